Context: an optimization exercise on an open-source flow, tuned for small area, a short achievable clock period and few clock cycles per item. The choices shown serve that exercise and are no tape-out recipe. At most, simulation tests tie the RTL to the original design; equivalence was not proved. Order is by start time. A run may have started before the one above it ended, and the first run may already hold edits. Some runs may be left out. An edit can pass the tests and still lose a function that they never use. Only the layout flow was run in runs 2 to 4 and 8; the RTL was not checked for function there. Power figures rest on the tool's default switching activity, not on a simulated workload.

--- flow/design.v ---
module lotus_wlim (
    input  wire [3:0] j,
    input  wire [3:0] t,
    output reg  [6:0] wlim
);
    integer i;
    reg [6:0] b;
    always @(*) begin
        b = (j >= 4'd6) ? 7'd64 : (7'd1 << j);
        for (i = 1; i <= 15; i = i + 1) begin
            if (i <= t) begin
                if (b >= 7'd6) b = 7'd64;
                else           b = (7'd2 << b) - 7'd4;
            end
        end
        wlim = b;
    end
endmodule
module lotus_encpay (
    input  wire [63:0] value,
    output reg  [6:0]  width,
    output wire [63:0] payload
);
    wire [64:0] m  = {1'b0, value} + 65'd1;
    wire [65:0] m2 = {1'b0, m} + 66'd2;
    integer i;
    always @(*) begin
        width = 7'd1;
        for (i = 1; i <= 64; i = i + 1)
            if (m2[i]) width = i[6:0];
    end
    wire [65:0] start = (66'd1 << width) - 66'd2;
    wire [65:0] diff  = {1'b0, m} - start;
    assign payload = diff[63:0];
endmodule
module lotus_decpay (
    input  wire [63:0] field,
    input  wire [6:0]  width,
    output wire [64:0] value,
    output wire        m_zero
);
    wire [65:0] start = (66'd1 << width) - 66'd2;
    wire [65:0] m     = start + {2'b0, field};
    wire [65:0] v     = m - 66'd1;
    assign m_zero = (m == 66'd0);
    assign value  = v[64:0];
endmodule
module lotus_bitwriter (
    input  wire         clk,
    input  wire         clear,
    input  wire         en,
    input  wire [63:0]  val,
    input  wire [6:0]   wid,
    output wire [127:0] code_next,
    output wire [7:0]   pos_next
);
    reg [127:0] code;
    reg [7:0]   pos;
    wire [63:0]  mask    = (wid >= 7'd64) ? {64{1'b1}} : ((64'd1 << wid) - 64'd1);
    wire [127:0] aligned = {val & mask, 64'd0} << (7'd64 - wid);
    wire [127:0] placed  = aligned >> pos;
    assign code_next = en ? (code | placed) : code;
    assign pos_next  = en ? (pos + {1'b0, wid}) : pos;
    always @(posedge clk) begin
        if (clear) begin
            code <= 128'd0;
            pos  <= 8'd0;
        end else begin
            code <= code_next;
            pos  <= pos_next;
        end
    end
endmodule
module lotus_bitreader (
    input  wire         clk,
    input  wire         clear,
    input  wire         en,
    input  wire [127:0] data,
    input  wire [7:0]   nbits,
    input  wire [6:0]   wid,
    output wire [63:0]  val,
    output wire         eof,
    output wire [7:0]   pos
);
    reg [7:0] cursor;
    wire [127:0] window = data << cursor;
    assign val = window[127:64] >> (7'd64 - wid);
    assign eof = ({1'b0, cursor} + {2'b0, wid}) > {1'b0, nbits};
    assign pos = cursor;
    always @(posedge clk) begin
        if (clear)
            cursor <= 8'd0;
        else if (en && !eof)
            cursor <= cursor + {1'b0, wid};
    end
endmodule
module lotus_codec (
    input  wire         clk,
    input  wire         rst,
    input  wire         in_valid,
    output wire         in_ready,
    input  wire         in_op,
    input  wire [3:0]   in_j,
    input  wire [3:0]   in_t,
    input  wire [63:0]  in_value,
    input  wire [127:0] in_data,
    input  wire [4:0]   in_len,
    output wire         out_valid,
    input  wire         out_ready,
    output reg  [2:0]   out_status,
    output reg  [63:0]  out_value,
    output reg  [127:0] out_code,
    output reg  [7:0]   out_bits
);
    localparam [2:0] ST_OK     = 3'd0,
                     ST_INVAL  = 3'd1,
                     ST_JSOVF  = 3'd2,
                     ST_TOOBIG = 3'd3,
                     ST_EOF    = 3'd4;
    localparam [3:0] S_IDLE     = 4'd0,
                     S_ENC_PAY  = 4'd1,
                     S_ENC_TIER = 4'd2,
                     S_ENC_JS   = 4'd3,
                     S_ENC_WT   = 4'd4,
                     S_ENC_WP   = 4'd5,
                     S_DEC_JS   = 4'd6,
                     S_DEC_TIER = 4'd7,
                     S_DEC_PAY  = 4'd8,
                     S_DONE     = 4'd9;
    reg [3:0]   state;
    reg [3:0]   j;
    reg [3:0]   t;
    reg [63:0]  value;
    reg [127:0] data;
    reg [7:0]   nbits;      
    reg [3:0]   k;          
    reg [6:0]   cur;        
    reg [6:0]   pw;         
    reg [63:0]  payload;    
    reg [6:0]   ch_w [0:15];
    reg [5:0]   ch_p [0:15];
    assign in_ready  = (state == S_IDLE);
    assign out_valid = (state == S_DONE);
    wire cfg_ok = (in_j >= 4'd1) && (in_j <= 4'd8) && (in_t >= 4'd1);
    wire [6:0] wlim;
    lotus_wlim u_wlim (.j(j), .t(t), .wlim(wlim));
    reg  [63:0] pc_in;
    wire [6:0]  pc_width;
    wire [63:0] pc_payload;
    lotus_encpay u_encpay (.value(pc_in), .width(pc_width), .payload(pc_payload));
    always @(*) begin
        if (state == S_ENC_PAY) pc_in = value;
        else                    pc_in = {57'd0, cur};
    end
    reg         wr_en;
    reg  [63:0] wr_val;
    reg  [6:0]  wr_wid;
    wire [127:0] wr_code_next;
    wire [7:0]   wr_pos_next;
    lotus_bitwriter u_writer (
        .clk(clk), .clear(state == S_IDLE), .en(wr_en),
        .val(wr_val), .wid(wr_wid), .code_next(wr_code_next), .pos_next(wr_pos_next)
    );
    always @(*) begin
        wr_en  = 1'b0;
        wr_val = 64'd0;
        wr_wid = 7'd0;
        case (state)
            S_ENC_JS: begin
                wr_en  = 1'b1;
                wr_val = {57'd0, cur - 7'd1};
                wr_wid = {3'd0, j};
            end
            S_ENC_WT: begin
                wr_en  = 1'b1;
                wr_val = {58'd0, ch_p[k]};
                wr_wid = ch_w[k];
            end
            S_ENC_WP: begin
                wr_en  = 1'b1;
                wr_val = payload;
                wr_wid = pw;
            end
            default: ;
        endcase
    end
    reg  [6:0]  rd_wid;
    wire [63:0] rd_val;
    wire        rd_eof;
    wire [7:0]  rd_pos;
    reg         rd_en;
    lotus_bitreader u_reader (
        .clk(clk), .clear(state == S_IDLE), .en(rd_en),
        .data(data), .nbits(nbits), .wid(rd_wid),
        .val(rd_val), .eof(rd_eof), .pos(rd_pos)
    );
    always @(*) begin
        rd_en  = 1'b0;
        rd_wid = 7'd0;
        case (state)
            S_DEC_JS:   begin rd_en = 1'b1; rd_wid = {3'd0, j}; end
            S_DEC_TIER: begin rd_en = 1'b1; rd_wid = cur;       end
            S_DEC_PAY:  begin rd_en = 1'b1; rd_wid = pw;        end
            default: ;
        endcase
    end
    wire [64:0] dp_value;
    wire        dp_zero;
    lotus_decpay u_decpay (.field(rd_val), .width(rd_wid), .value(dp_value), .m_zero(dp_zero));
    task finish;
        input [2:0] status;
        begin
            out_status <= status;
            state      <= S_DONE;
        end
    endtask
    always @(posedge clk) begin
        if (rst) begin
            state      <= S_IDLE;
            out_status <= ST_OK;
            out_value  <= 64'd0;
            out_code   <= 128'd0;
            out_bits   <= 8'd0;
        end else begin
            case (state)
                S_IDLE: begin
                    if (in_valid) begin
                        j         <= in_j;
                        t         <= in_t;
                        value     <= in_value;
                        data      <= in_data;
                        nbits     <= {in_len, 3'b000};
                        out_value <= 64'd0;
                        out_code  <= 128'd0;
                        out_bits  <= 8'd0;
                        if (!cfg_ok)       finish(ST_INVAL);
                        else if (in_op)    state <= S_DEC_JS;
                        else               state <= S_ENC_PAY;
                    end
                end
                S_ENC_PAY: begin
                    pw      <= pc_width;
                    payload <= pc_payload;
                    if (pc_width > wlim) begin
                        finish(ST_TOOBIG);
                    end else begin
                        cur   <= pc_width;
                        k     <= 4'd1;
                        state <= S_ENC_TIER;
                    end
                end
                S_ENC_TIER: begin
                    ch_w[k] <= pc_width;
                    ch_p[k] <= pc_payload[5:0];
                    cur     <= pc_width;
                    k       <= k + 4'd1;
                    if (k == t) state <= S_ENC_JS;
                end
                S_ENC_JS: begin
                    if (cur == 7'd0 || {2'b0, cur} > (9'd1 << j)) begin
                        finish(ST_JSOVF);
                    end else begin
                        k     <= t;
                        state <= S_ENC_WT;
                    end
                end
                S_ENC_WT: begin
                    k <= k - 4'd1;
                    if (k == 4'd1) state <= S_ENC_WP;
                end
                S_ENC_WP: begin
                    out_code <= wr_code_next;
                    out_bits <= wr_pos_next;
                    finish(ST_OK);
                end
                S_DEC_JS: begin
                    if (rd_eof) begin
                        finish(ST_EOF);
                    end else if ({1'b0, rd_val[7:0]} + 9'd1 > {2'b0, wlim}) begin
                        finish(ST_TOOBIG);
                    end else begin
                        cur   <= rd_val[6:0] + 7'd1;
                        k     <= t;
                        state <= S_DEC_TIER;
                    end
                end
                S_DEC_TIER: begin
                    if (rd_eof) begin
                        finish(ST_EOF);
                    end else if (dp_zero || dp_value == 65'd0) begin
                        finish(ST_INVAL);
                    end else if (dp_value > {58'd0, wlim}) begin
                        finish(ST_TOOBIG);
                    end else begin
                        k <= k - 4'd1;
                        if (k == 4'd1) begin
                            pw    <= dp_value[6:0];
                            state <= S_DEC_PAY;
                        end else begin
                            cur <= dp_value[6:0];
                        end
                    end
                end
                S_DEC_PAY: begin
                    if (rd_eof) begin
                        finish(ST_EOF);
                    end else if (dp_zero) begin
                        finish(ST_INVAL);
                    end else if (dp_value[64]) begin
                        finish(ST_TOOBIG);
                    end else begin
                        out_value <= dp_value[63:0];
                        out_bits  <= rd_pos + {1'b0, pw};
                        finish(ST_OK);
                    end
                end
                S_DONE: begin
                    if (out_ready) state <= S_IDLE;
                end
                default: state <= S_IDLE;
            endcase
        end
    end
endmodule
--- flow/run.sh ---
#!/bin/bash
# synth_recipe.tcl (not shown) runs the flow's synth.tcl, then flattens the netlist and writes it again
# the make line also repeats each setting of config.mk as NAME=value (left out here)
make -C /OpenROAD-flow-scripts/flow DESIGN_CONFIG=/design/flow/config.mk WORK_HOME=/design/flow/orfs CLKGATE_MAP_FILE= SYNTH_SCRIPT=/design/flow/synth_recipe.tcl finish
--- flow/config.mk ---
export PLATFORM = sky130hd
export DESIGN_NAME = lotus_codec
export DESIGN_NICKNAME = lotus_codec
export VERILOG_FILES = /design/flow/design.v
export SDC_FILE = /design/flow/constraint.sdc
export NUM_CORES = 4
export LEC_CHECK = 0
export CAP_MARGIN = 20
export CORE_MARGIN = 2
export CORE_UTILIZATION = 40
export SLEW_MARGIN = 20
--- flow/constraint.sdc ---
create_clock -name core_clock -period 13.0 [get_ports {clk}]
set_input_delay 2.6000 -clock core_clock [delete_from_list [all_inputs] [get_ports {clk}]]
set_output_delay 2.6000 -clock core_clock [all_outputs]
set_load 0.01 [all_outputs]
==> results of run 1 <==
[synthesized netlist by cell type (237+ instances only)]
library cell | count | area (um^2)
sky130_fd_sc_hd__dfxtp_1 | 355 | 7110
sky130_fd_sc_hd__clkbuf_1 | 422 | 1580
sky130_fd_sc_hd__o21ai_0 | 431 | 2160
sky130_fd_sc_hd__nand3_1 | 296 | 1480
sky130_fd_sc_hd__mux2i_1 | 237 | 2370
sky130_fd_sc_hd__nand2_1 | 1005 | 3770
sky130_fd_sc_hd__inv_1 | 302 | 1130
sky130_fd_sc_hd__nor2_1 | 926 | 3480
sky130_fd_sc_hd__edfxtp_1 | 495 | 14900
sky130_fd_sc_hd__a21oi_1 | 527 | 2640
sky130_fd_sc_hd__ha_1 | 345 | 4320
sky130_fd_sc_hd__nor3_1 | 270 | 1350
sky130_fd_sc_hd__mux4_2 | 372 | 8380
[layer usage]
layer	part of all wire (%)	wire (um)	vias up	GRT usage (%)
met5	0.020	83	-	0
met4	7.0	28800	12	22.4
met3	9.4	38900	1035	7.25
met2	44	182000	5302	59.8
met1	39	162000	42126	49.7
li1	-	-	37525	-
[path summary, 6_finish.rpt]
path	from	end	slack, ns	depth (start not counted)
setup / recovery	state[0]	flop	0.49	41
hold / removal	u_writer.code[28]	u_writer.code[28]	0.44	2
setup reg to reg	state[0]	flop	0.49	41
hold reg to reg	u_writer.code[28]	u_writer.code[28]	0.44	2
[kinds of logic after synthesis]
group,after synthesis,share of synthesized area (%)
and+or+nand+nor,3364,19.8
adders and majority gates,351,5.45
xor gates and xnor gates,295,3.20
DFF,850,27.0
buffers and inverters,969,5.06
AOI/OAI and AO/OA,2809,24.6
muxes,720,14.9
other,1,0.00462
[worst max-delay path, delay by kind of cell, from the launching register on]
family	cells	cell delay, ns
simple gates	12	3.98
buf+inv	8	1.55
compound gates	15	3.97
mux	3	1.26
flops	1	0.47
fa+ha+maj	3	1.11
[flip-flops by register name (all words and copies together) (netlist names), 4 cells and up, named ones only]
| signal | cells |
|---|---|
| u_writer.code | 128 |
| pw | 7 |
| u_reader.cursor | 8 |
| t | 4 |
| j | 4 |
| value | 64 |
| out_value | 64 |
| out_code | 128 |
| out_bits | 8 |
| data | 128 |
| k | 4 |
| cur | 7 |
| ch_w | 112 |
| ch_p | 96 |
| payload | 64 |
| u_writer.pos | 8 |
| state | 4 |
| nbits | 5 |
[cell type report]
class,instances,area share (%)
sequential,850,23.1
multi-input combinational,7540,58.3
inverter,317,1.26
clock buffer,129,2.68
tap,2672,3.50
clock inverter,45,0.530
timing repair buffer,1191,10.7
antenna,2,0.00525
[placed cells by master, fill, tap and decap left out, drive strengths merged, types with 85 or more instances in the layout]
| master | n |
|---|---|
| a211oi | 149 |
| a21o | 151 |
| a21oi | 533 |
| a22oi | 155 |
| a31oi | 106 |
| and2 | 125 |
| and3 | 97 |
| buf | 778 |
| clkbuf | 129 |
| clkdlybuf4s50 | 413 |
| dfxtp | 355 |
| edfxtp | 495 |
| ha | 345 |
| inv | 319 |
| mux2 | 104 |
| mux2i | 240 |
| mux4 | 376 |
| nand2 | 1005 |
| nand3 | 297 |
| nand4 | 112 |
| nor2 | 931 |
| nor3 | 274 |
| nor4 | 100 |
| o211ai | 114 |
| o21ai | 466 |
| o22ai | 92 |
| o31ai | 85 |
| xnor2 | 198 |
| xor2 | 97 |
[per-stage QoR]
| step | setup WS (ns) | utilization (%) | area [um^2] | hold WS, ns |
|---|---|---|---|---|
| 2_1_floorplan | 0.538 | - | 81200 | 0.421 |
| 3_3_place_gp | -0.0936 | 45.6 | 92100 | 0.431 |
| 3_5_place_dp | 0.0343 | 45.6 | 92100 | 0.438 |
| 4_1_cts | 0.00819 | 47.1 | 95200 | 0.445 |
| 5_1_grt | 0.0297 | 47.2 | 95400 | 0.460 |
| 6_report | 0.488 | 47.2 | 95400 | 0.445 |
[repair_timing]
item	CTS	global route
resized for setup	0	15
setup buffers	0	4
endpoints found under the setup margin	0	30
==> results list, run 1 <==
- The clock tree synthesis step divided the H-tree into 3 levels.
- TritonCTS clock tree: built
- Counting the fill cells in the layout gives roughly 20k.
- First-pass GRT wire length: 584 mm
* Run status: finished clean
- Number of core rows: 165
* Final number of setup-violating endpoints: 0
* Upper clock frequency limit: 0.0799 GHz
- Clock Tree Root: sky130_fd_sc_hd__clkbuf_16
* Total gr overflow: 0
- Clock latency on the worst-skew pair, taken at its later pin, is around 0.80 ns.
* Async SR Flop Fraction: 0%
* Detailed Route Iter0 Violations: between 10k and 15k
- The most numerous cell type found on the critical path is sky130_fd_sc_hd__buf_4.
- First-pass DRT Iterations: 7
* Final worst clock skew: about 0.076 ns
- Routed vias/inst: roughly 6.7
* Sequential Area: around 22000 um^2
- The worst path uses a little over nine tenths of the clock period.
- After legalization and detailed placement, the total HPWL measured approximately 320 mm.
* Number of buffers inserted for hold repair after clock tree synthesis: 0
- The die covers ~210000 um^2.
- Critical path endpoint category: flop
- The final hold violation count was 0.
- Clock-pin slew was measured on the worst setup and hold paths at 0.06 ns.
* Critical path launch point type: flop
- Measured against its own limit, the worst slew margin works out to 13.4%.
- The initial antenna violation count was 11.
- Including well taps, the total number of placed cells is 12.6k.
* Register bit count reported by yosys: 850
- At the pin with the least slew margin, the transition time is between 1 and 1.5 ns.
* Count of final max-slew check failures: 0
- Subtracting the final worst setup slack from the clock period gives about 13 ns.
- In the final layout, the multi-input gates occupy 55600 um^2.
- CTS buffer count: 94
* I/O pins: slightly above 400
- Data arrival time of the critical path: around 13 ns
* Post-route non-filler standard cell count: 12.7k
- Synth unique cells: approximately 140
* Die height: between 400 and 500 um
- Yosys mapped a number of flops with a built-in enable equal to around 500.
- In this run the standard cell core region covers 202000 um^2.
- Post-Route WL: 412 mm
- After technology mapping, the gate count stands at 9359.
* Max_cap viols: 0
- Area growth from synthesis to layout: 17.5%
- After detailed routing, the average wire length per cell comes to between 30 and 40 um.
* Number of nets in the layout: around 11k
- CP peak stage delay: ~0.76 ns
- Clock tree synthesis found a total of 850 sinks.
- The count of nets left with antenna violations once routing finished came out at 0.
- Primary flip-flop cell chosen by synthesis mapping: sky130_fd_sc_hd__edfxtp_1
- Maximum buffer depth of the clock tree: 3
- Entering global routing, the biggest net connects a little over 90 pins.
* CP Max Fanout: 26
* Effective utilization at floorplan: 40.2%
- GRT Util Overall: a little under two fifths
- The number of global-route vias before repair is around 80k.
- Number of I/O port buffers: 414
- Die Wd: 455 um
* Global placement routability congestion: 1.04
- Post-synthesis cell area: a little over 80000 um^2
* Setup repair after global routing missed its margin: no
- The routed layout has 86.0k vias.
- For the worst setup path, the data required time is between 10 and 15 ns.
- Mean area per synthesized cell: 8.68 um^2
* Proportion of synthesized chip area in sequential cells: 27.0%
- The tightest min-delay check is of the flop to flop type.
- The worst setup path is of the flop to flop kind.
- Crit-path slowest cell: sky130_fd_sc_hd__or4b_1
- After detailed routing, the number of remaining DRC violations is 0.
- Summed over all failing endpoints, the final setup total negative slack is 0 ns.
* YS warnings: 5
- Of the cells placed in the final design, the portion with a size suffix greater than 1 is approximately 17%.
Testbench counts, summed over its fixed seeds: cycles 38,088, items 4,800.
Power of run 1 is not shown: default switching activity piles up to over one toggle a cycle in this logic, so the estimate is an artifact.
==> run 2, diff against run 1 <==
==> flow/design.v (replaced) <==
module lotus_codec (
    input  wire         clk,
    input  wire         rst,
    input  wire         in_valid,
    output wire         in_ready,
    input  wire         in_op,
    input  wire [3:0]   in_j,
    input  wire [3:0]   in_t,
    input  wire [63:0]  in_value,
    input  wire [127:0] in_data,
    input  wire [4:0]   in_len,
    output wire         out_valid,
    input  wire         out_ready,
    output reg  [2:0]   out_status,
    output reg  [63:0]  out_value,
    output wire [127:0] out_code,
    output reg  [7:0]   out_bits
);
    localparam [2:0] ST_OK     = 3'd0,
                     ST_INVAL  = 3'd1,
                     ST_TOOBIG = 3'd3,
                     ST_EOF    = 3'd4;
    integer i, k;
    reg b_v;                        
    reg o_v;                        
    wire adv = !o_v || out_ready;   
    assign in_ready  = adv;
    assign out_valid = o_v;
    always @(posedge clk) begin
        if (rst) begin
            b_v <= 1'b0;
            o_v <= 1'b0;
        end else if (adv) begin
            b_v <= in_valid;
            o_v <= b_v;
        end
    end
    wire [3:0] j = in_j;
    wire [3:0] t = in_t;
    wire [2:0] j1 = j[2:0] - 3'd1;      
    wire cfg_ok = (j >= 4'd1) && (j <= 4'd8) && (t >= 4'd1);
    wire wl4  = (j == 4'd1) && (t == 4'd1);
    wire wl28 = ((j == 4'd1) && (t == 4'd2)) || ((j == 4'd2) && (t == 4'd1));
    reg [63:0] m2;
    reg [63:0] pa;          
    reg        ci2;
    always @(*) begin
        pa = in_value;
        pa[1:0] = 2'b11;
        for (k = 0; k < 6; k = k + 1)
            for (i = 0; i < 64; i = i + 1)
                if ((i >> k) & 1) pa[i] = pa[i] & pa[((i >> k) << k) - 1];
        ci2 = in_value[1] | in_value[0];
        m2[0] = ~in_value[0];
        m2[1] = ~(in_value[1] ^ in_value[0]);
        for (i = 2; i < 64; i = i + 1)
            m2[i] = in_value[i] ^ (ci2 & pa[i - 1]);
    end
    wire m2top = ci2 & pa[63];      
    reg [7:0] gany, gsel;
    reg [2:0] gi, bi;
    always @(*) begin
        for (i = 0; i < 8; i = i + 1) gany[i] = |m2[8 * i +: 8];
        gi = 3'd0;
        for (i = 1; i < 8; i = i + 1) if (gany[i]) gi = i[2:0];
        gsel = m2[{gi, 3'b000} +: 8];
        bi = 3'd0;
        for (i = 1; i < 8; i = i + 1) if (gsel[i]) bi = i[2:0];
    end
    wire [6:0] pw_e = m2top ? 7'd64 : {1'b0, gi, bi};
    wire e_big = wl4 ? (in_value >= 64'd29) : (wl28 ? (in_value >= 64'd536870909) : 1'b0);
    wire [2:0] e_st = !cfg_ok ? ST_INVAL : (e_big ? ST_TOOBIG : ST_OK);
    wire [7:0] nb = {in_len, 3'b000};
    reg [127:0] s;                  
    always @(*) for (i = 0; i < 128; i = i + 1) s[i] = in_data[127 - i];
    wire [7:0] js = in_data[127:120] >> (~j1);       
    wire [2:0] d_st0 = !cfg_ok ? ST_INVAL :
                       (in_len == 5'd0) ? ST_EOF :
                       (js >= 8'd64) ? ST_TOOBIG : ST_OK;
    reg [39:0] pz;
    always @(*)
        for (i = 0; i < 40; i = i + 1)
            pz[i] = !s[i] && s[i + 1] && ({3'd0, in_len} > ((i + 1) >> 3));
    wire [39:0] pzj = (pz >> 1) >> j1;                
    wire [47:0] sj  = s[48:1] >> j1;                  
    reg [14:0] pr;
    reg [3:0]  nrun;                
    always @(*) begin
        for (i = 0; i < 15; i = i + 1)
            pr[i] = pzj[2 * i] && (i < t);
        nrun = 4'd15;
        for (i = 14; i >= 0; i = i - 1)
            if (!pr[i]) nrun = i[3:0];
    end
    wire [3:0]  n   = (js == 8'd1) ? nrun : 4'd0;
    wire [5:0]  q   = {2'd0, j} + {1'b0, n, 1'b0};    
    wire [7:0]  av  = nb - {2'd0, q};                  
    wire [47:0] wq  = sj >> {n, 1'b0};
    wire [10:0] W   = wq[10:0];                        
    reg         r_op;
    reg [127:0] r_x;        
    reg [3:0]   r_j, r_t;
    reg         r_wl4, r_wl28;
    reg [2:0]   r_st;       
    reg [6:0]   r_w;        
    reg [5:0]   r_q;
    reg [6:0]   r_nq;       
    reg [7:0]   r_av;
    reg [10:0]  r_W;
    reg [3:0]   r_rem;
    always @(posedge clk) begin
        if (adv) begin
            r_op   <= in_op;
            r_x    <= in_op ? in_data : {63'd0, m2top, m2};
            r_j    <= j;
            r_t    <= t;
            r_wl4  <= wl4;
            r_wl28 <= wl28;
            r_st   <= in_op ? d_st0 : e_st;
            r_w    <= in_op ? js[6:0] + 7'd1 : pw_e;
            r_q    <= q;
            r_nq   <= 7'd0 - {1'b0, q};
            r_av   <= av;
            r_W    <= W;
            r_rem  <= t - n;
        end
    end
    wire wl64 = !r_wl4 && !r_wl28;
    wire [6:0] pwe = r_w;
    reg [2:0] w1, w2;
    reg [5:0] p1;
    reg [1:0] p2, p3;
    always @(*) begin
        if (pwe <= 7'd4)       begin w1 = 3'd2; p1 = pwe[5:0] - 6'd1;  end
        else if (pwe <= 7'd12) begin w1 = 3'd3; p1 = pwe[5:0] - 6'd5;  end
        else if (pwe <= 7'd28) begin w1 = 3'd4; p1 = pwe[5:0] - 6'd13; end
        else if (pwe <= 7'd60) begin w1 = 3'd5; p1 = pwe[5:0] - 6'd29; end
        else                   begin w1 = 3'd6; p1 = pwe[5:0] - 6'd61; end
        if (w1 <= 3'd4) begin w2 = 3'd2; p2 = w1[1:0] - 2'd1; end
        else            begin w2 = 3'd3; p2 = w1[1:0] - 2'd1; end    
        p3 = (w2 == 3'd2) ? 2'd1 : 2'd2;
    end
    reg [10:0] tailx;
    reg [3:0]  tl;         
    reg [2:0]  jsv;        
    reg [4:0]  r01;        
    reg [10:0] tr;
    always @(*) begin
        if (r_t == 4'd1) begin
            tr = {5'd0, p1}; tl = {1'b0, w1}; jsv = w1 - 3'd1; r01 = 5'd0;
        end else if (r_t == 4'd2) begin
            tr = ({9'd0, p2} << w1) | {5'd0, p1}; tl = w1 + w2; jsv = w2 - 3'd1; r01 = 5'd0;
        end else begin
            tr = ({9'd0, p3} << ({1'b0, w1} + {1'b0, w2})) | ({9'd0, p2} << w1) | {5'd0, p1};
            tl = 4'd2 + w1 + w2; jsv = 3'd1; r01 = {1'b0, r_t} - 5'd3;
        end
        tr[0] = ~tr[0];
        tailx = tr << (4'd11 - tl);
    end
    wire [5:0] toff  = r_j + {r01, 1'b0};       
    wire [5:0] hlen  = toff + tl;               
    wire [7:0] e_len = hlen + pwe;              
    reg [42:0] hd;
    wire [42:0] tail_sh = {tailx, 32'd0} >> toff;    
    always @(*) begin
        for (i = 0; i < 43; i = i + 1) begin
            if (i < 8 && i < r_j)
                hd[42 - i] = (jsv >> (r_j - 1 - i)) & 1'b1;
            else
                hd[42 - i] = (i >= r_j) && (i < toff) && ((i - r_j) & 1) ? 1'b1 : tail_sh[42 - i];
        end
    end
    wire [6:0]  wa = r_w;
    wire [10:0] Wb = r_W;
    wire [7:0]  avb = r_av;
    wire a2 = (wa == 7'd2), a3 = (wa == 7'd3), a4 = (wa == 7'd4),
         a5 = (wa == 7'd5), a6 = (wa == 7'd6);
    wire [1:0] f1_2 = {Wb[0], Wb[1]};
    wire [2:0] f1_3 = {Wb[0], Wb[1], Wb[2]};
    wire [3:0] f1_4 = {Wb[0], Wb[1], Wb[2], Wb[3]};
    wire [4:0] f1_5 = {Wb[0], Wb[1], Wb[2], Wb[3], Wb[4]};
    wire [5:0] f1_6 = {Wb[0], Wb[1], Wb[2], Wb[3], Wb[4], Wb[5]};
    wire [6:0] d1 = a2 ? 7'd1 + f1_2 : a3 ? 7'd5 + f1_3 : a4 ? 7'd13 + f1_4 :
                    a5 ? 7'd29 + f1_5 : 7'd61 + f1_6;
    wire b3 = a2 && (f1_2 == 2'd2);         
    wire b4 = a2 && (f1_2 == 2'd3);         
    wire b5 = a3 && (f1_3 == 3'd0);         
    wire b6 = a3 && (f1_3 == 3'd1);         
    wire [2:0] f2_3 = {Wb[2], Wb[3], Wb[4]};
    wire [3:0] f2_4 = {Wb[2], Wb[3], Wb[4], Wb[5]};
    wire [4:0] f2_5 = {Wb[3], Wb[4], Wb[5], Wb[6], Wb[7]};
    wire [5:0] f2_6 = {Wb[3], Wb[4], Wb[5], Wb[6], Wb[7], Wb[8]};
    wire [6:0] d2 = b3 ? 7'd5 + f2_3 : b4 ? 7'd13 + f2_4 : b5 ? 7'd29 + f2_5 : 7'd61 + f2_6;
    wire [3:0] c2 = b3 ? 4'd5 : b4 ? 4'd6 : b5 ? 4'd8 : 4'd9;      
    wire g5 = b3 && (f2_3 == 3'd0);         
    wire [4:0] f3_5 = {Wb[5], Wb[6], Wb[7], Wb[8], Wb[9]};
    wire [5:0] f3_6 = {Wb[5], Wb[6], Wb[7], Wb[8], Wb[9], Wb[10]};
    wire [6:0] d3 = g5 ? 7'd29 + f3_5 : 7'd61 + f3_6;
    wire [3:0] c3 = g5 ? 4'd10 : 4'd11;                             
    wire [6:0] e1 = a2 ? 7'd3 + f1_2 : a3 ? {4'b0001, f1_3} : a4 ? 7'd17 + f1_4 :
                    a5 ? 7'd34 + f1_5 : 7'd67 + f1_6;
    wire [6:0] e2 = b3 ? 7'd10 + f2_3 : b4 ? 7'd19 + f2_4 : b5 ? 7'd37 + f2_5 : 7'd70 + f2_6;
    wire [6:0] e3 = g5 ? 7'd39 + f3_5 : 7'd72 + f3_6;
    wire rem0 = (r_rem == 4'd0), rem1 = (r_rem == 4'd1),
         rem2 = (r_rem == 4'd2), rem3 = (r_rem == 4'd3);
    wire [6:0] pw_d = rem0 ? 7'd2 : rem1 ? d1 : rem2 ? d2 : d3;
    wire [6:0] e    = rem0 ? 7'd2 : rem1 ? e1 : rem2 ? e2 : e3;
    reg [2:0] t_st;
    always @(*) begin
        t_st = ST_OK;
        if (rem0) t_st = ST_OK;
        else if ({1'b0, wa} > avb)                              t_st = ST_EOF;
        else if (wa == 7'd1)                                   t_st = ST_INVAL;
        else if (wa >= 7'd7)                                   t_st = ST_TOOBIG;
        else if (r_wl4 ? !a2 : r_wl28 ? (wa >= 7'd5) : (a6 && f1_6 > 6'd3))
                                                               t_st = ST_TOOBIG;   
        else if (rem1)                                         t_st = ST_OK;
        else if ({1'b0, wa} + {1'b0, d1} > avb)                 t_st = ST_EOF;
        else if (a2 && f1_2 == 2'd0)                           t_st = ST_INVAL;    
        else if (!(b3 || b4 || b5 || b6))                      t_st = ST_TOOBIG;   
        else if (r_wl4 || (r_wl28 && !b3 && !b4) || (b6 && f2_6 > 6'd3))
                                                               t_st = ST_TOOBIG;   
        else if (rem2)                                         t_st = ST_OK;
        else if ({4'd0, c2} + {1'b0, d2} > avb)                 t_st = ST_EOF;
        else if (!(b3 && f2_3[2:1] == 2'd0))                   t_st = ST_TOOBIG;   
        else if (!wl64 || (!g5 && f3_6 > 6'd3))                t_st = ST_TOOBIG;   
        else if (rem3)                                         t_st = ST_OK;
        else if ({4'd0, c3} + {1'b0, d3} > avb)                 t_st = ST_EOF;
        else                                                   t_st = ST_TOOBIG;   
    end
    wire [7:0] d_end   = {2'd0, r_q} + {1'b0, e};
    wire       d_eof_p = {1'b0, e} > avb;
    wire [6:0]   rot = r_op ? (r_nq - e) : e_len[6:0];
    wire [255:0] rr  = {r_x, r_x} >> rot;
    wire [127:0] xr  = rr[127:0];
    wire [106:0] e_code = xr[127:21] ^ {hd, 64'd0};
    reg [64:0] d_g, d_val;
    reg [63:0] pz2;         
    always @(*) begin
        for (i = 0; i < 65; i = i + 1)
            d_g[i] = (i < pw_d) ? xr[i] : (i == pw_d);
        pz2 = ~d_g[63:0];
        pz2[1:0] = 2'b11;
        for (k = 0; k < 6; k = k + 1)
            for (i = 0; i < 64; i = i + 1)
                if ((i >> k) & 1) pz2[i] = pz2[i] & pz2[((i >> k) << k) - 1];
        d_val[0] = ~d_g[0];
        d_val[1] = d_g[1] ^ d_g[0];
        for (i = 2; i < 65; i = i + 1)
            d_val[i] = d_g[i] ^ (~(d_g[1] & d_g[0]) & pz2[i - 1]);
    end
    wire d_inval_p = (pw_d == 7'd1) && !xr[0];
    reg [2:0] dec_st;
    always @(*) begin
        if (r_st != ST_OK)      dec_st = r_st;
        else if (t_st != ST_OK) dec_st = t_st;
        else if (d_eof_p)       dec_st = ST_EOF;
        else if (d_inval_p)     dec_st = ST_INVAL;
        else if (d_val[64])     dec_st = ST_TOOBIG;
        else                    dec_st = ST_OK;
    end
    reg [106:0] o_code;
    assign out_code = {o_code, 21'd0};
    always @(posedge clk) begin
        if (adv) begin
            out_status <= r_op ? dec_st : r_st;
            out_value  <= d_val[63:0];
            o_code     <= e_code;
            out_bits   <= r_op ? d_end : e_len;
        end
    end
endmodule
--- a/flow/config.mk
+++ b/flow/config.mk
@@ -6,6 +6,8 @@
 export NUM_CORES = 4
 export LEC_CHECK = 0
+export ABC_CLOCK_PERIOD_IN_PS = 6000
 export CAP_MARGIN = 20
 export CORE_MARGIN = 2
 export CORE_UTILIZATION = 40
+export SETUP_SLACK_MARGIN = 5
 export SLEW_MARGIN = 20
==> results list, run 2 <==
- Worst Slack Setup Final: 4.54 ns
- I/O pins: 415
- Commonest cells in the netlist: sky130_fd_sc_hd__mux2i_1, sky130_fd_sc_hd__nand2_1, sky130_fd_sc_hd__edfxtp_1
- Share of the synthesized area in the top cell type: a little over a quarter
* First-pass GRT wire length: between 200 and 250 mm
- In the layout the commonest cells are sky130_fd_sc_hd__mux2i_1, sky130_fd_sc_hd__nand2_1, sky130_fd_sc_hd__clkdlybuf4s50_1.
- The min-delay analysis places its worst path in the category flop to flop.
- The detailed router placed just under 40k vias in this run.
- Before CTS, the worst setup slack after placement is around 2.3 ns.
- Most frequent cell on the critical path: sky130_fd_sc_hd__ha_4
- In this run the standard cell core region covers 102000 um^2.
- Worst relative slew slack: between 20% and 30%
- The die is approximately 330 um wide.
* Detail Route Antenna Nets: 0
- STA puts the critical path data arrival time at approximately 9 ns.
- Instance count along the most critical hold path: 2
- The run finished with no timing, DRC or antenna violations.
- YS warnings: 1
- Max_cap viols: 0
- Setup repair after global routing could not meet its margin everywhere.
* Sinks on the clock net: around 360
- The register with the most flip-flops in the layout has ~130 of them.
- For this block, the initial DRC count from the detailed router was 4653.
- CP peak stage delay: between 0.5 and 0.6 ns
* Die height: between 300 and 400 um
* Maximum level of the CTS H-tree: 2
- Final worst clock skew: around 0.044 ns
* Initial antenna violation count: 5
- Maximum buffer depth of the clock tree: 3
* Number of filler cells placed in the layout: about 9.5k
* Number of nets in the layout: 5250
- Share of cells above drive strength 1: between 10% and 20%
* Upper clock frequency limit: around 0.12 GHz
* Effective utilization at floorplan: roughly 40%
* TritonCTS clock tree: built
- Register name with the most flops: r_x
- Pin count of the biggest net entering global routing: 173
- Clock latency on the worst-skew pair, taken at its later pin, is between 0.6 and 0.7 ns.
* Number of I/O port buffers: ~390
- For this run, global-route usage on met1 was measured as 43.1%.
- Routed wirelength normalized by instance count: between 20 and 30 um
- The die covers between 100000 and 150000 um^2.
- STA classifies the critical path startpoint as a flop.
* Post-layout min period: ~8.5 ns
- Register bit count reported by yosys: about 360
- CP Max Fanout: 16
* Proportion of synthesized chip area in sequential cells: a little over a quarter
- Number of global-route vias before repair: between 30k and 40k
- After legalization and detailed placement, the total HPWL measured 134 mm.
* Synth unique cells: 110
* Req. time, crit path: 13.36 ns
- From synthesis to final layout, the design area changed by 24.1%.
* Registers with the most flip-flops: r_x (128), o_code (107), out_value (64)
- A synthesized cell averages 9.30 um^2.
- Number of core rows: about 120
- Final hold analysis gives a worst-case slack of approximately 0.45 ns.
- Library cell with the highest instance count after synthesis: sky130_fd_sc_hd__mux2i_1
* Clock transition time at the flip-flop clock pins of the worst setup and hold paths: approximately 0.06 ns
* Final number of setup-violating endpoints: 0
* Most frequent standard cell in the layout excluding fill and tap cells: sky130_fd_sc_hd__mux2i_1
* First-pass DRT Iterations: 6
- Met3 track utilization from global routing: under 10%
- Final worst-path cycle share: about two thirds
- Global routing's busiest layer: met2
- Async SR Flop Fraction: 0%
- Post-route non-filler standard cell count: ~6.2k
- Yosys mapped a number of flops with a built-in enable equal to between 300 and 400.
* Dominant cell type by area after synthesis: sky130_fd_sc_hd__edfxtp_1
- Top cells by area, synth: sky130_fd_sc_hd__edfxtp_1, sky130_fd_sc_hd__mux2i_1, sky130_fd_sc_hd__mux4_2
* GRT Util Overall: around 31%
- Routability-driven placement finished with a final weighted congestion of around 1.0.
- Critical path endpoint category: flop
- After routing, the total negative slack on setup checks comes to 0 ns.
* Measured slew at the worst slew-check pin: between 1 and 1.5 ns
* Post-Route WL: approximately 170 mm
* Mapped Cells: between 4k and 5k
- After clock tree synthesis, the flow added hold-fix buffers numbering 0.
- Primary flip-flop cell chosen by synthesis mapping: sky130_fd_sc_hd__edfxtp_1
- Total gr overflow: 0
- Worst setup path category: flop to flop
* Met2 Track Usage GR: between 40% and 50%
- Once placement completed, the tool counted placed cells totaling between 6k and 7k.
- Crit-path slowest cell: sky130_fd_sc_hd__fa_2
- The final hold violation count is 0.
* FF-to-FF path depth: 34
- After detailed routing, the number of vias per cell comes to about 6.2.
- The tree is rooted in a sky130_fd_sc_hd__clkbuf_16.
- Post-synthesis cell area: roughly 41000 um^2
- The count of final max-slew check failures came to 0.
* Post-route DRC violation count: 0
* CTS buffer count: 42
run 2: cell count changes in the layout (fill, tap and decap cells not counted), moves of 237 or more:
cell                      change
sky130_fd_sc_hd__dfxtp_1    -340
sky130_fd_sc_hd__nor2_1     -624
sky130_fd_sc_hd__a21oi_1    -320
sky130_fd_sc_hd__nand2_1    -527
sky130_fd_sc_hd__mux2i_1    +424
sky130_fd_sc_hd__buf_4      -607
sky130_fd_sc_hd__o21ai_0    -237
run 2: stage by stage:
step	cell area, um^2	util (%)
floorplan	42000	-
global placement	46600	45.7
detailed placement	46600	45.7
CTS	50200	49.2
global route	51200	50.2
finish	51200	50.2
run 2: final cells by class:
cell class                 instances  area (um^2)  area share (%)
antenna                            4         10.0          0.0196
clock buffer                      50         1080            2.11
clock inverter                    26          345           0.675
inverter                         175          702            1.37
multi-input combinational       3631        29900            58.5
sequential                       364        10900            21.3
tap                             1368         1710            3.34
timing repair buffer             626         6490            12.7
timing repair inverter             2         13.8          0.0269
run 2: critical path, delay by kind of cell, from the launching register on:
family | cells | cell delay, ns
fa+ha+maj | 7 | 1.98
compound gates | 4 | 1.33
xor+xnor | 1 | 0.16
buf+inv | 11 | 1.16
simple gates | 4 | 0.84
flops | 1 | 0.50
mux | 7 | 2.23
run 2: path summary, 6_finish.rpt:
check         start            end  slack (ns)
max reg2reg  r_w[1]  out_value[54]        4.54
min reg2reg     b_v            o_v        0.45
max          r_w[1]  out_value[54]        4.54
min             b_v            o_v        0.45
run 2: cells by family (layout without fill, tap and decap cells):
| group | after synthesis | after routing | share of synthesized area, % |
|---|---|---|---|
| muxes | 957 | 957 | 28.1 |
| other | 1 | 25 | 0.00909 |
| adders and majority gates | 199 | 199 | 6.19 |
| DFF | 364 | 364 | 26.4 |
| buffers and inverters | 465 | 879 | 4.82 |
| xor gates and xnor gates | 243 | 243 | 5.16 |
| AOI/OAI and AO/OA | 819 | 820 | 12.7 |
| and+or+nand+nor | 1391 | 1391 | 16.6 |
run 2: timing repair:
| item | CTS | global route |
|---|---|---|
| gates resized for setup | 178 | 142 |
| endpoints found under the setup margin | 145 | 61 |
| cloned | 16 | 3 |
| setup buffers | 110 | 36 |
| pin swaps | 45 | 51 |
run 2: per-layer routing:
layer	wire (um)	part of all wire, %
met3	15600	9.0
met1	73000	42
met5	41	0.024
met4	8100	4.7
met2	76500	44
Power of run 2 is left out for the same reason.
==> run 3, diff against run 2 <==
--- a/flow/design.v
+++ b/flow/design.v
@@ -12,8 +12,8 @@
     output wire         out_valid,
     input  wire         out_ready,
-    output reg  [2:0]   out_status,
-    output reg  [63:0]  out_value,
+    output wire [2:0]   out_status,
+    output wire [63:0]  out_value,
     output wire [127:0] out_code,
-    output reg  [7:0]   out_bits
+    output wire [7:0]   out_bits
 );
     localparam [2:0] ST_OK     = 3'd0,
@@ -21,25 +21,26 @@
                      ST_TOOBIG = 3'd3,
                      ST_EOF    = 3'd4;
-    integer i, k;
+    integer i, k, v;
     reg b_v;                        
-    reg o_v;                        
-    wire adv = !o_v || out_ready;   
+    reg c_v;                        
+    wire adv = !c_v || out_ready;   
     assign in_ready  = adv;
-    assign out_valid = o_v;
+    assign out_valid = c_v;
     always @(posedge clk) begin
         if (rst) begin
             b_v <= 1'b0;
-            o_v <= 1'b0;
+            c_v <= 1'b0;
         end else if (adv) begin
             b_v <= in_valid;
-            o_v <= b_v;
+            c_v <= b_v;
         end
     end
     wire [3:0] j = in_j;
     wire [3:0] t = in_t;
-    wire [2:0] j1 = j[2:0] - 3'd1;      
     wire cfg_ok = (j >= 4'd1) && (j <= 4'd8) && (t >= 4'd1);
     wire wl4  = (j == 4'd1) && (t == 4'd1);
     wire wl28 = ((j == 4'd1) && (t == 4'd2)) || ((j == 4'd2) && (t == 4'd1));
+    reg [8:1] jh;                       
+    always @(*) for (v = 1; v <= 8; v = v + 1) jh[v] = (j == v);
     reg [63:0] m2;
     reg [63:0] pa;          
@@ -71,31 +72,54 @@
     wire e_big = wl4 ? (in_value >= 64'd29) : (wl28 ? (in_value >= 64'd536870909) : 1'b0);
     wire [2:0] e_st = !cfg_ok ? ST_INVAL : (e_big ? ST_TOOBIG : ST_OK);
-    wire [7:0] nb = {in_len, 3'b000};
     reg [127:0] s;                  
     always @(*) for (i = 0; i < 128; i = i + 1) s[i] = in_data[127 - i];
-    wire [7:0] js = in_data[127:120] >> (~j1);       
+    reg [47:0] sj;
+    reg [7:0]  js;
+    reg        go, lead0;
+    always @(*) begin
+        sj = 48'd0;
+        js = 8'd0;
+        go = 1'b0;
+        for (v = 1; v <= 8; v = v + 1) begin
+            for (k = 0; k < 48; k = k + 1)
+                sj[k] = sj[k] | (jh[v] & s[v + k]);
+            for (k = 0; k < v; k = k + 1)
+                js[k] = js[k] | (jh[v] & s[v - 1 - k]);
+            lead0 = 1'b1;
+            for (k = 0; k < v - 1; k = k + 1) lead0 = lead0 & !s[k];
+            go = go | (jh[v] & lead0 & s[v - 1]);
+        end
+    end
+    wire big0 = (jh[7] & s[0]) | (jh[8] & (s[0] | s[1]));
     wire [2:0] d_st0 = !cfg_ok ? ST_INVAL :
                        (in_len == 5'd0) ? ST_EOF :
-                       (js >= 8'd64) ? ST_TOOBIG : ST_OK;
-    reg [39:0] pz;
-    always @(*)
-        for (i = 0; i < 40; i = i + 1)
-            pz[i] = !s[i] && s[i + 1] && ({3'd0, in_len} > ((i + 1) >> 3));
-    wire [39:0] pzj = (pz >> 1) >> j1;                
-    wire [47:0] sj  = s[48:1] >> j1;                  
-    reg [14:0] pr;
-    reg [3:0]  nrun;                
+                       big0 ? ST_TOOBIG : ST_OK;
+    wire [8:0] nbj = {1'b0, in_len, 3'b000} - {5'd0, j};    
+    reg [15:0] pr, fz;
+    reg        pfx;
     always @(*) begin
         for (i = 0; i < 15; i = i + 1)
-            pr[i] = pzj[2 * i] && (i < t);
-        nrun = 4'd15;
-        for (i = 14; i >= 0; i = i - 1)
-            if (!pr[i]) nrun = i[3:0];
-    end
-    wire [3:0]  n   = (js == 8'd1) ? nrun : 4'd0;
-    wire [5:0]  q   = {2'd0, j} + {1'b0, n, 1'b0};    
-    wire [7:0]  av  = nb - {2'd0, q};                  
-    wire [47:0] wq  = sj >> {n, 1'b0};
-    wire [10:0] W   = wq[10:0];                        
+            pr[i] = !sj[2 * i] && sj[2 * i + 1] && ($signed(nbj) >= 2 * i + 2) && (i < t);
+        pr[15] = 1'b0;
+        pfx = go;
+        fz[0] = !go || !pr[0];
+        for (i = 1; i < 16; i = i + 1) begin
+            pfx = pfx & pr[i - 1];
+            fz[i] = pfx & !pr[i];
+        end
+    end
+    reg [3:0]  n;
+    reg [10:0] W;                   
+    always @(*) begin
+        n = 4'd0;
+        W = 11'd0;
+        for (i = 0; i < 16; i = i + 1) begin
+            if (fz[i]) n = n | i[3:0];
+            for (k = 0; k < 11; k = k + 1)
+                W[k] = W[k] | (fz[i] & sj[2 * i + k]);
+        end
+    end
+    wire [5:0] q  = {2'd0, j} + {1'b0, n, 1'b0};      
+    wire [7:0] av = nbj[7:0] - {3'd0, n, 1'b0};       
     reg         r_op;
     reg [127:0] r_x;        
@@ -104,5 +128,4 @@
     reg [2:0]   r_st;       
     reg [6:0]   r_w;        
-    reg [5:0]   r_q;
     reg [6:0]   r_nq;       
     reg [7:0]   r_av;
@@ -119,6 +142,5 @@
             r_st   <= in_op ? d_st0 : e_st;
             r_w    <= in_op ? js[6:0] + 7'd1 : pw_e;
-            r_q    <= q;
-            r_nq   <= 7'd0 - {1'b0, q};
+            r_nq   <= 7'd107 - {1'b0, q};
             r_av   <= av;
             r_W    <= W;
@@ -127,48 +149,15 @@
     end
     wire wl64 = !r_wl4 && !r_wl28;
-    wire [6:0] pwe = r_w;
-    reg [2:0] w1, w2;
-    reg [5:0] p1;
-    reg [1:0] p2, p3;
-    always @(*) begin
-        if (pwe <= 7'd4)       begin w1 = 3'd2; p1 = pwe[5:0] - 6'd1;  end
-        else if (pwe <= 7'd12) begin w1 = 3'd3; p1 = pwe[5:0] - 6'd5;  end
-        else if (pwe <= 7'd28) begin w1 = 3'd4; p1 = pwe[5:0] - 6'd13; end
-        else if (pwe <= 7'd60) begin w1 = 3'd5; p1 = pwe[5:0] - 6'd29; end
-        else                   begin w1 = 3'd6; p1 = pwe[5:0] - 6'd61; end
-        if (w1 <= 3'd4) begin w2 = 3'd2; p2 = w1[1:0] - 2'd1; end
-        else            begin w2 = 3'd3; p2 = w1[1:0] - 2'd1; end    
-        p3 = (w2 == 3'd2) ? 2'd1 : 2'd2;
-    end
-    reg [10:0] tailx;
-    reg [3:0]  tl;         
-    reg [2:0]  jsv;        
-    reg [4:0]  r01;        
-    reg [10:0] tr;
-    always @(*) begin
-        if (r_t == 4'd1) begin
-            tr = {5'd0, p1}; tl = {1'b0, w1}; jsv = w1 - 3'd1; r01 = 5'd0;
-        end else if (r_t == 4'd2) begin
-            tr = ({9'd0, p2} << w1) | {5'd0, p1}; tl = w1 + w2; jsv = w2 - 3'd1; r01 = 5'd0;
-        end else begin
-            tr = ({9'd0, p3} << ({1'b0, w1} + {1'b0, w2})) | ({9'd0, p2} << w1) | {5'd0, p1};
-            tl = 4'd2 + w1 + w2; jsv = 3'd1; r01 = {1'b0, r_t} - 5'd3;
-        end
-        tr[0] = ~tr[0];
-        tailx = tr << (4'd11 - tl);
-    end
-    wire [5:0] toff  = r_j + {r01, 1'b0};       
-    wire [5:0] hlen  = toff + tl;               
-    wire [7:0] e_len = hlen + pwe;              
-    reg [42:0] hd;
-    wire [42:0] tail_sh = {tailx, 32'd0} >> toff;    
-    always @(*) begin
-        for (i = 0; i < 43; i = i + 1) begin
-            if (i < 8 && i < r_j)
-                hd[42 - i] = (jsv >> (r_j - 1 - i)) & 1'b1;
-            else
-                hd[42 - i] = (i >= r_j) && (i < toff) && ((i - r_j) & 1) ? 1'b1 : tail_sh[42 - i];
-        end
-    end
+    wire [6:0] pwb = r_w;
+    reg  [3:0] kw;
+    always @(*) begin
+        if (pwb <= 7'd4)       kw = (r_t == 4'd1) ? 4'd2 : 4'd4;
+        else if (pwb <= 7'd12) kw = (r_t == 4'd1) ? 4'd3 : 4'd5;
+        else if (pwb <= 7'd28) kw = (r_t == 4'd1) ? 4'd4 : 4'd6;
+        else if (pwb <= 7'd60) kw = (r_t == 4'd1) ? 4'd5 : 4'd8;
+        else                   kw = (r_t == 4'd1) ? 4'd6 : 4'd9;
+    end
+    wire [5:0] jt    = {2'd0, r_j} + ((r_t >= 4'd3) ? {1'b0, r_t, 1'b0} - 6'd4 : 6'd0);
+    wire [7:0] e_len = {1'b0, pwb} + {4'd0, kw} + {2'd0, jt};
     wire [6:0]  wa = r_w;
     wire [10:0] Wb = r_W;
@@ -229,15 +218,82 @@
         else                                                   t_st = ST_TOOBIG;   
     end
-    wire [7:0] d_end   = {2'd0, r_q} + {1'b0, e};
-    wire       d_eof_p = {1'b0, e} > avb;
-    wire [6:0]   rot = r_op ? (r_nq - e) : e_len[6:0];
-    wire [255:0] rr  = {r_x, r_x} >> rot;
-    wire [127:0] xr  = rr[127:0];
-    wire [106:0] e_code = xr[127:21] ^ {hd, 64'd0};
+    wire [6:0] r_q   = 7'd107 - r_nq;                     
+    wire [7:0] d_end = {1'b0, r_q} + {1'b0, e};
+    wire [2:0] d_pre = (r_st != ST_OK)  ? r_st :
+                       (t_st != ST_OK)  ? t_st :
+                       ({1'b0, e} > avb) ? ST_EOF : ST_OK;
+    wire [6:0] rot = r_op ? r_nq - e : e_len[6:0];
+    reg  [127:0] xr;
+    always @(*) begin
+        xr = r_x;
+        for (k = 0; k < 7; k = k + 1)
+            if (rot[k]) xr = (xr >> (1 << k)) | (xr << (128 - (1 << k)));
+    end
+    reg         s_op;
+    reg [127:21] s_x;
+    reg [6:0]   s_pw;
+    reg [2:0]   s_st;
+    reg [7:0]   s_bits;
+    reg [3:0]   s_j, s_t;
+    always @(posedge clk) begin
+        if (adv) begin
+            s_op   <= r_op;
+            s_x    <= xr[127:21];
+            s_pw   <= r_op ? pw_d : r_w;
+            s_st   <= r_op ? d_pre : r_st;
+            s_bits <= r_op ? d_end : e_len;
+            s_j    <= r_j;
+            s_t    <= r_t;
+        end
+    end
+    wire [6:0] pwe = s_pw;
+    reg [2:0] w1, w2;
+    reg [5:0] p1;
+    reg [1:0] p2, p3;
+    always @(*) begin
+        if (pwe <= 7'd4)       begin w1 = 3'd2; p1 = pwe[5:0] - 6'd1;  end
+        else if (pwe <= 7'd12) begin w1 = 3'd3; p1 = pwe[5:0] - 6'd5;  end
+        else if (pwe <= 7'd28) begin w1 = 3'd4; p1 = pwe[5:0] - 6'd13; end
+        else if (pwe <= 7'd60) begin w1 = 3'd5; p1 = pwe[5:0] - 6'd29; end
+        else                   begin w1 = 3'd6; p1 = pwe[5:0] - 6'd61; end
+        if (w1 <= 3'd4) begin w2 = 3'd2; p2 = w1[1:0] - 2'd1; end
+        else            begin w2 = 3'd3; p2 = w1[1:0] - 2'd1; end    
+        p3 = (w2 == 3'd2) ? 2'd1 : 2'd2;
+    end
+    reg [10:0] tailx;
+    reg [3:0]  tl;         
+    reg [2:0]  jsv;        
+    reg [4:0]  r01;        
+    reg [10:0] tr;
+    always @(*) begin
+        if (s_t == 4'd1) begin
+            tr = {5'd0, p1}; tl = {1'b0, w1}; jsv = w1 - 3'd1; r01 = 5'd0;
+        end else if (s_t == 4'd2) begin
+            tr = ({9'd0, p2} << w1) | {5'd0, p1}; tl = w1 + w2; jsv = w2 - 3'd1; r01 = 5'd0;
+        end else begin
+            tr = ({9'd0, p3} << ({1'b0, w1} + {1'b0, w2})) | ({9'd0, p2} << w1) | {5'd0, p1};
+            tl = 4'd2 + w1 + w2; jsv = 3'd1; r01 = {1'b0, s_t} - 5'd3;
+        end
+        tr[0] = ~tr[0];
+        tailx = tr << (4'd11 - tl);
+    end
+    wire [5:0] toff  = s_j + {r01, 1'b0};       
+    wire [5:0] hlen  = toff + tl;               
+    reg [42:0] hd;
+    wire [42:0] tail_sh = {tailx, 32'd0} >> toff;    
+    always @(*) begin
+        for (i = 0; i < 43; i = i + 1) begin
+            if (i < 8 && i < s_j)
+                hd[42 - i] = (jsv >> (s_j - 1 - i)) & 1'b1;
+            else
+                hd[42 - i] = (i >= s_j) && (i < toff) && ((i - s_j) & 1) ? 1'b1 : tail_sh[42 - i];
+        end
+    end
+    assign out_code = {s_x[127:21] ^ {hd, 64'd0}, 21'd0};
     reg [64:0] d_g, d_val;
     reg [63:0] pz2;         
     always @(*) begin
         for (i = 0; i < 65; i = i + 1)
-            d_g[i] = (i < pw_d) ? xr[i] : (i == pw_d);
+            d_g[i] = (i < s_pw) ? s_x[21 + i] : (i == s_pw);
         pz2 = ~d_g[63:0];
         pz2[1:0] = 2'b11;
@@ -250,23 +306,9 @@
             d_val[i] = d_g[i] ^ (~(d_g[1] & d_g[0]) & pz2[i - 1]);
     end
-    wire d_inval_p = (pw_d == 7'd1) && !xr[0];
-    reg [2:0] dec_st;
-    always @(*) begin
-        if (r_st != ST_OK)      dec_st = r_st;
-        else if (t_st != ST_OK) dec_st = t_st;
-        else if (d_eof_p)       dec_st = ST_EOF;
-        else if (d_inval_p)     dec_st = ST_INVAL;
-        else if (d_val[64])     dec_st = ST_TOOBIG;
-        else                    dec_st = ST_OK;
-    end
-    reg [106:0] o_code;
-    assign out_code = {o_code, 21'd0};
-    always @(posedge clk) begin
-        if (adv) begin
-            out_status <= r_op ? dec_st : r_st;
-            out_value  <= d_val[63:0];
-            o_code     <= e_code;
-            out_bits   <= r_op ? d_end : e_len;
-        end
-    end
+    wire d_inval_p = (s_pw == 7'd1) && !s_x[21];
+    assign out_value  = d_val[63:0];
+    assign out_bits   = s_bits;
+    assign out_status = (!s_op || s_st != ST_OK) ? s_st :
+                        d_inval_p ? ST_INVAL :
+                        d_val[64] ? ST_TOOBIG : ST_OK;
 endmodule
--- a/flow/config.mk
+++ b/flow/config.mk
@@ -9,5 +9,5 @@
 export CAP_MARGIN = 20
 export CORE_MARGIN = 2
-export CORE_UTILIZATION = 40
+export CORE_UTILIZATION = 55
 export SETUP_SLACK_MARGIN = 5
 export SLEW_MARGIN = 20
==> results list, run 3 <==
* Most frequent standard cell in the layout excluding fill and tap cells: sky130_fd_sc_hd__mux2i_1
* Setup repair after global routing missed its margin: yes
- The min-delay analysis places its worst path in the category flop to flop.
* Effective utilization at floorplan: between 50% and 60%
- I/O pins: about 420
* Max_cap viols: 0
* Critical path endpoint category: output port
* Met3 track utilization from global routing: 8.09%
* Number of filler cells placed in the layout: 6204
* Proportion of synthesized chip area in sequential cells: between 20% and 30%
- Leakage: between 20 and 25 nW
* Register bit count reported by yosys: around 310
* Detail Route Antenna Nets: 0
- Total core area: around 74000 um^2
- In this run, distinct cell masters in the synthesized netlist total between 100 and 150.
* CTS buffer count: 36
* Post-route non-filler standard cell count: between 5k and 6k
- Count of final max-slew check failures: 0
- Post-synthesis cell area: 41000 um^2
* Met2 Track Usage GR: between 60% and 70%
* Final hold viol count: 0
- For this block, the via count after detailed routing is between 40k and 50k.
* Maximum buffer depth of the clock tree: 3
- Final number of setup-violating endpoints: 0
* Share of the synthesized area in the top cell type: between 20% and 30%
* Clock transition time at the flip-flop clock pins of the worst setup and hold paths: around 0.070 ns
* YS warnings: 1
- The H-tree was split into 2 levels.
* Dominant cell type by area after synthesis: sky130_fd_sc_hd__edfxtp_1
* Mean area per synthesized cell: between 8 and 9 um^2
- First-pass GRT wire length: ~240 mm
* Initial antenna violation count: 8
* Fin Setup TNS: 0 ns
* Registers with the most flip-flops: r_x (128), s_x (107), r_W (11)
- Entering global routing, the biggest net connects between 100 and 150 pins.
- In the layout the commonest cells are sky130_fd_sc_hd__mux2i_1, sky130_fd_sc_hd__clkdlybuf4s50_1, sky130_fd_sc_hd__nand2_1.
- Number of I/O port buffers: approximately 390
- Of all nets on the critical path, the largest fanout is 8.
- Global routing's busiest layer: met2
- The number of placed instances, taps included, is around 5.7k.
- Global placement routability congestion: ~1.0
* Async SR Flop Fraction: 0%
- The die is ~280 um tall.
- TritonCTS built the clock tree.
- Global routing consumed, on the met1 layer, 55.1% of the routing resources.
- FF-to-FF path depth: 21
- The die covers roughly 77000 um^2.
- Req. time, crit path: 10.40 ns
- After detailed routing, the average wire length per cell comes to approximately 28 um.
- The worst setup path is of the flop to output port kind.
- Library cell with the highest instance count after synthesis: sky130_fd_sc_hd__mux2i_1
* Power density of the placed cells: between 200 and 250 nW/um^2
- Counting flops with a built-in enable in the synthesized netlist gives 312.
- For the pin with the worst max-slew slack, the measured transition is ~1.1 ns.
- The final layout contains routed wiring with a total length of between 150 and 200 mm.
- Number of nets in the layout: ~5.3k
- Post-route DRC violation count: 0
* Routed vias/inst: 6.87
- Post-layout min period: a little over 8 ns
- First-pass DRT Iterations: 12
- Clock latency reported for the late side of the worst-skew pair: ~0.6 ns
- Instance count along the most critical hold path: 2
* Commonest cells in the netlist: sky130_fd_sc_hd__mux2i_1, sky130_fd_sc_hd__nand2_1, sky130_fd_sc_hd__edfxtp_1
- Mapped Cells: ~4.7k
* Number of flip-flops under the largest register name: around 130
* Top cells by area, synth: sky130_fd_sc_hd__edfxtp_1, sky130_fd_sc_hd__mux2i_1, sky130_fd_sc_hd__ha_1
- Clock Tree Root: sky130_fd_sc_hd__clkbuf_16
- The area growth from synthesis to layout is 18.8%.
* Crit-path slowest cell: sky130_fd_sc_hd__edfxtp_1
- The flow ran to the end and the layout has no timing, DRC or antenna violations.
- After legalization and detailed placement, the total HPWL measured about 120 mm.
- More flip-flops sit in one register than any other, and that register is r_x.
- Data arrival time of the critical path: between 5 and 6 ns
- For this run, the total global-route usage over all layers was measured as between 30 and 40%.
- Worst-case vdd ir drop: 268 uV
- For this run the aggregate overflow at the end of global routing stands at 0.
* Most frequent cell on the critical path: sky130_fd_sc_hd__ha_4
- Final worst clock skew: about 0.045 ns
* Critical path launch point type: flop
* Primary flip-flop cell chosen by synthesis mapping: sky130_fd_sc_hd__edfxtp_1
- Final worst-path cycle share: around three fifths
- Die Wd: about 280 um
* Sinks on the clock net: about 310
* Share of cells above drive strength 1: 14.1%
- In this design, the stage delay of the slowest critical-path cell is about 0.43 ns.
* Detailed Route Iter0 Violations: 5995
- Static timing analysis puts the maximum clock frequency at between 0.1 and 0.15 GHz.
* Number of global-route vias before repair: between 30k and 40k
- The floorplan has 100 rows.
* Worst relative slew slack: between 20% and 30%
[run 3: critical path: cells and delay by family, from the launching register on]
family / cells / cell delay (ns)
AO/OA/AOI/OAI: 8 / 1.54
buffers and inverters: 11 / 1.31
AND/OR/NAND/NOR: 4 / 0.69
adder cells (fa/ha/maj): 4 / 0.62
flip-flops: 1 / 0.43
XOR/XNOR: 1 / 0.23
[run 3: cells by family (layout without fill, tap and decap cells)]
kind of cell	count (synthesis)	in the layout	share of synthesized area (%)
other	1	24	0.00915
muxes	1000	1000	25.0
adders and majority gates	209	209	6.62
buffers and inverters	603	842	6.47
AOI/OAI and AO/OA	1040	1041	17.6
and+or+nand+nor	1227	1227	15.7
xor gates and xnor gates	265	265	5.67
DFF	314	314	23.0
[run 3: timing repair]
item	4_1_cts	5_1_grt
cloned	6	0
endpoints found under the setup margin	84	128
pin swaps	54	66
gates resized for setup	219	177
setup buffers	72	55
hold buffers	0	0
[run 3: final timing paths]
kind	start	endpoint	slack [ns]
min reg2reg	b_v	c_v	0.45
min	b_v	c_v	0.45
max	s_pw[0]	out_code[85]	4.96
max reg2reg	r_w[5]	s_x[119]	5.06
[run 3: metal layers]
metal	part of all wire, %	vias to the layer above
li1	-	17980
met1	41	19164
met2	43	2800
met3	11	541
met4	5.6	8
met5	0.033	-
[run 3: area by class of cell]
| type | instances | area [um^2] | area share [%] |
|---|---|---|---|
| clock inverter | 23 | 239 | 0.491 |
| sequential | 314 | 9410 | 19.3 |
| multi-input combinational | 3763 | 30400 | 62.5 |
| tap | 969 | 1210 | 2.49 |
| clock buffer | 43 | 927 | 1.91 |
| timing repair inverter | 1 | 5.00 | 0.0103 |
| timing repair buffer | 599 | 5740 | 11.8 |
| inverter | 176 | 693 | 1.42 |
| antenna | 3 | 7.51 | 0.0154 |
[run 3: report_power, final]
| group | total (mW) | switching, mW | internal (mW) | leakage (nW) |
|---|---|---|---|---|
| Combinational | 9.05 | 5.23 | 3.82 | 16.5 |
| Clock | 1.03 | 0.465 | 0.565 | 0.555 |
| Sequential | 2.01 | 0.400 | 1.61 | 3.40 |
[run 3: stage by stage]
step / cell area (um^2) / utilization (%) / power [mW] / worst slack (ns) / hold WS [ns]
after floorplan: 41100 / - / 7.27 / 5.03 / 0.419
after detailed placement: 45000 / 60.7 / 10.1 / 3.20 / 0.444
after CTS: 47600 / 64.3 / 11.5 / 4.93 / 0.454
final: 48700 / 65.7 / 12.1 / 4.96 / 0.448
after global placement: 45000 / 60.7 / 10.0 / 3.29 / 0.434
after global routing: 48700 / 65.7 / 12.5 / 4.83 / 0.475
==> run 4, diff against run 3 <==
--- a/flow/design.v
+++ b/flow/design.v
@@ -120,6 +120,11 @@
         end
     end
-    wire [5:0] q  = {2'd0, j} + {1'b0, n, 1'b0};      
-    wire [7:0] av = nbj[7:0] - {3'd0, n, 1'b0};       
+    reg [3:0] remf;
+    always @(*) begin
+        remf = 4'd0;
+        for (i = 0; i < 16; i = i + 1)
+            for (k = 0; k < 4; k = k + 1)
+                if (fz[i] && (t == i + k)) remf[k] = 1'b1;
+    end
     reg         r_op;
     reg [127:0] r_x;        
@@ -128,8 +133,9 @@
     reg [2:0]   r_st;       
     reg [6:0]   r_w;        
-    reg [6:0]   r_nq;       
-    reg [7:0]   r_av;
+    reg [6:0]   r_nqj;      
+    reg [8:0]   r_nbj;      
+    reg [3:0]   r_n;        
     reg [10:0]  r_W;
-    reg [3:0]   r_rem;
+    reg [3:0]   r_remf;
     always @(posedge clk) begin
         if (adv) begin
@@ -142,8 +148,9 @@
             r_st   <= in_op ? d_st0 : e_st;
             r_w    <= in_op ? js[6:0] + 7'd1 : pw_e;
-            r_nq   <= 7'd107 - {1'b0, q};
-            r_av   <= av;
+            r_nqj  <= 7'd107 - {3'd0, j};
+            r_nbj  <= nbj;
+            r_n    <= n;
             r_W    <= W;
-            r_rem  <= t - n;
+            r_remf <= remf;
         end
     end
@@ -162,5 +169,6 @@
     wire [6:0]  wa = r_w;
     wire [10:0] Wb = r_W;
-    wire [7:0]  avb = r_av;
+    wire [7:0]  avb  = r_nbj[7:0] - {3'd0, r_n, 1'b0};     
+    wire [6:0]  r_nq = r_nqj - {2'd0, r_n, 1'b0};           
     wire a2 = (wa == 7'd2), a3 = (wa == 7'd3), a4 = (wa == 7'd4),
          a5 = (wa == 7'd5), a6 = (wa == 7'd6);
@@ -191,6 +199,5 @@
     wire [6:0] e2 = b3 ? 7'd10 + f2_3 : b4 ? 7'd19 + f2_4 : b5 ? 7'd37 + f2_5 : 7'd70 + f2_6;
     wire [6:0] e3 = g5 ? 7'd39 + f3_5 : 7'd72 + f3_6;
-    wire rem0 = (r_rem == 4'd0), rem1 = (r_rem == 4'd1),
-         rem2 = (r_rem == 4'd2), rem3 = (r_rem == 4'd3);
+    wire rem0 = r_remf[0], rem1 = r_remf[1], rem2 = r_remf[2], rem3 = r_remf[3];
     wire [6:0] pw_d = rem0 ? 7'd2 : rem1 ? d1 : rem2 ? d2 : d3;
     wire [6:0] e    = rem0 ? 7'd2 : rem1 ? e1 : rem2 ? e2 : e3;
@@ -230,85 +237,83 @@
             if (rot[k]) xr = (xr >> (1 << k)) | (xr << (128 - (1 << k)));
     end
-    reg         s_op;
-    reg [127:21] s_x;
-    reg [6:0]   s_pw;
-    reg [2:0]   s_st;
-    reg [7:0]   s_bits;
-    reg [3:0]   s_j, s_t;
-    always @(posedge clk) begin
-        if (adv) begin
-            s_op   <= r_op;
-            s_x    <= xr[127:21];
-            s_pw   <= r_op ? pw_d : r_w;
-            s_st   <= r_op ? d_pre : r_st;
-            s_bits <= r_op ? d_end : e_len;
-            s_j    <= r_j;
-            s_t    <= r_t;
-        end
-    end
-    wire [6:0] pwe = s_pw;
-    reg [2:0] w1, w2;
-    reg [5:0] p1;
-    reg [1:0] p2, p3;
-    always @(*) begin
-        if (pwe <= 7'd4)       begin w1 = 3'd2; p1 = pwe[5:0] - 6'd1;  end
-        else if (pwe <= 7'd12) begin w1 = 3'd3; p1 = pwe[5:0] - 6'd5;  end
-        else if (pwe <= 7'd28) begin w1 = 3'd4; p1 = pwe[5:0] - 6'd13; end
-        else if (pwe <= 7'd60) begin w1 = 3'd5; p1 = pwe[5:0] - 6'd29; end
-        else                   begin w1 = 3'd6; p1 = pwe[5:0] - 6'd61; end
-        if (w1 <= 3'd4) begin w2 = 3'd2; p2 = w1[1:0] - 2'd1; end
-        else            begin w2 = 3'd3; p2 = w1[1:0] - 2'd1; end    
-        p3 = (w2 == 3'd2) ? 2'd1 : 2'd2;
-    end
-    reg [10:0] tailx;
-    reg [3:0]  tl;         
-    reg [2:0]  jsv;        
-    reg [4:0]  r01;        
-    reg [10:0] tr;
-    always @(*) begin
-        if (s_t == 4'd1) begin
-            tr = {5'd0, p1}; tl = {1'b0, w1}; jsv = w1 - 3'd1; r01 = 5'd0;
-        end else if (s_t == 4'd2) begin
-            tr = ({9'd0, p2} << w1) | {5'd0, p1}; tl = w1 + w2; jsv = w2 - 3'd1; r01 = 5'd0;
+    wire [6:0] pp = pwb + 7'd3;
+    wire [2:0] hw1 = pp[6] ? 3'd6 : pp[5] ? 3'd5 : pp[4] ? 3'd4 : pp[3] ? 3'd3 : 3'd2;
+    reg  [5:0] p1x;         
+    always @(*) begin
+        case (hw1)
+            3'd2:    p1x = {pp[1], ~pp[0], 4'd0};
+            3'd3:    p1x = {pp[2:1], ~pp[0], 3'd0};
+            3'd4:    p1x = {pp[3:1], ~pp[0], 2'd0};
+            3'd5:    p1x = {pp[4:1], ~pp[0], 1'd0};
+            default: p1x = {pp[5:1], ~pp[0]};
+        endcase
+    end
+    wire       w2is3 = hw1[2] && (hw1 != 3'd4);               
+    wire [1:0] p2_2  = hw1[1:0] - 2'd1;                        
+    wire [2:0] p2_3  = {2'b00, hw1[1]};                        
+    reg  [10:0] tailx;      
+    reg  [3:0]  tl;         
+    reg  [2:0]  jsv;        
+    always @(*) begin
+        if (r_t == 4'd1) begin
+            tailx = {p1x, 5'd0};
+            tl    = {1'b0, hw1};
+            jsv   = hw1 - 3'd1;
+        end else if (r_t == 4'd2) begin
+            tailx = w2is3 ? {p2_3, p1x, 2'd0} : {p2_2, p1x, 3'd0};
+            tl    = {1'b0, hw1} + (w2is3 ? 4'd3 : 4'd2);
+            jsv   = w2is3 ? 3'd2 : 3'd1;
         end else begin
-            tr = ({9'd0, p3} << ({1'b0, w1} + {1'b0, w2})) | ({9'd0, p2} << w1) | {5'd0, p1};
-            tl = 4'd2 + w1 + w2; jsv = 3'd1; r01 = {1'b0, s_t} - 5'd3;
+            tailx = w2is3 ? {2'b10, p2_3, p1x} : {2'b01, p2_2, p1x, 1'd0};
+            tl    = {1'b0, hw1} + (w2is3 ? 4'd5 : 4'd4);
+            jsv   = 3'd1;
         end
-        tr[0] = ~tr[0];
-        tailx = tr << (4'd11 - tl);
     end
-    wire [5:0] toff  = s_j + {r01, 1'b0};       
-    wire [5:0] hlen  = toff + tl;               
-    reg [42:0] hd;
+    wire [5:0]  toff    = {2'd0, r_j} + ((r_t >= 4'd3) ? {1'b0, r_t, 1'b0} - 6'd6 : 6'd0);
     wire [42:0] tail_sh = {tailx, 32'd0} >> toff;    
+    reg  [42:0] hd;         
     always @(*) begin
-        for (i = 0; i < 43; i = i + 1) begin
-            if (i < 8 && i < s_j)
-                hd[42 - i] = (jsv >> (s_j - 1 - i)) & 1'b1;
-            else
-                hd[42 - i] = (i >= s_j) && (i < toff) && ((i - s_j) & 1) ? 1'b1 : tail_sh[42 - i];
+        for (i = 0; i < 43; i = i + 1)
+            hd[42 - i] = tail_sh[42 - i] |
+                         ((i >= r_j) && (i < toff) && ((i - r_j) & 1)) |
+                         ((i + 1 == r_j) && jsv[0]) | ((i + 2 == r_j) && jsv[1]) |
+                         ((i + 3 == r_j) && jsv[2]);
+    end
+    reg [64:0] d_g;
+    always @(*)
+        for (i = 0; i < 65; i = i + 1)
+            d_g[i] = (i < pw_d) ? xr[21 + i] : (i == pw_d);
+    wire [2:0] d_pre2 = (d_pre != ST_OK) ? d_pre :
+                        (pw_d == 7'd1 && !xr[21]) ? ST_INVAL : ST_OK;
+    reg          s_op;
+    reg [127:21] s_x;       
+    reg [2:0]    s_st;
+    reg [7:0]    s_bits;
+    always @(posedge clk) begin
+        if (adv) begin
+            s_op   <= r_op;
+            s_x    <= r_op ? {xr[127:86], d_g} : (xr[127:21] ^ {hd, 64'd0});
+            s_st   <= r_op ? d_pre2 : r_st;
+            s_bits <= r_op ? d_end : e_len;
         end
     end
-    assign out_code = {s_x[127:21] ^ {hd, 64'd0}, 21'd0};
-    reg [64:0] d_g, d_val;
-    reg [63:0] pz2;         
+    assign out_code = {s_x, 21'd0};
+    wire [64:0] g = s_x[85:21];
+    reg  [64:0] d_val;
+    reg  [63:0] pz2;        
     always @(*) begin
-        for (i = 0; i < 65; i = i + 1)
-            d_g[i] = (i < s_pw) ? s_x[21 + i] : (i == s_pw);
-        pz2 = ~d_g[63:0];
+        pz2 = ~g[63:0];
         pz2[1:0] = 2'b11;
         for (k = 0; k < 6; k = k + 1)
             for (i = 0; i < 64; i = i + 1)
                 if ((i >> k) & 1) pz2[i] = pz2[i] & pz2[((i >> k) << k) - 1];
-        d_val[0] = ~d_g[0];
-        d_val[1] = d_g[1] ^ d_g[0];
+        d_val[0] = ~g[0];
+        d_val[1] = g[1] ^ g[0];
         for (i = 2; i < 65; i = i + 1)
-            d_val[i] = d_g[i] ^ (~(d_g[1] & d_g[0]) & pz2[i - 1]);
+            d_val[i] = g[i] ^ (~(g[1] & g[0]) & pz2[i - 1]);
     end
-    wire d_inval_p = (s_pw == 7'd1) && !s_x[21];
     assign out_value  = d_val[63:0];
     assign out_bits   = s_bits;
     assign out_status = (!s_op || s_st != ST_OK) ? s_st :
-                        d_inval_p ? ST_INVAL :
                         d_val[64] ? ST_TOOBIG : ST_OK;
 endmodule
==> results list, run 4 <==
- After the first detailed-routing iteration, the DRC count stood at 5972.
- Placement-stage worst setup slack: approximately 4.4 ns
- Worst relative slew slack: around a quarter
* YS warnings: 1
* I/O pins: 415
- Global routing consumed, over all layers together, around two fifths of the routing resources.
- Upper clock frequency limit: approximately 0.13 GHz
- During placement, the flow inserted port buffers numbering 393.
- Register name with the most flops: r_x
- Clock Tree Root: sky130_fd_sc_hd__clkbuf_16
- Critical path endpoint category: flop
- Counting flops with an async set or reset pin after synthesis yields a share of 0%.
* Setup repair after global routing missed its margin: yes
* Area growth from synthesis to layout: 14.9%
- Clock latency reported for the late side of the worst-skew pair: around 0.56 ns
- Req. time, crit path: 13.24 ns
* Global routing's busiest layer: met2
- The final route contains about 38k vias.
- Share of cells above drive strength 1: a little under a tenth
- After synthesis, flip-flops and latches occupy between 20% and 30% of the total area.
- For this run, the post-layout net count is a little under 5k.
- Of all nets on the critical path, the largest fanout is 40.
* Final worst-path cycle share: 61.4%
- Beginning of the worst register-to-register path: r_w[0]
- Top cells by area, synth: sky130_fd_sc_hd__edfxtp_1, sky130_fd_sc_hd__mux2i_1, sky130_fd_sc_hd__mux2_2
* Power density of the placed cells: 250 nW/um^2
- Setup violations remaining at the end of the flow were counted as 0.
- HPWL reported at the end of detailed placement: roughly 110 mm
- Hold Path Class: flop to flop
- Post-route DRC violation count: 0
* Mean area per synthesized cell: slightly below 9 um^2
- Summed over all cells, the static leakage comes to around 18 nW.
- Critical hold path startpoint: b_v
- After floorplanning, the core was divided into between 90 and 100 placement rows.
- Synthesis produced a netlist whose cell count is roughly 4.4k.
* Total gr overflow: 0
* Library cell with the highest instance count after synthesis: sky130_fd_sc_hd__mux2i_1
* Maximum buffer depth of the clock tree: 3
- TritonCTS clock tree: built
- Maximum level of the CTS H-tree: 2
- Post-layout min period: 7.98 ns
- Placed cell areas: about 43000 um^2
- Final hold viol count: 0
* First-pass GRT wire length: roughly 220 mm
* Dominant cell type by area after synthesis: sky130_fd_sc_hd__edfxtp_1
- The initial utilization of the core area, before any placement, comes to between 50% and 60%.
- Global routing used a little under three fifths of the available met1 tracks.
- For the worst setup path, the data arrival time is roughly 8 ns.
- In this run the cell area of the synthesized design comes to around 38000 um^2.
* Final Instance Area: approximately 44000 um^2
- Number of flip-flops under the largest register name: 128
- After clock tree synthesis, the clock-pin slew on the worst setup and hold paths is 0.06 ns.
- First-pass DRT Iterations: 11
- The count of nets left with antenna violations once routing finished came out at 0.
- Initial antenna violation count: 7
- Worst setup path category: input pin to flop
* Run status: finished clean
- Die height: ~270 um
* Total core area: between 60000 and 70000 um^2
* Worst-case vdd ir drop: about 190 uV
- Pin count of the biggest net entering global routing: ~130
- Critical path launch point type: input pin
- The library cell used most frequently in the layout, excluding fill and tap cells, is sky130_fd_sc_hd__mux2i_1.
- The count of final max-slew check failures was 0.
* Sinks on the clock net: ~300
- Routed wirelength normalized by instance count: approximately 27 um
* Final worst clock skew: around 0.027 ns
- Max-cap violations in this run came to 0.
- Routed vias/inst: about 6.9
- Tracing the worst setup path back leads to its startpoint at in_j[3].
- The largest registers in the layout are r_x (128), s_x (107), r_W (11).
* Met3 track utilization from global routing: 7.17%
* Met2 Track Usage GR: about 58%
- Die area: 72100 um^2
- Most frequent cells in the layout: sky130_fd_sc_hd__mux2i_1, sky130_fd_sc_hd__clkdlybuf4s50_1, sky130_fd_sc_hd__nand2_1
- After filler insertion, the fill cell instance count of the layout stands at about 6k.
* Commonest cells in the netlist: sky130_fd_sc_hd__mux2i_1, sky130_fd_sc_hd__nand2_1, sky130_fd_sc_hd__edfxtp_1
* Number of global-route vias before repair: 34.2k
- Primary flip-flop cell chosen by synthesis mapping: sky130_fd_sc_hd__edfxtp_1
- The worst path meets setup with around 5.0 ns of slack.
- The congestion estimate from routability-driven global placement came to 1.10.
- Register bit count reported by yosys: approximately 300
* Number of enable flip-flop cells after synthesis: around 300
- Post-Route WL: around 150 mm
- Buffers inserted during clock tree synthesis total 36.
- The synthesized design devotes to its leading area cell type between 20% and 30% of total area.
- Fin Setup TNS: 0 ns
* Die Wd: approximately 270 um
* Synth unique cells: about 100
- Measured slew at the worst slew-check pin: between 1 and 1.5 ns
## run 4: metal layers
metal	wire length (um)	vias up
li1	-	17014
met1	61100	17939
met2	61600	2570
met3	16900	448
met4	7750	6
met5	42	-
## run 4: power by group
part / leakage (nW) / switching (mW) / internal [mW]
logic: 13.8 / 4.92 / 3.32
registers: 3.27 / 0.247 / 1.54
clock network: 0.589 / 0.438 / 0.603
## run 4: cell type report
cell class	instances	area [um^2]	area share [%]
Antenna cell	3	7.51	0.0170
Clock buffer	41	962	2.18
Clock inverter	23	255	0.577
Inverter	130	498	1.13
Multi-Input combinational cell	3628	27700	62.7
Sequential cell	301	9020	20.4
Tap cell	931	1160	2.63
Timing Repair Buffer	471	4580	10.3
## run 4: critical path, cell delays in order
cell                              delay [ns]
sky130_fd_sc_hd__clkdlybuf4s50_1        0.64
sky130_fd_sc_hd__inv_1                  0.27
sky130_fd_sc_hd__ha_1                   0.18
sky130_fd_sc_hd__buf_4                  0.36
sky130_fd_sc_hd__and2_1                 0.89
sky130_fd_sc_hd__a222oi_1               0.23
sky130_fd_sc_hd__and3_1                 0.29
sky130_fd_sc_hd__or3_1                  0.41
sky130_fd_sc_hd__or2_2                  0.30
sky130_fd_sc_hd__and3_1                 0.20
sky130_fd_sc_hd__and3_1                 0.34
sky130_fd_sc_hd__a22oi_1                0.27
sky130_fd_sc_hd__nand2_1                0.09
sky130_fd_sc_hd__a2111oi_0              0.90
sky130_fd_sc_hd__nand3_1                0.21
## run 4: path summary, 6_finish.rpt
| kind | endpoint | slack, ns | cells after the start |
|---|---|---|---|
| setup / recovery | r_W[3] | 5.02 | 15 |
| hold reg to reg | c_v | 0.45 | 2 |
| setup reg to reg | s_x[113] | 5.19 | 23 |
| hold / removal | c_v | 0.45 | 2 |
## run 4: kinds of logic (layout without fill, tap and decap cells)
logic type / count (synthesis) / count (layout) / synth area share, %
simple gates: 1213 / 1214 / 16.0
other cells: 1 / 24 / 0.00974
buf+inv: 487 / 665 / 5.05
fa+ha+maj: 166 / 166 / 5.63
compound gates: 1055 / 1055 / 18.8
flops: 301 / 301 / 23.4
mux: 939 / 939 / 25.8
xor+xnor: 233 / 233 / 5.30
## run 4: through the flow
stage | total power [mW] | hold WS (ns) | cells | utilization [%]
finish | 11.1 | 0.450 | 5528 | 64.1
global route | 11.4 | 0.471 | 5525 | 64.1
CTS | 10.7 | 0.453 | 5522 | 64.0
detailed placement | 9.64 | 0.440 | 5457 | 62.2
global placement | 9.57 | 0.429 | 5457 | 62.2
floorplan | 6.84 | 0.419 | 4415 | -
## run 4: repair_timing
item / 4_1_cts / 5_1_grt
setup buffers: 1 / 1
pin swaps: 2 / 2
resized for setup: 4 / 12
gates cloned: 0 / 1
setup endpoints to repair: 6 / 113
hold buffers: 0 / 0
==> run 5, diff against run 4 <==
--- a/flow/design.v
+++ b/flow/design.v
@@ -100,5 +100,5 @@
     always @(*) begin
         for (i = 0; i < 15; i = i + 1)
-            pr[i] = !sj[2 * i] && sj[2 * i + 1] && ($signed(nbj) >= 2 * i + 2) && (i < t);
+            pr[i] = !sj[2 * i] && sj[2 * i + 1] && (!nbj[8] && nbj >= 2 * i + 2) && (i < t);
         pr[15] = 1'b0;
         pfx = go;
==> results list, run 5 <==
- The root buffer cell chosen for the clock tree is sky130_fd_sc_hd__clkbuf_16.
* Data arrival time of the critical path: 5.20 ns
- Number of cells after detailed placement: 5444
- Worst-case vdd ir drop: 213 uV
- Share of the synthesized area in the top cell type: between 20% and 30%
- Fin Setup TNS: 0 ns
* Routed wirelength normalized by instance count: approximately 28 um
* Worst setup path category: flop to output port
- In this run the static leakage power is approximately 18 nW.
* Beginning of the worst register-to-register path: r_w[6]
* CTS buffer count: 36
- The H-tree was split into 2 levels.
- CP Max Fanout: 4
- Detailed Route Iter0 Violations: roughly 6.0k
* Area growth from synthesis to layout: 15.8%
* Commonest cells in the netlist: sky130_fd_sc_hd__mux2i_1, sky130_fd_sc_hd__nand2_1, sky130_fd_sc_hd__edfxtp_1
- Mapped Cells: ~4.4k
- After synthesis, the share of flip-flops with an asynchronous set or reset is 0%.
- Share of cells above drive strength 1: between 10 and 15%
- Final number of setup-violating endpoints: 0
- Via count: between 30k and 40k
- At the later pin of the worst-skew pair, clock insertion delay measures approximately 0.58 ns.
* Number of flip-flops under the largest register name: roughly 130
- Registers with the most flip-flops: r_x (128), s_x (107), r_W (11)
* Register-to-register setup slack: approximately 5.4 ns
* Maximum buffer depth of the clock tree: 3
* YS warnings: 1
* HPWL reported at the end of detailed placement: ~120 mm
- Effective utilization at floorplan: ~55%
- The most used flip-flop cell after synthesis is sky130_fd_sc_hd__edfxtp_1.
- Each instance of the synthesized netlist takes up on average around 9 um^2.
- The tightest hold path in the finished design has a slack of slightly below 0.5 ns.
* TritonCTS clock tree: built
- Subtracting the final worst setup slack from the clock period gives 7.80 ns.
- GRT Util Overall: slightly above 40%
- For this run, the post-layout net count is 4933.
* Dominant cell type by area after synthesis: sky130_fd_sc_hd__edfxtp_1
- Global placement routability congestion: approximately 1.1
* Run status: finished clean
- Pin count of the biggest net entering global routing: around 170
- Number of buffers inserted for hold repair after clock tree synthesis: 0
- The number of different library cells used by synthesis comes to 96.
* Routed vias/inst: 6.95
- Timing startpoint of the critical path: s_x[22]
- Timing would allow up to about 0.13 GHz.
- The final layout contains routed wiring with a total length of 153 mm.
- After the flow finishes, the layout carries non-filler instances totaling between 5k and 6k.
- Global routing finished with a remaining overflow of 0.
- Number of enable flip-flop cells after synthesis: 299
* I/O pins: 415
* Worst relative slew slack: approximately 22%
* Sinks on the clock net: roughly 300
- Proportion of synthesized chip area in sequential cells: 23.4%
- Final Instance Area: around 45000 um^2
- STA puts the critical path data required time at between 10 and 15 ns.
- Critical path destination: out_status[0]
* Hold Path Class: flop to flop
- Count of final max-slew check failures: 0
* Die area: a little over 70000 um^2
- Measured slew at the worst slew-check pin: around 1.2 ns
- Critical path endpoint category: output port
- The clock arrives with roughly 0.031 ns of skew.
* Initial antenna violation count: 8
- In the layout the commonest cells are sky130_fd_sc_hd__mux2i_1, sky130_fd_sc_hd__clkdlybuf4s50_1, sky130_fd_sc_hd__nand2_1.
* Placed cell areas: roughly 43000 um^2
* Post-synthesis cell area: approximately 38000 um^2
* First-pass GRT wire length: about 220 mm
- After clock tree synthesis, the clock-pin slew on the worst setup and hold paths is 0.06 ns.
* Post-route DRC violation count: 0
- Final worst-path cycle share: 60.0%
- The worst register-to-register path ends at s_x[103].
- The floorplan has 97 rows.
- Before antenna repair, the detailed router went through 13 iterations.
- Final hold viol count: 0
* Detail Route Antenna Nets: 0
- Die height: 269 um
- Register bit count reported by yosys: 301
* Library cell with the highest instance count after synthesis: sky130_fd_sc_hd__mux2i_1
* FF-to-FF path depth: 26
- Overall Power: ~11 mW
* Total core area: between 60000 and 70000 um^2
- Number of I/O port buffers: a little under 400
- Number of global-route vias before repair: 35.0k
* Setup repair after global routing missed its margin: no
- The register with the most flip-flops in the final layout is r_x.
* Most frequent standard cell in the layout excluding fill and tap cells: sky130_fd_sc_hd__mux2i_1
* Power density of the placed cells: roughly 250 nW/um^2
- Top cells by area, synth: sky130_fd_sc_hd__edfxtp_1, sky130_fd_sc_hd__mux2i_1, sky130_fd_sc_hd__mux2_2
- The die is 269 um wide.
* Max_cap viols: 0
- Critical path launch point type: flop
==> run 5: report_power, final <==
| group | internal [mW] | switching (mW) | total (mW) | leakage [nW] |
|---|---|---|---|---|
| Combinational | 3.45 | 5.01 | 8.46 | 14.2 |
| Clock | 0.656 | 0.444 | 1.10 | 0.611 |
| Sequential | 1.53 | 0.234 | 1.77 | 3.28 |
| Total | 5.64 | 5.69 | 11.3 | 18.1 |
==> run 5: cells by family (layout without fill, tap and decap cells) <==
logic type,Yosys count,count (layout),synth area share (%)
XOR/XNOR,237,237,5.39
other,1,25,0.00974
AO/OA/AOI/OAI,1070,1072,18.8
buffers and inverters,496,706,5.12
multiplexers,891,891,26.3
flip-flops,301,301,23.4
AND/OR/NAND/NOR,1189,1189,15.4
adder cells (fa/ha/maj),166,166,5.63
==> run 5: cell type report <==
cell class | count | area, um^2
fillers | 5927 | 25100
multi-input cells | 3576 | 27800
flip-flops and latches | 301 | 9020
clock buffers | 41 | 962
diodes | 4 | 10.0
clock inverters | 23 | 294
inverters | 154 | 582
repair inverters | 1 | 5.00
repair buffers | 487 | 4690
well taps | 940 | 1180
==> run 5: what timing repair did <==
action	4_1_cts	5_1_grt
pin swaps	10	6
endpoints found under the setup margin	17	130
resized for setup	21	29
setup buffers	10	1
cloned	0	3
==> run 5: metrics by stage <==
stage	util [%]	worst slack (ns)
after floorplan	-	5.66
after global placement	61.8	3.80
after detailed placement	61.8	4.05
after CTS	63.8	4.86
after global routing	64.0	5.03
final	64.0	5.20
==> run 5: worst max-delay path, cell delays in order (launching register included) <==
cell and delay, ns:
sky130_fd_sc_hd__edfxtp_1 0.42, sky130_fd_sc_hd__ha_2 0.21, sky130_fd_sc_hd__or4_4 0.49, sky130_fd_sc_hd__nand4b_4 0.21, sky130_fd_sc_hd__nor4_4 0.23, sky130_fd_sc_hd__nand4bb_4 0.17
sky130_fd_sc_hd__or4_4 0.46, sky130_fd_sc_hd__or4_4 0.45, sky130_fd_sc_hd__or3_4 0.40, sky130_fd_sc_hd__or4_4 0.46, sky130_fd_sc_hd__or3_4 0.37, sky130_fd_sc_hd__nor3_4 0.38
sky130_fd_sc_hd__xnor2_2 0.12, sky130_fd_sc_hd__o21bai_1 0.13, sky130_fd_sc_hd__buf_2 0.15
==> run 5: worst min-delay path by stage <==
| stage | to | slack, ns | startpoint | cells after the start |
|---|---|---|---|---|
| 6_report | c_v | 0.49 | b_v | 2 |
| 5_1_grt | c_v | 0.51 | b_v | 2 |
| 4_1_cts | c_v | 0.50 | b_v | 2 |
| 3_5_place_dp | c_v | 0.45 | b_v | 2 |
| 3_3_place_gp | c_v | 0.43 | b_v | 2 |
| 2_1_floorplan | c_v | 0.42 | b_v | 2 |
==> run 5: metal layers <==
layer  wire length, um  global-route usage (%)  share of wire [%]
met4              7910                    17.5                5.2
met5                83                       0              0.054
met2             63800                    59.4                 42
met1             62500                    57.3                 41
met3             18600                    9.65                 12
Testbench counts for the RTL of run 5, summed over its fixed seeds: cycles 4,816, items 4,800.
==> run 6, diff against run 5 <==
--- a/flow/design.v
+++ b/flow/design.v
@@ -24,14 +24,17 @@
     reg b_v;                        
     reg c_v;                        
-    wire adv = !c_v || out_ready;   
+    reg o_v;                        
+    wire adv = !o_v || out_ready;   
     assign in_ready  = adv;
-    assign out_valid = c_v;
+    assign out_valid = o_v;
     always @(posedge clk) begin
         if (rst) begin
             b_v <= 1'b0;
             c_v <= 1'b0;
+            o_v <= 1'b0;
         end else if (adv) begin
             b_v <= in_valid;
             c_v <= b_v;
+            o_v <= c_v;
         end
     end
@@ -96,9 +99,16 @@
                        big0 ? ST_TOOBIG : ST_OK;
     wire [8:0] nbj = {1'b0, in_len, 3'b000} - {5'd0, j};    
+    reg [14:0] avl;
+    always @(*) begin
+        avl = 15'd0;
+        for (i = 0; i < 15; i = i + 1)
+            for (v = 1; v <= 8; v = v + 1)
+                if (jh[v] && ({3'd0, in_len} >= (v + 2 * i + 2 + 7) / 8)) avl[i] = 1'b1;
+    end
     reg [15:0] pr, fz;
     reg        pfx;
     always @(*) begin
         for (i = 0; i < 15; i = i + 1)
-            pr[i] = !sj[2 * i] && sj[2 * i + 1] && (!nbj[8] && nbj >= 2 * i + 2) && (i < t);
+            pr[i] = !sj[2 * i] && sj[2 * i + 1] && avl[i] && (i < t);
         pr[15] = 1'b0;
         pfx = go;
@@ -133,4 +143,5 @@
     reg [2:0]   r_st;       
     reg [6:0]   r_w;        
+    reg [6:2]   r_a;        
     reg [6:0]   r_nqj;      
     reg [8:0]   r_nbj;      
@@ -148,4 +159,5 @@
             r_st   <= in_op ? d_st0 : e_st;
             r_w    <= in_op ? js[6:0] + 7'd1 : pw_e;
+            for (i = 2; i <= 6; i = i + 1) r_a[i] <= (js == i - 1);
             r_nqj  <= 7'd107 - {3'd0, j};
             r_nbj  <= nbj;
@@ -171,6 +183,5 @@
     wire [7:0]  avb  = r_nbj[7:0] - {3'd0, r_n, 1'b0};     
     wire [6:0]  r_nq = r_nqj - {2'd0, r_n, 1'b0};           
-    wire a2 = (wa == 7'd2), a3 = (wa == 7'd3), a4 = (wa == 7'd4),
-         a5 = (wa == 7'd5), a6 = (wa == 7'd6);
+    wire a2 = r_a[2], a3 = r_a[3], a4 = r_a[4], a5 = r_a[5], a6 = r_a[6];
     wire [1:0] f1_2 = {Wb[0], Wb[1]};
     wire [2:0] f1_3 = {Wb[0], Wb[1], Wb[2]};
@@ -298,5 +309,4 @@
         end
     end
-    assign out_code = {s_x, 21'd0};
     wire [64:0] g = s_x[85:21];
     reg  [64:0] d_val;
@@ -313,7 +323,18 @@
             d_val[i] = g[i] ^ (~(g[1] & g[0]) & pz2[i - 1]);
     end
-    assign out_value  = d_val[63:0];
-    assign out_bits   = s_bits;
-    assign out_status = (!s_op || s_st != ST_OK) ? s_st :
-                        d_val[64] ? ST_TOOBIG : ST_OK;
+    reg [127:21] o_x;
+    reg [2:0]    o_st;
+    reg [7:0]    o_bits;
+    always @(posedge clk) begin
+        if (adv) begin
+            o_x    <= s_op ? {s_x[127:85], d_val[63:0]} : s_x;
+            o_st   <= (!s_op || s_st != ST_OK) ? s_st :
+                      d_val[64] ? ST_TOOBIG : ST_OK;
+            o_bits <= s_bits;
+        end
+    end
+    assign out_code   = {o_x, 21'd0};
+    assign out_value  = o_x[84:21];
+    assign out_bits   = o_bits;
+    assign out_status = o_st;
 endmodule
==> flow/flow/run.sh (new file) <==
#!/bin/bash
# The standard layout with two changes to how it is made (the design's clock
# period and constraints are unchanged):
# - timing repair aims 7.0 ns below the clock period;
# - the port buffers are sky130_fd_sc_hd__buf_2 (every port still gets one).
set -euo pipefail
bash standard.sh SETUP_SLACK_MARGIN=7.0 "BUFFER_PORTS_ARGS=-buffer_cell sky130_fd_sc_hd__buf_2" finish > standard.log 2>&1
==> flow/standard.sh (new file) <==
#!/bin/bash
# synth_recipe.tcl (not shown) runs the flow's synth.tcl, then flattens the netlist and writes it again
# the make line also repeats each setting of config.mk as NAME=value (left out here)
make -C /OpenROAD-flow-scripts/flow DESIGN_CONFIG=/design/flow/config.mk WORK_HOME=/design/flow/orfs CLKGATE_MAP_FILE= SYNTH_SCRIPT=/design/flow/synth_recipe.tcl "${@:-finish}"
--- a/flow/config.mk
+++ b/flow/config.mk
@@ -6,8 +6,6 @@
 export NUM_CORES = 4
 export LEC_CHECK = 0
-export ABC_CLOCK_PERIOD_IN_PS = 6000
 export CAP_MARGIN = 20
 export CORE_MARGIN = 2
 export CORE_UTILIZATION = 55
-export SETUP_SLACK_MARGIN = 5
 export SLEW_MARGIN = 20
removed: flow/run.sh
==> results list, run 6 <==
- Relative to the synthesized area, the layout overhead comes to 14.2%.
* Total core area: 77500 um^2
- Total gr overflow: 0
- Die Wd: ~280 um
* Die area: 80600 um^2
* Critical path endpoint category: flop
- In the final layout, the share of cells above drive strength 1 is between 20% and 30%.
- Final hold viol count: 0
* Placed cell areas: about 45000 um^2
- 415 I/O pins were placed.
- Pin count of the biggest net entering global routing: 122
- Detail Route Antenna Nets: 0
- Buffers & Inverters on Critical Path: 2
- After detailed routing, the number of vias per cell comes to 6.80.
- Max_cap viols: 0
- First-pass DRT Iterations: 9
* Critical path launch point type: flop
- Net switching is between 40 and 50% of the power.
- After detailed routing, the average wire length per cell comes to ~28 um.
- Post-synthesis cell area: between 40000 and 50000 um^2
* Number of nets in the layout: 5241
- Worst-case hold slack: around 0.4 ns
- Leaving out fill and tap cells, the most frequent cell in the layout is sky130_fd_sc_hd__mux2i_1.
- Between clock sinks in the finished design, the worst skew comes to slightly below 0.06 ns.
- Clock Tree Root: sky130_fd_sc_hd__clkbuf_16
- The routed design has roughly 160 mm of wire.
* Via count: 40.4k
* Number of filler cells placed in the layout: 6603
* Overall Power: around 12 mW
* Register name with the most flops: r_x
* Final worst-path cycle share: between 40% and 50%
- Endpoint, Worst Hold: o_x[101]
- The share of total power dissipated in combinational logic is between 60% and 70%.
- Number of enable flip-flop cells after synthesis: approximately 420
* Req. time, crit path: 13.36 ns
- After floorplanning, the core was divided into 102 placement rows.
- Number of I/O port buffers: roughly 390
* Sequential share of power: slightly above 20%
- Largest delay share family, worst path: compound AO/OA/AOI/OAI gates
* Clock power frac: between 10% and 20%
- The finished cells cover between 40000 and 50000 um^2.
- Initial antenna violation count: 9
* Most frequent cells in the layout: sky130_fd_sc_hd__mux2i_1, sky130_fd_sc_hd__edfxtp_1, sky130_fd_sc_hd__buf_2
* CTS buffer count: between 40 and 50
- Summed over all nets, the switching power comes to roughly 6.0 mW.
* FF-to-FF path depth: 22
* Critical hold path startpoint: s_x[101]
* Measured slew at the worst slew-check pin: approximately 1.2 ns
- After synthesis, the largest area contributor takes up just under 30% of total cell area.
* Global placement routability congestion: 1.08
- The H-tree was split into 2 levels.
- The run finished with no timing, DRC or antenna violations.
- Register-to-register setup slack: between 6 and 7 ns
- The largest registers in the layout are r_x (128), o_x (107), s_x (107).
- The die is roughly 280 um tall.
* Clock transition time at the flip-flop clock pins of the worst setup and hold paths: approximately 0.060 ns
- YS warnings: 1
- After synthesis, the mean cell area works out to 9.27 um^2.
- Upper clock frequency limit: ~0.17 GHz
- Once detailed placement completed, the half-perimeter wirelength came to approximately 120 mm.
- Data arrives at the worst endpoint at about 6.4 ns.
- Critical R2R Capture: s_x[46]
- CP peak stage delay: 0.53 ns
* Power density of the placed cells: between 200 and 250 nW/um^2
- Async SR Flop Fraction: 0%
* Number of flip-flops under the largest register name: ~130
* Detailed Route Iter0 Violations: 5870
- Number of global-route vias before repair: about 36k
* Mapped Cells: roughly 4.7k
- The slowest stage of the critical path is the sky130_fd_sc_hd__edfxtp_1 cell.
* Register bit count reported by yosys: between 400 and 500
- Ranked by instance count, the synthesized netlist is headed by sky130_fd_sc_hd__mux2i_1, sky130_fd_sc_hd__edfxtp_1, sky130_fd_sc_hd__nor2_1.
* TritonCTS clock tree: built
* Setup repair after global routing missed its margin: yes
- Count of final max-slew check failures: 0
- Worst-case vdd ir drop: roughly 210 uV
- Beginning of the worst register-to-register path: r_w[1]
* Fin Setup TNS: 0 ns
* Proportion of synthesized chip area in sequential cells: roughly 30%
- In the synthesized netlist the dominant register cell turns out to be sky130_fd_sc_hd__edfxtp_1.
- Worst setup path category: flop to flop
* Leakage: about 20 nW
- By area the synthesized netlist is led by sky130_fd_sc_hd__edfxtp_1, sky130_fd_sc_hd__mux2i_1, sky130_fd_sc_hd__mux2_2.
- Library cell with the highest instance count after synthesis: sky130_fd_sc_hd__mux2i_1
- Effective utilization at floorplan: between 50% and 60%
- Measured against its own limit, the worst slew margin works out to approximately a fifth.
- Measured on the finished design, the core utilization comes to between 60% and 70%.
- Dominant cell type by area after synthesis: sky130_fd_sc_hd__edfxtp_1
- The worst hold path passes through 0 cells.
- After detailed routing, the number of remaining DRC violations is 0.
* Maximum buffer depth of the clock tree: 3
* Sinks on the clock net: about 430
- Internal power: roughly 6.2 mW
- For the worst-skew pair, the clock arrives at the later sink with an insertion delay of 0.64 ns.
- First-pass GRT wire length: 237 mm
- Hold Path Class: flop to flop
- Synth unique cells: about 110
- After layout, the minimum clock period comes to 6.02 ns.
- Cell chain of the critical path: buf_4 -> o21a_2 -> a41o_1 -> ha_1 -> a22oi_1 -> nor2_1 -> a31oi_1 -> nand2_1 -> fa_1 -> ha_4 -> fa_1 -> xor2_2 -> nor2_4 -> a21o_4 -> buf_4 -> mux2_2 -> mux2i_2 -> mux2i_1 -> mux2i_2 -> nor2_1 -> o22ai_1 -> o31ai_1
* Final number of setup-violating endpoints: 0
- Of all nets on the critical path, the largest fanout is 9.
- Across every metal layer, demand over resource in global routing totals 38.2%.
## run 6: cell count changes after synthesis, moves of 15 or more
cell                       change
sky130_fd_sc_hd__nand2_1      -37
sky130_fd_sc_hd__o211ai_1     +16
sky130_fd_sc_hd__buf_2        +30
sky130_fd_sc_hd__mux2i_1      -22
sky130_fd_sc_hd__nor2_1      +101
sky130_fd_sc_hd__edfxtp_1    +123
sky130_fd_sc_hd__nand3_1      +25
sky130_fd_sc_hd__buf_4        +67
sky130_fd_sc_hd__inv_1        +15
sky130_fd_sc_hd__a21oi_1      -20
sky130_fd_sc_hd__o21ai_0      -29
sky130_fd_sc_hd__clkbuf_1     -19
sky130_fd_sc_hd__a221oi_1     +16
## run 6: how the worst max path moves through the flow
stage,startpoint,end,cells after the start
3_5_place_dp,r_W[1],s_st[0],22
6_report,r_w[1],s_x[46],22
3_3_place_gp,r_W[1],s_st[0],22
4_1_cts,r_w[1],s_st[0],22
5_1_grt,r_W[5],s_st[0],23
2_1_floorplan,out_ready,in_ready,2
## run 6: power groups by stage
stage	logic (mW)	clock network, mW	registers, mW
finish	8.34	1.36	2.48
global route	8.65	1.42	2.52
CTS	7.57	1.37	2.48
detailed placement	7.29	0	2.51
global placement	7.25	0	2.50
floorplan	5.01	0	2.48
## run 6: through the flow
step                worst slack (ns)  instances
finish                          6.98       5943
CTS                             6.80       5873
global placement                4.98       5735
global route                    6.87       5941
floorplan                       3.03       4673
detailed placement              4.79       5735
## run 6: timing repair
item	in CTS	in global routing
pin swaps	15	36
setup buffers	44	54
hold buffers	0	0
setup endpoints to repair	131	128
gates resized for setup	159	189
gates cloned	9	12
## run 6: cells by family after synthesis
logic type               after synthesis  share of synthesized area, %
buffers and inverters                597                          6.14
AND/OR/NAND/NOR                     1310                          14.9
AO/OA/AOI/OAI                       1049                          16.8
adder cells (fa/ha/maj)              168                          5.08
XOR/XNOR                             247                          5.07
other                                  1                       0.00870
flip-flops                           425                          29.5
multiplexers                         856                          22.4
## run 6: final cells by class
type,instances,area (um^2),area share [%]
tap,1040,1300,2.64
inverter,166,648,1.32
antenna,4,10.0,0.0203
multi-input combinational,3658,29100,59.2
timing repair buffer,564,3840,7.80
clock buffer,53,1200,2.43
sequential,425,12700,25.9
timing repair inverter,1,5.00,0.0102
clock inverter,32,379,0.770
## run 6: per-layer routing
| metal | share of wire (%) | vias up | GRT usage [%] | wire length [um] |
|---|---|---|---|---|
| met3 | 10 | 492 | 6.95 | 16900 |
| met2 | 45 | 2589 | 59.8 | 73400 |
| met4 | 5.6 | 6 | 16.0 | 9240 |
| met1 | 40 | 19397 | 52.1 | 65100 |
| met5 | 0.022 | - | 0 | 36 |
| li1 | - | 17914 | - | - |
## run 6: worst reg2reg max path: stages (launching register included)
cell,delay [ns]
sky130_fd_sc_hd__edfxtp_1,0.53
sky130_fd_sc_hd__buf_4,0.22
sky130_fd_sc_hd__o21a_2,0.29
sky130_fd_sc_hd__a41o_1,0.27
sky130_fd_sc_hd__ha_1,0.19
sky130_fd_sc_hd__a22oi_1,0.19
sky130_fd_sc_hd__nor2_1,0.06
sky130_fd_sc_hd__a31oi_1,0.14
sky130_fd_sc_hd__nand2_1,0.12
sky130_fd_sc_hd__fa_1,0.52
sky130_fd_sc_hd__ha_4,0.19
sky130_fd_sc_hd__fa_1,0.41
sky130_fd_sc_hd__xor2_2,0.20
sky130_fd_sc_hd__nor2_4,0.18
sky130_fd_sc_hd__a21o_4,0.21
sky130_fd_sc_hd__buf_4,0.21
sky130_fd_sc_hd__mux2_2,0.39
sky130_fd_sc_hd__mux2i_2,0.35
sky130_fd_sc_hd__mux2i_1,0.20
sky130_fd_sc_hd__mux2i_2,0.36
sky130_fd_sc_hd__nor2_1,0.07
sky130_fd_sc_hd__o22ai_1,0.30
sky130_fd_sc_hd__o31ai_1,0.19
Testbench counts for the RTL of run 6, summed over its fixed seeds: cycles 4,824, items 4,800.
==> run 7, diff against run 6 <==
==> flow/flow/run.sh (replaced) <==
#!/bin/bash
# The standard layout with two changes to how it is made (the design's clock
# period and constraints are unchanged):
# - timing repair aims 7.3 ns below the clock period;
# - the port buffers are sky130_fd_sc_hd__buf_2 (every port still gets one).
set -euo pipefail
bash standard.sh SETUP_SLACK_MARGIN=7.3 "BUFFER_PORTS_ARGS=-buffer_cell sky130_fd_sc_hd__buf_2" finish > standard.log 2>&1
==> results list, run 7 <==
* YS warnings: 1
* Post-Route WL: around 170 mm
* Library cell with the highest instance count after synthesis: sky130_fd_sc_hd__mux2i_1
- Sequential cells were found to cover 29.5% of the synthesized design area.
* First-pass DRT Iterations: 8
- The kind of cell with the highest combined delay along the critical path is multiplexers.
* Req. time, crit path: around 13 ns
* TritonCTS clock tree: built
* GRT Util Overall: 39.8%
- Yosys mapped the design onto 105 distinct sky130hd cell types.
- Effective utilization at floorplan: a little under three fifths
- The final hold violation count is 0.
- Routed wirelength normalized by instance count: approximately 29 um
- Top cells by area, synth: sky130_fd_sc_hd__edfxtp_1, sky130_fd_sc_hd__mux2i_1, sky130_fd_sc_hd__mux2_2
* Final number of setup-violating endpoints: 0
- Async SR Flop Fraction: 0%
* CTS buffer count: 47
* Measured slew at the worst slew-check pin: between 1 and 1.5 ns
- Run status: finished clean
* Number of global-route vias before repair: around 38k
- The commonest cells after synthesis are sky130_fd_sc_hd__mux2i_1, sky130_fd_sc_hd__edfxtp_1, sky130_fd_sc_hd__nor2_1.
- After layout, the minimum clock period comes to 5.86 ns.
* Number of nets in the layout: between 5k and 6k
- Number of core rows: around 100
- Registers with the most flip-flops: r_x (128), o_x (107), s_x (107)
- STA classifies the critical path startpoint as a flop.
- The die is 284 um tall.
* Die area: between 80000 and 90000 um^2
* Post-synthesis cell area: between 40000 and 50000 um^2
* Primary flip-flop cell chosen by synthesis mapping: sky130_fd_sc_hd__edfxtp_1
* Critical path endpoint category: flop
- After layout, the worst path uses a little under half of the clock period.
- The slowest stage of the critical path belongs to the cell sky130_fd_sc_hd__mux2i_1.
- Mean area per synthesized cell: between 9 and 10 um^2
* Clock Tree Root: sky130_fd_sc_hd__clkbuf_16
* Leakage: about 21 nW
- HPWL reported at the end of detailed placement: approximately 120 mm
- Entering global routing, the biggest net connects around 160 pins.
- Share of the synthesized area in the top cell type: approximately 29%
* Worst-case vdd ir drop: 188 uV
- In the synthesized netlist, the number of instances is about 4.7k.
* Most frequent standard cell in the layout excluding fill and tap cells: sky130_fd_sc_hd__mux2i_1
* Fin Setup TNS: 0 ns
- Die Wd: roughly 280 um
- Via count: roughly 42k
- Register-to-register setup slack: between 7 and 8 ns
- Global routing's busiest layer: met2
- Total gr overflow: 0
- Global routing met1 resource utilization: around 53%
* Maximum buffer depth of the clock tree: 3
- Detail Route Antenna Nets: 0
- Max-cap violations in this run came to 0.
* Power density of the placed cells: between 200 and 300 nW/um^2
* Maximum level of the CTS H-tree: 2
- CP Max Fanout: 44
* Met2 Track Usage GR: between 60% and 70%
- Clock skew on the completed layout was measured at 0.0461 ns.
- First-pass GRT wire length: 246 mm
- Routed vias/inst: a little under 7
- Of all cell types, the one taking the most synthesized area is sky130_fd_sc_hd__edfxtp_1.
- The count of buffers added on input and output ports is 393.
- Area growth from synthesis to layout: 19.4%
* Worst relative slew slack: 16.4%
- Most frequent cells in the layout: sky130_fd_sc_hd__mux2i_1, sky130_fd_sc_hd__edfxtp_1, sky130_fd_sc_hd__buf_2
* Total core area: between 70000 and 80000 um^2
- The count of final max-slew check failures is 0.
- Placed cell areas: about 45000 um^2
* Cell chain of the critical path: buf_4 -> o21a_4 -> a41o_1 -> ha_1 -> a22oi_1 -> nor2_1 -> a31oi_1 -> nand2_1 -> fa_1 -> ha_4 -> buf_4 -> o21ai_4 -> clkbuf_8 -> mux2i_1 -> mux2i_1 -> mux2_2 -> mux2i_2 -> mux2i_1 -> mux2i_1 -> xor2_1
- Cells with a size suffix above 1 make up about 28% of the layout.
- Detailed Route Iter0 Violations: 5808
- CP peak stage delay: 0.73 ns
* Post-route DRC violation count: 0
- Data on the critical path arrives at its endpoint at around 6.2 ns.
- In this run the worst hold path is classified as flop to flop.
- Clock-pin slew was measured on the worst setup and hold paths at 0.06 ns.
- The layout has 6315 filler cells.
- Core Util, Final: 66.4%
- Met3 track utilization from global routing: between 7 and 8%
- Sinks on the clock net: roughly 430
- Initial antenna violation count: 10
* Worst setup path category: flop to flop
- I/O pins: 415
- Number of enable flip-flop cells after synthesis: around 420
* Number of flip-flops under the largest register name: roughly 130
* Register name with the most flops: r_x
- The critical path contains buffers and inverters numbering 3 combined.
- Counting stages on the worst path, the most repeated cell is sky130_fd_sc_hd__mux2i_1.
- After routing the design area is ~51000 um^2.
* Upper clock frequency limit: roughly 0.17 GHz
- Setup repair after global routing missed its margin: yes
- Counting flops and latches in the post-synthesis netlist gives around 430.
* Global placement routability congestion: 1.08
* Clock latency reported for the late side of the worst-skew pair: 0.63 ns
- For this design, the CTS-stage hold fixing added 0 buffers.
## run 7: kinds of logic after synthesis
family,count (synthesis),share of synthesized area (%)
and+or+nand+nor,1310,14.9
AOI/OAI and AO/OA,1049,16.8
muxes,856,22.4
buffers and inverters,597,6.14
DFF,425,29.5
xor gates and xnor gates,247,5.07
adders and majority gates,168,5.08
other,1,0.00870
## run 7: path summary, 6_finish.rpt
| kind | startpoint | end | cells past startpoint |
|---|---|---|---|
| setup / recovery | r_w[1] | s_x[94] | 20 |
| hold reg to reg | s_x[124] | o_x[124] | 0 |
| hold / removal | s_x[124] | o_x[124] | 0 |
| setup reg to reg | r_w[1] | s_x[94] | 20 |
## run 7: through the flow
stage | hold slack (ns) | power, mW | instances | setup WS [ns]
after floorplan | 0.400 | 7.50 | 4673 | 3.03
after global placement | 0.401 | 9.76 | 5731 | 4.97
after detailed placement | 0.405 | 9.80 | 5731 | 4.95
after CTS | 0.416 | 11.8 | 5916 | 7.03
after global routing | 0.421 | 13.4 | 6045 | 6.96
final | 0.414 | 13.0 | 6045 | 7.14
## run 7: routing by layer
metal | up-vias | wire (um)
li1 | 18164 | -
met1 | 19823 | 66500
met2 | 2943 | 75500
met3 | 681 | 18500
met4 | 14 | 11800
met5 | - | 99
## run 7: cell type report
type	instances	area (um^2)	area share, %
repair buffers	667	4970	9.66
diodes	1	2.50	0.00486
inverters	166	691	1.34
multi-input cells	3661	30200	58.7
flip-flops and latches	425	12700	24.7
well taps	1040	1300	2.53
clock buffers	53	1220	2.37
clock inverters	32	334	0.649
## run 7: repair_timing
item | CTS | global route
gates cloned | 22 | 9
setup endpoints to repair | 136 | 131
pin swaps | 41 | 85
resized for setup | 258 | 299
setup buffers | 78 | 119
## run 7: worst register-to-register path: cells and delay by family (launching register included)
kind	cells	cell delay, ns
and+or+nand+nor	2	0.16
xor gates and xnor gates	1	0.11
AOI/OAI and AO/OA	5	1.01
buffers and inverters	3	0.77
DFF	1	0.36
adders and majority gates	3	0.99
muxes	6	2.24
## run 7: power by group
group	internal [mW]	switching (mW)	leakage [nW]
Clock	0.747	0.603	0.748
Sequential	2.19	0.290	4.67
Combinational	3.72	5.49	15.7
Total	6.65	6.38	21.1
==> run 8, diff against run 7 <==
--- a/flow/design.v
+++ b/flow/design.v
@@ -242,11 +242,36 @@
                        ({1'b0, e} > avb) ? ST_EOF : ST_OK;
     wire [6:0] rot = r_op ? r_nq - e : e_len[6:0];
+    reg  [127:0] xa;
+    always @(*) begin
+        xa = r_x;
+        for (k = 0; k < 4; k = k + 1)
+            if (rot[k]) xa = (xa >> (1 << k)) | (xa << (128 - (1 << k)));
+    end
+    reg          s_op;
+    reg [127:0]  s_x;       
+    reg [6:4]    s_rh;      
+    reg [6:0]    s_pw;      
+    reg [3:0]    s_j, s_t;
+    reg [2:0]    s_st;
+    reg [7:0]    s_bits;
+    always @(posedge clk) begin
+        if (adv) begin
+            s_op   <= r_op;
+            s_x    <= xa;
+            s_rh   <= rot[6:4];
+            s_pw   <= r_op ? pw_d : pwb;
+            s_j    <= r_j;
+            s_t    <= r_t;
+            s_st   <= r_op ? d_pre : r_st;
+            s_bits <= r_op ? d_end : e_len;
+        end
+    end
     reg  [127:0] xr;
     always @(*) begin
-        xr = r_x;
-        for (k = 0; k < 7; k = k + 1)
-            if (rot[k]) xr = (xr >> (1 << k)) | (xr << (128 - (1 << k)));
+        xr = s_x;
+        for (k = 4; k < 7; k = k + 1)
+            if (s_rh[k]) xr = (xr >> (1 << k)) | (xr << (128 - (1 << k)));
     end
-    wire [6:0] pp = pwb + 7'd3;
+    wire [6:0] pp = s_pw + 7'd3;
     wire [2:0] hw1 = pp[6] ? 3'd6 : pp[5] ? 3'd5 : pp[4] ? 3'd4 : pp[3] ? 3'd3 : 3'd2;
     reg  [5:0] p1x;         
@@ -267,9 +292,9 @@
     reg  [2:0]  jsv;        
     always @(*) begin
-        if (r_t == 4'd1) begin
+        if (s_t == 4'd1) begin
             tailx = {p1x, 5'd0};
             tl    = {1'b0, hw1};
             jsv   = hw1 - 3'd1;
-        end else if (r_t == 4'd2) begin
+        end else if (s_t == 4'd2) begin
             tailx = w2is3 ? {p2_3, p1x, 2'd0} : {p2_2, p1x, 3'd0};
             tl    = {1'b0, hw1} + (w2is3 ? 4'd3 : 4'd2);
@@ -281,5 +306,5 @@
         end
     end
-    wire [5:0]  toff    = {2'd0, r_j} + ((r_t >= 4'd3) ? {1'b0, r_t, 1'b0} - 6'd6 : 6'd0);
+    wire [5:0]  toff    = {2'd0, s_j} + ((s_t >= 4'd3) ? {1'b0, s_t, 1'b0} - 6'd6 : 6'd0);
     wire [42:0] tail_sh = {tailx, 32'd0} >> toff;    
     reg  [42:0] hd;         
@@ -287,27 +312,13 @@
         for (i = 0; i < 43; i = i + 1)
             hd[42 - i] = tail_sh[42 - i] |
-                         ((i >= r_j) && (i < toff) && ((i - r_j) & 1)) |
-                         ((i + 1 == r_j) && jsv[0]) | ((i + 2 == r_j) && jsv[1]) |
-                         ((i + 3 == r_j) && jsv[2]);
+                         ((i >= s_j) && (i < toff) && ((i - s_j) & 1)) |
+                         ((i + 1 == s_j) && jsv[0]) | ((i + 2 == s_j) && jsv[1]) |
+                         ((i + 3 == s_j) && jsv[2]);
     end
-    reg [64:0] d_g;
+    reg [64:0] g;
     always @(*)
         for (i = 0; i < 65; i = i + 1)
-            d_g[i] = (i < pw_d) ? xr[21 + i] : (i == pw_d);
-    wire [2:0] d_pre2 = (d_pre != ST_OK) ? d_pre :
-                        (pw_d == 7'd1 && !xr[21]) ? ST_INVAL : ST_OK;
-    reg          s_op;
-    reg [127:21] s_x;       
-    reg [2:0]    s_st;
-    reg [7:0]    s_bits;
-    always @(posedge clk) begin
-        if (adv) begin
-            s_op   <= r_op;
-            s_x    <= r_op ? {xr[127:86], d_g} : (xr[127:21] ^ {hd, 64'd0});
-            s_st   <= r_op ? d_pre2 : r_st;
-            s_bits <= r_op ? d_end : e_len;
-        end
-    end
-    wire [64:0] g = s_x[85:21];
+            g[i] = (i < s_pw) ? xr[21 + i] : (i == s_pw);
+    wire d_inval_p = (s_pw == 7'd1) && !xr[21];
     reg  [64:0] d_val;
     reg  [63:0] pz2;        
@@ -328,6 +339,7 @@
     always @(posedge clk) begin
         if (adv) begin
-            o_x    <= s_op ? {s_x[127:85], d_val[63:0]} : s_x;
+            o_x    <= s_op ? {xr[127:85], d_val[63:0]} : (xr[127:21] ^ {hd, 64'd0});
             o_st   <= (!s_op || s_st != ST_OK) ? s_st :
+                      d_inval_p ? ST_INVAL :
                       d_val[64] ? ST_TOOBIG : ST_OK;
             o_bits <= s_bits;
==> results list, run 8 <==
* Primary flip-flop cell chosen by synthesis mapping: sky130_fd_sc_hd__edfxtp_1
- Counting flops with a built-in enable in the synthesized netlist gives roughly 460.
- Number of cells after detailed placement: 5837
* Sinks on the clock net: 464
- In the finished design, the share of the clock period the worst path needs comes to between 40% and 50%.
- The clock reaches the later pin of the worst-skew pair after slightly above 0.6 ns.
- Post-Route WL: roughly 170 mm
- Total gr overflow: 0
- I/O pins: 415
- Die Wd: about 290 um
- The first global-routing pass estimated about 250 mm of wire.
- Share of the synthesized area in the top cell type: 30.7%
* Number of core rows: 105
- sky130_fd_sc_hd__mux2i_1 is the most common cell in the netlist.
* Clock Tree Root: sky130_fd_sc_hd__clkbuf_16
- Die height: between 200 and 300 um
- Number of global-route vias before repair: roughly 38k
- In this run the worst path has a maximum fanout of 8.
- Sorting the synthesized cells by area gives the leading types as sky130_fd_sc_hd__edfxtp_1, sky130_fd_sc_hd__mux2i_1, sky130_fd_sc_hd__mux4_2.
* Mean area per synthesized cell: about 9.5 um^2
- Post-synthesis cell area: ~45000 um^2
* Measured slew at the worst slew-check pin: ~1.3 ns
- Detailed routing placed a total of 74.7 mm of wire on met2.
- Post-layout min period: around 5.7 ns
* Total core area: slightly above 80000 um^2
* Clock transition time at the flip-flop clock pins of the worst setup and hold paths: about 0.060 ns
* Count of final max-slew check failures: 0
- Static timing analysis puts the maximum clock frequency at 0.174 GHz.
* Critical path launch point type: input pin
- Final hold viol count: 0
- Run status: finished clean
* Overall Power: approximately 12 mW
- Signal routing reaches up to met5.
* Data arrival time of the critical path: ~6 ns
* Worst Slack Setup Final: approximately 7.3 ns
- Via count: a little over 40k
- Worst-case vdd ir drop: ~140 uV
* Final number of setup-violating endpoints: 0
- Area growth from synthesis to layout: 15.8%
* Mapped Cells: about 4.7k
- Counting distinct cell types in the post-synthesis netlist gives between 90 and 100.
* Proportion of synthesized chip area in sequential cells: between 30% and 40%
* Post-route non-filler standard cell count: around 6.1k
* Final worst clock skew: about 0.018 ns
* Number of I/O port buffers: between 300 and 400
* Registers with the most flip-flops: r_x (128), s_x (128), o_x (107)
- Post-route DRC violation count: 0
- The first detailed-routing pass took 10 iterations.
- Global placement routability congestion: 1.04
* Maximum level of the CTS H-tree: 2
* Leakage: 21.1 nW
- Power density of the placed cells: between 200 and 250 nW/um^2
- In the final layout, the share of cells above drive strength 1 is between 20% and 30%.
* Worst relative slew slack: between 10% and 20%
- Req. time, crit path: ~13 ns
- Buffers inserted during clock tree synthesis total 51.
- Worst setup path category: input pin to flop
* Pin count of the biggest net entering global routing: 97
- Most frequent standard cell in the layout excluding fill and tap cells: sky130_fd_sc_hd__mux2i_1
- The die covers roughly 84000 um^2.
- Placement-stage worst setup slack: approximately 5.2 ns
- After the first detailed-routing iteration, the DRC count stood at a little under 5k.
* TritonCTS clock tree: built
* Max_cap viols: 0
- Number of nets in the layout: 5383
* Setup repair after global routing missed its margin: yes
- Routed metal-1 wire length: approximately 66 mm
- In this run the remaining antenna-violating nets after routing total 0.
- Initial antenna violation count: 11
- After detailed routing, the number of vias per cell comes to around 6.8.
* Effective utilization at floorplan: a little under three fifths
- Met3 WL post-DR: approximately 15 mm
- Summed over all instances, the cell type with the most area after synthesis is sky130_fd_sc_hd__edfxtp_1.
- The worst setup path is captured at a flop.
- Number of filler cells placed in the layout: between 6k and 7k
- Register bit count reported by yosys: approximately 460
- In the global route stage, overall resource usage came out at 38.3%.
- After detailed routing, the average wire length per cell comes to roughly 28 um.
- Fin Setup TNS: 0 ns
- The path class of the tightest hold or removal check is flop to flop.
- Most frequent cells in the layout: sky130_fd_sc_hd__mux2i_1, sky130_fd_sc_hd__edfxtp_1, sky130_fd_sc_hd__buf_2
* YS warnings: 1
- After synthesis, the share of flip-flops with an asynchronous set or reset is 0%.
- In this run the deepest clock path goes through 3 buffers.
* HPWL reported at the end of detailed placement: approximately 130 mm
* Commonest cells in the netlist: sky130_fd_sc_hd__mux2i_1, sky130_fd_sc_hd__edfxtp_1, sky130_fd_sc_hd__nand2_1
## run 8: critical path, cell delays in order
cell and delay [ns]:
sky130_fd_sc_hd__buf_8 0.12, sky130_fd_sc_hd__inv_8 0.06, sky130_fd_sc_hd__ha_4 0.19, sky130_fd_sc_hd__buf_6 0.15
sky130_fd_sc_hd__nand2_2 0.04, sky130_fd_sc_hd__a221o_1 0.33, sky130_fd_sc_hd__a221o_1 0.32, sky130_fd_sc_hd__a221o_2 0.45
sky130_fd_sc_hd__a21o_4 0.28, sky130_fd_sc_hd__or3_4 0.42, sky130_fd_sc_hd__nand4b_1 0.28, sky130_fd_sc_hd__nor2_4 0.32
sky130_fd_sc_hd__buf_12 0.15, sky130_fd_sc_hd__nand3_4 0.11, sky130_fd_sc_hd__buf_12 0.18, sky130_fd_sc_hd__o221ai_2 0.17
## run 8: path summary, 6_finish.rpt
kind                                start        end  slack [ns]  cells past startpoint
worst max register to register    s_pw[0]   o_x[119]        7.44                     22
worst min register to register  s_bits[2]  o_bits[2]        0.42                      0
worst min-delay path            s_bits[2]  o_bits[2]        0.42                      0
worst max-delay path              in_j[3]     r_W[2]        7.27                     16
## run 8: metal layers
| metal | vias up | track usage [%] |
|---|---|---|
| li1 | 18535 | - |
| met1 | 19752 | 50.4 |
| met2 | 2655 | 59.4 |
| met3 | 539 | 6.02 |
| met4 | 10 | 23.7 |
| met5 | - | 0 |
## run 8: cell type report
class	instances	area (um^2)	area share, %
clock buffer	57	1340	2.57
timing repair inverter	1	5.00	0.00958
inverter	167	687	1.32
timing repair buffer	629	4300	8.24
antenna	8	20.0	0.0383
tap	1070	1340	2.56
clock inverter	38	434	0.831
multi-input combinational	3692	30200	57.8
sequential	464	13900	26.6
## run 8: kinds of logic (layout without fill, tap and decap cells)
| group | Yosys count | after routing | share of synthesized area, % |
|---|---|---|---|
| xor gates and xnor gates | 245 | 245 | 4.76 |
| and+or+nand+nor | 1251 | 1258 | 13.7 |
| AOI/OAI and AO/OA | 1154 | 1158 | 17.0 |
| DFF | 464 | 464 | 30.8 |
| other | 1 | 29 | 0.00831 |
| muxes | 843 | 843 | 22.9 |
| buffers and inverters | 616 | 892 | 5.97 |
| adders and majority gates | 167 | 167 | 4.83 |
## run 8: per-stage QoR
step	cell area, um^2	hold slack, ns	utilization (%)
floorplan	46100	0.400	-
global placement	47500	0.402	58.2
finish	52200	0.418	64.0
detailed placement	47500	0.405	58.2
CTS	50900	0.415	62.4
global route	52200	0.418	64.0
## run 8: timing repair
| item | in CTS | in global routing |
|---|---|---|
| setup buffers | 95 | 74 |
| hold buffers | 0 | 0 |
| gates resized for setup | 159 | 135 |
| setup endpoints to repair | 238 | 170 |
| gates cloned | 9 | 8 |
| pin swaps | 43 | 61 |
## run 8: power by group
group / leakage, nW / switching, mW / internal [mW]
Clock: 0.851 / 0.651 / 0.892
Sequential: 5.09 / 0.368 / 2.38
Combinational: 15.1 / 4.47 / 3.00
==> run 9, diff against run 8 <==
--- a/flow/design.v
+++ b/flow/design.v
@@ -140,10 +140,8 @@
     reg [127:0] r_x;        
     reg [3:0]   r_j, r_t;
-    reg         r_wl4, r_wl28;
     reg [2:0]   r_st;       
     reg [6:0]   r_w;        
     reg [6:2]   r_a;        
-    reg [6:0]   r_nqj;      
-    reg [8:0]   r_nbj;      
+    reg [4:0]   r_len;
     reg [3:0]   r_n;        
     reg [10:0]  r_W;
@@ -155,11 +153,8 @@
             r_j    <= j;
             r_t    <= t;
-            r_wl4  <= wl4;
-            r_wl28 <= wl28;
             r_st   <= in_op ? d_st0 : e_st;
             r_w    <= in_op ? js[6:0] + 7'd1 : pw_e;
             for (i = 2; i <= 6; i = i + 1) r_a[i] <= (js == i - 1);
-            r_nqj  <= 7'd107 - {3'd0, j};
-            r_nbj  <= nbj;
+            r_len  <= in_len;
             r_n    <= n;
             r_W    <= W;
@@ -167,5 +162,9 @@
         end
     end
-    wire wl64 = !r_wl4 && !r_wl28;
+    wire r_wl4  = (r_j == 4'd1) && (r_t == 4'd1);
+    wire r_wl28 = ((r_j == 4'd1) && (r_t == 4'd2)) || ((r_j == 4'd2) && (r_t == 4'd1));
+    wire wl64   = !r_wl4 && !r_wl28;
+    wire [6:0] r_nqj = 7'd107 - {3'd0, r_j};                 
+    wire [8:0] r_nbj = {1'b0, r_len, 3'b000} - {5'd0, r_j};   
     wire [6:0] pwb = r_w;
     reg  [3:0] kw;
@@ -242,36 +241,11 @@
                        ({1'b0, e} > avb) ? ST_EOF : ST_OK;
     wire [6:0] rot = r_op ? r_nq - e : e_len[6:0];
-    reg  [127:0] xa;
-    always @(*) begin
-        xa = r_x;
-        for (k = 0; k < 4; k = k + 1)
-            if (rot[k]) xa = (xa >> (1 << k)) | (xa << (128 - (1 << k)));
-    end
-    reg          s_op;
-    reg [127:0]  s_x;       
-    reg [6:4]    s_rh;      
-    reg [6:0]    s_pw;      
-    reg [3:0]    s_j, s_t;
-    reg [2:0]    s_st;
-    reg [7:0]    s_bits;
-    always @(posedge clk) begin
-        if (adv) begin
-            s_op   <= r_op;
-            s_x    <= xa;
-            s_rh   <= rot[6:4];
-            s_pw   <= r_op ? pw_d : pwb;
-            s_j    <= r_j;
-            s_t    <= r_t;
-            s_st   <= r_op ? d_pre : r_st;
-            s_bits <= r_op ? d_end : e_len;
-        end
-    end
     reg  [127:0] xr;
     always @(*) begin
-        xr = s_x;
-        for (k = 4; k < 7; k = k + 1)
-            if (s_rh[k]) xr = (xr >> (1 << k)) | (xr << (128 - (1 << k)));
+        xr = r_x;
+        for (k = 0; k < 7; k = k + 1)
+            if (rot[k]) xr = (xr >> (1 << k)) | (xr << (128 - (1 << k)));
     end
-    wire [6:0] pp = s_pw + 7'd3;
+    wire [6:0] pp = pwb + 7'd3;
     wire [2:0] hw1 = pp[6] ? 3'd6 : pp[5] ? 3'd5 : pp[4] ? 3'd4 : pp[3] ? 3'd3 : 3'd2;
     reg  [5:0] p1x;         
@@ -292,9 +266,9 @@
     reg  [2:0]  jsv;        
     always @(*) begin
-        if (s_t == 4'd1) begin
+        if (r_t == 4'd1) begin
             tailx = {p1x, 5'd0};
             tl    = {1'b0, hw1};
             jsv   = hw1 - 3'd1;
-        end else if (s_t == 4'd2) begin
+        end else if (r_t == 4'd2) begin
             tailx = w2is3 ? {p2_3, p1x, 2'd0} : {p2_2, p1x, 3'd0};
             tl    = {1'b0, hw1} + (w2is3 ? 4'd3 : 4'd2);
@@ -306,5 +280,5 @@
         end
     end
-    wire [5:0]  toff    = {2'd0, s_j} + ((s_t >= 4'd3) ? {1'b0, s_t, 1'b0} - 6'd6 : 6'd0);
+    wire [5:0]  toff    = {2'd0, r_j} + ((r_t >= 4'd3) ? {1'b0, r_t, 1'b0} - 6'd6 : 6'd0);
     wire [42:0] tail_sh = {tailx, 32'd0} >> toff;    
     reg  [42:0] hd;         
@@ -312,13 +286,27 @@
         for (i = 0; i < 43; i = i + 1)
             hd[42 - i] = tail_sh[42 - i] |
-                         ((i >= s_j) && (i < toff) && ((i - s_j) & 1)) |
-                         ((i + 1 == s_j) && jsv[0]) | ((i + 2 == s_j) && jsv[1]) |
-                         ((i + 3 == s_j) && jsv[2]);
+                         ((i >= r_j) && (i < toff) && ((i - r_j) & 1)) |
+                         ((i + 1 == r_j) && jsv[0]) | ((i + 2 == r_j) && jsv[1]) |
+                         ((i + 3 == r_j) && jsv[2]);
     end
-    reg [64:0] g;
+    reg [64:0] d_g;
     always @(*)
         for (i = 0; i < 65; i = i + 1)
-            g[i] = (i < s_pw) ? xr[21 + i] : (i == s_pw);
-    wire d_inval_p = (s_pw == 7'd1) && !xr[21];
+            d_g[i] = (i < pw_d) ? xr[21 + i] : (i == pw_d);
+    wire [2:0] d_pre2 = (d_pre != ST_OK) ? d_pre :
+                        (pw_d == 7'd1 && !xr[21]) ? ST_INVAL : ST_OK;
+    reg          s_op;
+    reg [127:21] s_x;       
+    reg [2:0]    s_st;
+    reg [7:0]    s_bits;
+    always @(posedge clk) begin
+        if (adv) begin
+            s_op   <= r_op;
+            s_x    <= r_op ? {xr[127:86], d_g} : (xr[127:21] ^ {hd, 64'd0});
+            s_st   <= r_op ? d_pre2 : r_st;
+            s_bits <= r_op ? d_end : e_len;
+        end
+    end
+    wire [64:0] g = s_x[85:21];
     reg  [64:0] d_val;
     reg  [63:0] pz2;        
@@ -339,7 +327,6 @@
     always @(posedge clk) begin
         if (adv) begin
-            o_x    <= s_op ? {xr[127:85], d_val[63:0]} : (xr[127:21] ^ {hd, 64'd0});
+            o_x    <= s_op ? {s_x[127:85], d_val[63:0]} : s_x;
             o_st   <= (!s_op || s_st != ST_OK) ? s_st :
-                      d_inval_p ? ST_INVAL :
                       d_val[64] ? ST_TOOBIG : ST_OK;
             o_bits <= s_bits;
==> flow/flow/run.sh (replaced) <==
#!/bin/bash
# The standard layout with two changes to how it is made (the design's clock
# period and constraints are unchanged):
# - timing repair aims 7.0 ns below the clock period;
# - the port buffers are sky130_fd_sc_hd__buf_2 (every port still gets one).
set -euo pipefail
bash standard.sh SETUP_SLACK_MARGIN=7.0 "BUFFER_PORTS_ARGS=-buffer_cell sky130_fd_sc_hd__buf_2" finish > standard.log 2>&1
==> results list, run 9 <==
- The run finished with no timing, DRC or antenna violations.
* Fin Setup TNS: 0 ns
* Post-synthesis cell area: roughly 43000 um^2
- HPWL reported at the end of detailed placement: roughly 120 mm
- Number of filler cells placed in the layout: ~6.7k
* Post-Route WL: about 160 mm
* Detailed Route Iter0 Violations: 5286
* Data arrival time of the critical path: 3.37 ns
- Total gr overflow: 0
* Final worst clock skew: ~0.056 ns
* Share of the synthesized area in the top cell type: ~29%
- Register bit count reported by yosys: between 400 and 500
- Clock transition time at the flip-flop clock pins of the worst setup and hold paths: around 0.06 ns
- At the worst endpoint, the required time is between 10 and 15 ns.
- For this run, the register share of the synthesized area comes to between 20% and 30%.
* Commonest cells in the netlist: sky130_fd_sc_hd__mux2i_1, sky130_fd_sc_hd__edfxtp_1, sky130_fd_sc_hd__nand2_1
* Library cell with the highest instance count after synthesis: sky130_fd_sc_hd__mux2i_1
- The tool flagged a number of max-cap violations equal to 0.
* First-pass GRT wire length: 238 mm
- In this run the worst path has a maximum fanout of 2.
- Maximum level of the CTS H-tree: 2
- Cell chain of the critical path: buf_2 -> nor2b_4 -> clkinvlp_4 -> buf_8
* Most frequent cells in the layout: sky130_fd_sc_hd__mux2i_1, sky130_fd_sc_hd__edfxtp_1, sky130_fd_sc_hd__buf_2
- Area growth from synthesis to layout: 13.6%
- Worst relative slew slack: ~30%
- Power density of the placed cells: between 200 and 250 nW/um^2
- The worst setup path is captured at an output port.
- First-pass DRT Iterations: 8
* Sequential Area: between 10000 and 15000 um^2
- Post-layout min period: 5.97 ns
- YS warnings: 1
* Register name with the most flops: r_x
* Count of final max-slew check failures: 0
* Worst-case vdd ir drop: between 200 and 250 uV
- Share of cells above drive strength 1: roughly a fifth
* Top cells by area, synth: sky130_fd_sc_hd__edfxtp_1, sky130_fd_sc_hd__mux2i_1, sky130_fd_sc_hd__ha_1
- After detailed routing, the number of vias per cell comes to ~6.7.
- For this run, the slowest stage of the critical path takes approximately 0.28 ns.
- At the end of routability-driven placement, the weighted congestion stood at about 1.0.
* Number of buffers inserted for hold repair after clock tree synthesis: 0
* Number of flip-flops under the largest register name: approximately 130
- Number of core rows: about 100
- The setup path with the least slack is of type input pin to output port.
* Async SR Flop Fraction: 0%
* Die height: ~280 um
- For this run, the top clock speed supported by timing is between 0.15 and 0.2 GHz.
- TritonCTS clock tree: built
- The tightest min-delay check is of the flop to flop type.
* Sinks on the clock net: approximately 420
- Synth unique cells: between 100 and 150
- I/O pins: ~420
* Initial antenna violation count: 5
- Detail Route Antenna Nets: 0
- Number of nets in the layout: approximately 5.3k
* Critical path launch point type: input pin
- Via count: ~40k
* Primary flip-flop cell chosen by synthesis mapping: sky130_fd_sc_hd__edfxtp_1
* GRT Util Overall: between 30% and 40%
- Die Wd: about 280 um
- During placement, the flow inserted port buffers numbering between 300 and 400.
* Multi-input combinational cell area: 29400 um^2
- Entering global routing, the biggest net connects slightly above 80 pins.
- After layout, the worst path uses about 46% of the clock period.
* Final hold viol count: 0
- For this run, the share of the core covered by cells in the final layout is 63.2%.
- The slowest stage of the critical path is the sky130_fd_sc_hd__clkinvlp_4 cell.
* Number of enable flip-flop cells after synthesis: 413
* Measured slew at the worst slew-check pin: 1.05 ns
- Clock latency reported for the late side of the worst-skew pair: about 0.64 ns
- Leakage: around 21 nW
- Die area: 80700 um^2
* Mapped Cells: about 4.7k
* Routed wirelength normalized by instance count: ~27 um
- Setup violations remaining at the end of the flow were counted as 0.
* CTS buffer count: between 40 and 50
- Dominant cell type by area after synthesis: sky130_fd_sc_hd__edfxtp_1
* Mean area per synthesized cell: a little over 9 um^2
- In the routed design, unresolved DRC markers number 0.
* Effective utilization at floorplan: 55.6%
- No sink is reached through more buffers than the 3 on the longest clock path.
* Final Instance Area: a little under 50000 um^2
* Placed cell areas: around 45000 um^2
* Setup repair after global routing missed its margin: yes
* Most frequent standard cell in the layout excluding fill and tap cells: sky130_fd_sc_hd__mux2i_1
- Registers with the most flip-flops: r_x (128), o_x (107), s_x (107)
* Total core area: slightly below 80000 um^2
- The number of global-route vias before repair is 36.9k.
- The tree is rooted in a sky130_fd_sc_hd__clkbuf_16.
## run 9: critical path, delay by kind of cell
family	cells	cell delay (ns)
buffers and inverters	3	0.62
and+or+nand+nor	1	0.14
## run 9: logic make-up (layout without fill, tap and decap cells)
kind of cell	after synthesis	count (layout)	share of synthesized area, %
adders and majority gates	170	170	5.17
DFF	416	416	28.9
AOI/OAI and AO/OA	1078	1085	17.0
xor gates and xnor gates	236	236	4.79
buffers and inverters	576	794	6.12
other	1	25	0.00869
and+or+nand+nor	1239	1239	15.0
muxes	959	959	23.1
## run 9: cell type report
type                    count  area share [%]
multi-input cells        3710            59.9
repair buffers            562            7.72
clock inverters            30           0.651
diodes                      4          0.0204
well taps                1040            2.65
clock buffers              55            2.46
flip-flops and latches    416            25.4
inverters                 147            1.15
## run 9: per-layer routing
metal	GRT usage (%)	part of all wire (%)	up-vias	routed length, um
li1	-	-	18056	-
met3	7.31	10	478	16300
met5	0	0.014	-	23
met4	15.8	5.3	4	8650
met2	59.6	44	2533	71700
met1	52.2	41	19128	66200
## run 9: path summary, 6_finish.rpt
kind	start	to	slack (ns)	cells after the start
worst max-delay path	out_ready	in_ready	7.03	4
worst min-delay path	s_bits[2]	o_bits[2]	0.42	0
worst max register to register	r_W[2]	s_x[82]	7.07	24
worst min register to register	s_bits[2]	o_bits[2]	0.42	0
## run 9: stage by stage
stage	hold slack, ns	setup WS (ns)	power, mW	cells
after global routing	0.425	6.88	12.5	5961
after detailed placement	0.405	5.05	9.63	5766
after global placement	0.401	5.12	9.59	5766
final	0.419	7.03	12.1	5964
after CTS	0.417	6.95	11.4	5917
after floorplan	0.400	3.13	7.36	4695
## run 9: what timing repair did
action                     CTS  global route
setup endpoints to repair  133           130
pin swaps                   16            12
resized for setup          150           164
cloned                      13             5
setup buffers               53            37
## run 9: power breakdown
group	internal (mW)	switching (mW)	total [mW]	leakage, nW
registers	2.15	0.257	2.41	4.57
clock network	0.738	0.597	1.33	0.733
logic	3.25	5.11	8.36	15.4
Testbench counts for the RTL of run 9, summed over its fixed seeds: cycles 4,824, items 4,800.

-- static timing again, ports no longer ideal --
No port has a modelled driver above. Below, the same layouts with a new extraction and two added sets of constraints.
Step 1 (the two cells are an assumption about what drives the block):
set clk [get_ports {clk}]
set_driving_cell -lib_cell sky130_fd_sc_hd__clkbuf_16 $clk
set_driving_cell -lib_cell sky130_fd_sc_hd__buf_2 [delete_from_list [all_inputs] $clk]
Step 2 moves the port delays by t, midway between the first and last clock arrival at a register: inputs arrive t later, outputs are due t later. That takes back most of the time a late clock gives input paths.
a / b / c = no drivers / after step 1 / after step 2; a / b = the first two.
| run | shift t [ns] | slack for setup (ns) | worst data-port slew with drivers (ns) | pins driven straight from the clock port |
|---|---|---|---|---|
| run 1 | 0.857 | 0.488 / 0.488 / 0.488 | 0.10 | 1 |
| run 2 | 0.665 | 4.538 / 4.538 / 4.538 | 0.15 | 1 |
| run 3 | 0.641 | 4.955 / 4.889 / 4.642 | 0.07 | 1 |
| run 4 | 0.621 | 5.016 / 5.061 / 4.439 | 0.14 | 1 |
| run 5 | 0.632 | 5.199 / 5.128 / 4.663 | 0.10 | 1 |
| run 6 | 0.689 | 6.977 / 6.977 / 6.428 | 0.10 | 1 |
| run 7 | 0.683 | 7.144 / 7.131 / 6.629 | 0.10 | 1 |
| run 8 | 0.684 | 7.266 / 7.298 / 6.614 | 0.09 | 1 |
| run 9 | 0.685 | 7.027 / 7.005 / 6.420 | 0.08 | 1 |
After both steps every run listed still meets setup and hold. The setup slack of run 8, which loses most, moves by +0.032 ns with the drivers and by -0.652 ns with both steps.
